Background: an optimization exercise with open tools, aiming at small area, a short achievable clock period and few clock cycles. Do not read the settings as production practice. Function was checked by simulation only, so behaviour that the tests miss may differ from the original. Runs are listed by start time; runs that overlapped did not see each other's results, and the first one shown may already differ from the original design. Some runs may be left out. An edit can pass the tests and still lose a function that they never use. Power is estimated from default activity; no workload was simulated.

$ cat flow/run.sh
#!/bin/bash
# synth_recipe.tcl (not shown) runs the flow's synth.tcl, then flattens the netlist and writes it again
# the make line also repeats each setting of config.mk as NAME=value (left out here)
make -C /OpenROAD-flow-scripts/flow DESIGN_CONFIG=/design/flow/config.mk WORK_HOME=/design/flow/orfs CLKGATE_MAP_FILE= SYNTH_SCRIPT=/design/flow/synth_recipe.tcl finish
$ cat flow/constraint.sdc
create_clock -name core_clock -period 10.0 [get_ports {clk}]
set_input_delay 2.0000 -clock core_clock [delete_from_list [all_inputs] [get_ports {clk}]]
set_output_delay 2.0000 -clock core_clock [all_outputs]
set_load 0.01 [all_outputs]
$ cat flow/config.mk
export PLATFORM = sky130hd
export DESIGN_NAME = rbu_ptr
export DESIGN_NICKNAME = rbu_ptr
export VERILOG_FILES = /design/flow/design.v
export SDC_FILE = /design/flow/constraint.sdc
export NUM_CORES = 4
export LEC_CHECK = 0
export CAP_MARGIN = 20
export CORE_MARGIN = 2
export CORE_UTILIZATION = 40
export SLEW_MARGIN = 20
$ cat flow/design.v
module rbu_ptr (
    input  wire        clk,
    input  wire        rst,
    input  wire        cmd_valid,
    output wire        cmd_ready,
    input  wire [31:0] cmd_cw,
    input  wire [31:0] cmd_a0,
    input  wire [31:0] cmd_a1,
    output reg         rsp_valid,
    output reg  [3:0]  rsp_status,
    output reg         rsp_v,
    output reg  [31:0] rsp_r0,
    output reg         alloc_req,
    output reg  [31:0] alloc_size,
    input  wire        alloc_ack,
    input  wire        alloc_ok
);
    localparam NBUF     = 4;
    localparam MIN_CAP  = 5;
    localparam SM_SIZE  = 33'd65536;
    localparam ST_OK      = 4'd0;
    localparam ST_ALLOC   = 4'd1;
    localparam ST_ILLEGAL = 4'd2;
    localparam ST_CTX     = 4'd3;
    localparam ST_SPAN    = 4'd4;
    localparam OP_CREATE   = 8'h01;
    localparam OP_DESTROY  = 8'h02;
    localparam OP_COUNT    = 8'h10;
    localparam OP_REMAIN   = 8'h11;
    localparam OP_INDEXOF  = 8'h12;
    localparam OP_ENSURE   = 8'h18;
    localparam OP_APPEND   = 8'h30;
    localparam OP_APPENDB  = 8'h31;
    localparam OP_PREPEND  = 8'h32;
    localparam OP_PREPENDB = 8'h33;
    localparam OP_CONSUME  = 8'h39;
    localparam OP_CLEAR    = 8'h3C;
    localparam S_IDLE   = 4'd0;
    localparam S_DECODE = 4'd1;
    localparam S_OPER   = 4'd2;
    localparam S_GROW   = 4'd3;
    localparam S_ALLOC  = 4'd4;
    localparam S_RELOC  = 4'd5;
    localparam S_PUT    = 4'd6;
    localparam S_DIV    = 4'd7;
    localparam S_IDX    = 4'd8;
    reg        ctx_valid [0:NBUF-1];
    reg [30:0] ctx_size  [0:NBUF-1];
    reg [30:0] ctx_head  [0:NBUF-1];
    reg [30:0] ctx_tail  [0:NBUF-1];
    reg [30:0] ctx_icap  [0:NBUF-1];
    reg [3:0]  state;
    reg [31:0] cw;
    reg [31:0] a0;
    reg [31:0] a1;
    wire [7:0] op = cw[7:0];
    wire [3:0] bd = cw[11:8];
    wire [1:0] b  = cw[9:8];
    wire       n0 = cw[16];
    wire       kc = cw[18];
    reg [30:0] sz;       
    reg [30:0] hd;       
    reg [30:0] tl;       
    reg [30:0] occ;      
    reg [31:0] new_sz;   
    reg [31:0] need;     
    reg [32:0] rem;
    reg [31:0] dvd;
    reg [5:0]  cnt;
    assign cmd_ready = (state == S_IDLE);
    reg legal;
    always @(*) begin
        case (op)
            OP_CREATE, OP_DESTROY, OP_COUNT, OP_REMAIN, OP_INDEXOF, OP_ENSURE,
            OP_APPENDB, OP_PREPENDB, OP_CONSUME:
                legal = ((cw & 32'hFFFFF0FF) == {24'd0, op});
            OP_APPEND, OP_PREPEND:
                legal = ((cw & 32'hFFFEF0FF) == {24'd0, op});
            OP_CLEAR:
                legal = ((cw & 32'hFFFBF0FF) == {24'd0, op});
            default:
                legal = 1'b0;
        endcase
    end
    wire bd_in_range = (bd < NBUF);
    wire ctx_ok = bd_in_range &&
                  ((op == OP_CREATE) ? !ctx_valid[b] : ctx_valid[b]);
    wire [30:0] c_size = ctx_size[b];
    wire [30:0] c_head = ctx_head[b];
    wire [30:0] c_tail = ctx_tail[b];
    wire [30:0] c_occ  = (c_head <= c_tail) ? (c_tail - c_head)
                                            : (c_size - c_head + c_tail);
    wire [30:0] remaining = sz - 31'd1 - occ;
    wire signed [31:0] need_s = need;
    wire fits = need_s <= $signed({1'b0, remaining});
    wire signed [31:0] a1_s = a1;
    wire [32:0] span_end = {1'b0, a0} + {1'b0, a1};
    wire signed [31:0] a0_s = a0;
    wire [31:0] cap = (a0_s < MIN_CAP) ? MIN_CAP : a0;
    wire [31:0] cons_n = (a0 < {1'b0, occ}) ? a0 : {1'b0, occ};
    wire [31:0] cons_h = {1'b0, hd} + cons_n;
    wire [31:0] cons_w  = (cons_h >= {1'b0, sz}) ? (cons_h - {1'b0, sz}) : cons_h;
    wire [30:0] cons_hd = cons_w[30:0];
    wire [32:0] grow_sz   = {new_sz, 1'b0};
    wire signed [33:0] grow_room = $signed({1'b0, grow_sz}) - $signed({2'b0, occ}) - 34'sd1;
    wire [32:0] rem_sh  = {rem[31:0], dvd[31]};
    wire        rem_ge  = rem_sh >= {2'b0, occ};
    wire [31:0] idx_sum = {1'b0, hd} + rem[31:0];
    wire [31:0] idx     = (idx_sum >= {1'b0, sz}) ? (idx_sum - {1'b0, sz}) : idx_sum;
    wire [31:0] put_t  = {1'b0, tl} + need;
    wire [31:0] put_tw = (put_t >= {1'b0, sz}) ? (put_t - {1'b0, sz}) : put_t;
    wire [30:0] put_tl = put_tw[30:0];
    wire [31:0] put_h  = {1'b0, hd} - need;
    wire [30:0] put_hd = (need > {1'b0, hd}) ? (put_h[30:0] + sz) : put_h[30:0];
    wire [30:0] head_span = sz - hd;
    wire [30:0] tail_span = tl;
    integer i;
    task respond;
        input [3:0]  st;
        input        v;
        input [31:0] r0;
        begin
            rsp_status <= st;
            rsp_v      <= v;
            rsp_r0     <= r0;
            rsp_valid  <= 1'b1;
            state      <= S_IDLE;
        end
    endtask
    always @(posedge clk) begin
        if (rst) begin
            state      <= S_IDLE;
            rsp_valid  <= 1'b0;
            rsp_status <= ST_OK;
            rsp_v      <= 1'b0;
            rsp_r0     <= 32'd0;
            alloc_req  <= 1'b0;
            alloc_size <= 32'd0;
            for (i = 0; i < NBUF; i = i + 1)
                ctx_valid[i] <= 1'b0;
        end else begin
            rsp_valid <= 1'b0;
            case (state)
                S_IDLE: begin
                    if (cmd_valid) begin
                        cw    <= cmd_cw;
                        a0    <= cmd_a0;
                        a1    <= cmd_a1;
                        state <= S_DECODE;
                    end
                end
                S_DECODE: begin
                    sz  <= c_size;
                    hd  <= c_head;
                    tl  <= c_tail;
                    occ <= c_occ;
                    if (!legal)
                        respond(ST_ILLEGAL, 1'b0, 32'd0);
                    else if (!ctx_ok)
                        respond(ST_CTX, 1'b0, 32'd0);
                    else
                        state <= S_OPER;
                end
                S_OPER: begin
                    case (op)
                        OP_CREATE: begin
                            alloc_req  <= 1'b1;
                            alloc_size <= cap;
                            state      <= S_ALLOC;
                        end
                        OP_DESTROY: begin
                            ctx_valid[b] <= 1'b0;
                            respond(ST_OK, 1'b0, 32'd0);
                        end
                        OP_COUNT:
                            respond(ST_OK, 1'b0, {1'b0, occ});
                        OP_REMAIN:
                            respond(ST_OK, 1'b0, {1'b0, remaining});
                        OP_INDEXOF: begin
                            if (occ == 31'd0)
                                respond(ST_OK, 1'b0, 32'd0);
                            else begin
                                rem   <= 33'd0;
                                dvd   <= a0;
                                cnt   <= 6'd32;
                                state <= S_DIV;
                            end
                        end
                        OP_ENSURE, OP_APPENDB, OP_PREPENDB: begin
                            need   <= (op == OP_ENSURE) ? a0 : 32'd1;
                            new_sz <= {1'b0, sz};
                            state  <= S_GROW;
                        end
                        OP_APPEND, OP_PREPEND: begin
                            if (n0 || a1_s <= 0)
                                respond(ST_OK, 1'b0, 32'd0);
                            else if (span_end > SM_SIZE)
                                respond(ST_SPAN, 1'b0, 32'd0);
                            else begin
                                need   <= a1;
                                new_sz <= {1'b0, sz};
                                state  <= S_GROW;
                            end
                        end
                        OP_CONSUME: begin
                            if (a0_s <= 0)
                                respond(ST_OK, 1'b0, 32'd0);
                            else begin
                                ctx_head[b] <= cons_hd;
                                respond(ST_OK, 1'b0, cons_n);
                            end
                        end
                        OP_CLEAR: begin
                            ctx_head[b] <= 31'd0;
                            ctx_tail[b] <= 31'd0;
                            if (kc)
                                respond(ST_OK, 1'b0, 32'd0);
                            else begin
                                alloc_req  <= 1'b1;
                                alloc_size <= {1'b0, ctx_icap[b]};
                                state      <= S_ALLOC;
                            end
                        end
                        default:
                            respond(ST_ILLEGAL, 1'b0, 32'd0);
                    endcase
                end
                S_GROW: begin
                    if (new_sz == {1'b0, sz} && fits) begin
                        if (op == OP_ENSURE)
                            respond(ST_OK, 1'b0, 32'd0);
                        else
                            state <= S_PUT;
                    end else if (grow_sz > 33'h7FFFFFFF) begin
                        respond(ST_ALLOC, 1'b0, 32'd0);
                    end else begin
                        new_sz <= grow_sz[31:0];
                        if (grow_room >= $signed({{2{need[31]}}, need})) begin
                            alloc_req  <= 1'b1;
                            alloc_size <= grow_sz[31:0];
                            state      <= S_ALLOC;
                        end
                    end
                end
                S_ALLOC: begin
                    if (alloc_ack) begin
                        alloc_req <= 1'b0;
                        if (!alloc_ok)
                            respond(ST_ALLOC, 1'b0, 32'd0);
                        else begin
                            case (op)
                                OP_CREATE: begin
                                    ctx_valid[b] <= 1'b1;
                                    ctx_size[b]  <= cap[30:0];
                                    ctx_icap[b]  <= cap[30:0];
                                    ctx_head[b]  <= 31'd0;
                                    ctx_tail[b]  <= 31'd0;
                                    respond(ST_OK, 1'b0, 32'd0);
                                end
                                OP_CLEAR: begin
                                    ctx_size[b] <= ctx_icap[b];
                                    respond(ST_OK, 1'b0, 32'd0);
                                end
                                default:
                                    state <= S_RELOC;
                            endcase
                        end
                    end
                end
                S_RELOC: begin
                    sz <= new_sz[30:0];
                    if (tl < hd) begin
                        if (head_span > tail_span)
                            tl <= tl + sz;
                        else
                            hd <= new_sz[30:0] - head_span;
                    end
                    state <= S_PUT;
                end
                S_PUT: begin
                    ctx_size[b] <= sz;
                    case (op)
                        OP_APPEND, OP_APPENDB: begin
                            ctx_head[b] <= hd;
                            ctx_tail[b] <= put_tl;
                        end
                        OP_PREPEND, OP_PREPENDB: begin
                            ctx_head[b] <= put_hd;
                            ctx_tail[b] <= tl;
                        end
                        default: begin
                            ctx_head[b] <= hd;
                            ctx_tail[b] <= tl;
                        end
                    endcase
                    respond(ST_OK, 1'b0, 32'd0);
                end
                S_DIV: begin
                    rem <= rem_ge ? (rem_sh - {2'b0, occ}) : rem_sh;
                    dvd <= {dvd[30:0], 1'b0};
                    cnt <= cnt - 6'd1;
                    if (cnt == 6'd1)
                        state <= S_IDX;
                end
                S_IDX:
                    respond(ST_OK, 1'b1, idx);
                default:
                    state <= S_IDLE;
            endcase
        end
    end
endmodule
==> results of run 1 <==
## kinds of logic (layout without fill, tap and decap cells)
group | Yosys count | in the layout
mux | 338 | 338
other cells | 1 | 33
compound gates | 2097 | 2097
xor+xnor | 466 | 466
fa+ha+maj | 757 | 757
flops | 930 | 930
simple gates | 1826 | 1826
buf+inv | 718 | 1097
## cell type report
class                   instances  area share
multi-input cells            5485      0.5133
flip-flops and latches        930      0.3382
well taps                    2340     0.03644
repair buffers                408     0.04426
diodes                         32   0.0009967
clock buffers                 128     0.03468
clock inverters                71    0.009204
inverters                     490     0.02291
## tightest hold or removal path, delay by kind of cell (launching register included)
kind / cells / cell delay [ps]
compound gates: 1 / 50
flops: 1 / 310
simple gates: 1 / 50
## cells in the final DEF, fill, tap and decap left out, types with 45 or more instances in the layout
cell / synthesis / routed
edfxtp_1: 854 / 854
ha_1: 711 / 711
nand2_1: 608 / 604
o21ai_0: 567 / 551
a21oi_1: 540 / 538
inv_1: 490 / 489
nor2_1: 450 / 431
xnor2_1: 306 / 306
a21o_1: 253 / 253
buf_4: 1 / 231
mux2i_1: 193 / 192
clkdlybuf4s50_1: 0 / 170
xor2_1: 160 / 160
mux4_2: 125 / 125
nand3_1: 121 / 120
clkbuf_16: 0 / 107
nor3_1: 114 / 106
nand4_1: 106 / 106
nor2b_1: 94 / 94
o21a_1: 90 / 90
a211oi_1: 86 / 86
nand2b_1: 80 / 79
dfxtp_1: 76 / 74
o21bai_1: 66 / 66
a31oi_1: 52 / 52
o211ai_1: 47 / 47
fa_1: 46 / 46
or3_1: 46 / 45
## routing by layer
| layer | wire length, um | track usage |
|---|---|---|
| met3 | 37370 | 0.1062 |
| met4 | 27110 | 0.2513 |
| met1 | 132800 | 0.4675 |
| met5 | 225 | 0 |
| met2 | 147100 | 0.5563 |
## stage by stage
stage | area, um2 | setup WS [ps] | hold slack [ps]
after floorplan | 70820 | 1055 | 476.1
after global placement | 76600 | 813.9 | 447.7
after detailed placement | 76620 | 797.8 | 451.0
after CTS | 80150 | 778.9 | 462.8
after global routing | 80270 | 21.52 | 478.7
final | 80340 | 646.6 | 458.7
## Yosys cell counts (76+ instances only)
library cell	instances
nand2b_1	80
edfxtp_1	854
a21o_1	253
nand3_1	121
nor2_1	450
nand4_1	106
o21a_1	90
nand2_1	608
mux2i_1	193
mux4_2	125
nor3_1	114
o21ai_0	567
inv_1	490
xnor2_1	306
ha_1	711
clkbuf_1	183
dfxtp_1	76
nor2b_1	94
xor2_1	160
a211oi_1	86
a21oi_1	540
## registers in the layout (all words and copies together) (netlist names), 31 cells and up, named ones only
name        flops
need           32
ctx_icap      124
cw             32
hd             31
ctx_head      124
a0             32
rsp_r0         32
new_sz         32
alloc_size     32
occ            31
ctx_tail      124
sz             31
rem            32
dvd            32
a1             32
ctx_size      124
tl             31
## how the worst max path moves through the flow
stage                            from  cells past startpoint                         to
floorplan             sz[1]$_DFFE_PP_                     20    new_sz[0]$_SDFFCE_PP0P_
global placement    occ[13]$_DFFE_PP_                     33   ctx_head[2][1]$_DFFE_PP_
detailed placement  occ[13]$_DFFE_PP_                     33   ctx_head[1][0]$_DFFE_PP_
CTS                 occ[13]$_DFFE_PP_                     34  ctx_head[3][24]$_DFFE_PP_
global route        occ[13]$_DFFE_PP_                     34   ctx_head[3][0]$_DFFE_PP_
finish              occ[13]$_DFFE_PP_                     33  ctx_head[2][27]$_DFFE_PP_
## report_power, final
part           internal [W]  total, W  switching (W)  leakage (nW)
Sequential          0.00499   0.00531       0.000321          8.43
Combinational       0.00469    0.0127        0.00797          22.3
Clock               0.00220   0.00403        0.00183          1.68
==> summary.txt, run 1 <==
Outcome: finished clean
Register-to-register setup slack: 650 ps
Hold Violations, Final: 0
Crit path required time: 10,390 ps
DRT iter0 DRCs: 7,961
Post-DRT Antenna Nets: 0
Worst setup SP type: flip-flop
Hold Path Origin: alloc_size[0]$_SDFFE_PP0P_
Die Area: 180,400 um2
CTS tree: done
Flops & latches, synth: 930
Slew HR: 0.1154
Sequential-to-total area share from yosys stat: 0.3836
Synth cell types: 93
Area of the multi-input gates: 41,240 um2
Gpl congestion: 1.032
Hold WC Path Type: flip-flop to flip-flop
Setup tns final: 0 ps
Max-Cap Viols: 0
Fillers: 16,760
Worst-Margin Slew: 1326 ps
Power Total: 0.02200 W
Hold buffers post-CTS: 0
Global Route Usage Sum: 0.3726
Die Wd: 424.8 um
Final Slew Violations: 0
Share of layout cells above drive strength 1: 0.08932
CTS root buffer: clkbuf_16
CP top delay family: compound AO/OA/AOI/OAI gates
Post-route clock period utilization: 0.9353
Initial antenna violation count: 65
Vias in the first global route: 58,690
Row count: 154
Yosys top cell by area: edfxtp_1
Sink Count: 930
Async S/R FF share, synth: 0
CP Max Fanout: 27
CP max stage cell: or4_1
First-pass DRT Iterations: 8
WHS Path Cells: 2
H-tree Lvls: 3
Crit-path max cell delay: 560 ps
Syn Area/Cell: 9.928 um2
IO Pins: 173
Critical Path AT: 9740 ps
Post-route DRC: 0
Die extent in y: 424.8 um
Crit end category: flip-flop
Final worst path period need: 9353 ps
R2R depth: 33
Fin nets: 8,280
Unrepaired setup endpoints after global routing: false
Hold path endpoint: alloc_size[0]$_SDFFE_PP0P_
Cell Count, Final, Fillers Out: 9,884
CTS clk-pin slew, worst paths: 70 ps
Post-synth top flop: edfxtp_1
Num CTS Buffers: 107
PD cells: 273.8 nW/um2
F_max: 106.9 MHz
Largest family of logic cells by synthesized area: compound AO/OA/AOI/OAI gates
Storage element area: 27,170 um2
Initial Util: 0.4021
Worst VDD drop: 0.1702 mV
CTS resizes: 0
Vias: 62,860
Final HPWL DP: 277.9 mm
Adder-cell share of the synthesized area: 0.1386
Global-route wire length before repair: 466.6 mm
Clock Latency Late Sink: 810 ps
Reg2reg end: ctx_head[2][27]$_DFFE_PP_
Fin Clk Skew: 98.46 ps
Setup Crit Path Kind: flip-flop to flip-flop
Syn Inst Count: 7,133
Origin of the critical flop-to-flop path: occ[13]$_DFFE_PP_
Mapped Area: 70,820 um2
Compound-Gate Fraction of Synth Area: 0.1893
Mux cell area share after synthesis: 0.07021
Post-CTS setup buffer count: 0
Vias per std cell: 6.359
Area grow syn2layout: 13.45%
Routed wire length: 344.6 mm
Largest net degree at the start of global routing: 77
Endpoints failing setup: 0
Number of synthesized flops with an enable pin: 854
Synth top area share: 0.3621
# placed instances: 9,648
Area share of and/or/nand/nor cells after synthesis: 0.1222
Post-synth net total: 7,991
Clock buffer depth: 3
Avg WL per Cell: 34.86 um
Port bufs: 171
Core area: 176,100 um2
Final Util: 0.4562
Synth top area cells: edfxtp_1, ha_1, o21ai_0, mux4_2, a21oi_1
Grt total ovfl: 0
Worst Path Buf+Inv: 5
XOR/XNOR Fraction of Synth Area: 0.05763
LEAKAGE: 32.39 nW
Synth warn: 1
Testbench counts, summed over its fixed seeds: cycles 275,892.
==> inputs of run 2 (changes only) <==
==> flow/design.v (replaced) <==
module rbu_ptr (
    input  wire        clk,
    input  wire        rst,
    input  wire        cmd_valid,
    output wire        cmd_ready,
    input  wire [31:0] cmd_cw,
    input  wire [31:0] cmd_a0,
    input  wire [31:0] cmd_a1,
    output reg         rsp_valid,
    output reg  [3:0]  rsp_status,
    output reg         rsp_v,
    output reg  [31:0] rsp_r0,
    output reg         alloc_req,
    output reg  [31:0] alloc_size,
    input  wire        alloc_ack,
    input  wire        alloc_ok
);
    localparam NBUF = 4;
    localparam K    = 2;             
    localparam DW   = 32 + K - 1;    
    localparam ST_OK      = 4'd0;
    localparam ST_ALLOC   = 4'd1;
    localparam ST_ILLEGAL = 4'd2;
    localparam ST_CTX     = 4'd3;
    localparam ST_SPAN    = 4'd4;
    localparam OP_CREATE   = 8'h01;
    localparam OP_DESTROY  = 8'h02;
    localparam OP_COUNT    = 8'h10;
    localparam OP_REMAIN   = 8'h11;
    localparam OP_INDEXOF  = 8'h12;
    localparam OP_ENSURE   = 8'h18;
    localparam OP_APPEND   = 8'h30;
    localparam OP_APPENDB  = 8'h31;
    localparam OP_PREPEND  = 8'h32;
    localparam OP_PREPENDB = 8'h33;
    localparam OP_CONSUME  = 8'h39;
    localparam OP_CLEAR    = 8'h3C;
    localparam S_IDLE  = 3'd0;
    localparam S_EXEC  = 3'd1;    
    localparam S_DIV   = 3'd2;    
    localparam S_GROW  = 3'd3;    
    localparam S_ALLOC = 3'd4;    
    localparam S_RESP  = 3'd5;    
    function [5:0] bitlen;
        input [31:0] x;
        integer k;
        begin
            bitlen = 6'd0;
            for (k = 0; k < 32; k = k + 1)
                if (x[k]) bitlen = k + 1;
        end
    endfunction
    reg        ctx_v [0:NBUF-1];
    reg [30:0] ctx_s [0:NBUF-1];
    reg [30:0] ctx_h [0:NBUF-1];
    reg [30:0] ctx_o [0:NBUF-1];
    reg [30:0] ctx_i [0:NBUF-1];
    reg [2:0]  state;
    reg [1:0]  b;
    reg        f_bad;        
    reg        f_bdhi;       
    reg        f_create, f_destroy, f_count, f_remain, f_index;
    reg        f_ens;        
    reg        f_put;        
    reg        f_pre;        
    reg        f_consume, f_clear, f_kc;
    reg        f_noop;       
    reg        f_span;       
    reg [31:0] arg;          
    reg [5:0]  bla;          
    reg [DW-1:0] d;          
    reg [4:0]  cnt;
    reg [3:0]  st_q;
    reg        v_q;
    assign cmd_ready = (state == S_IDLE) || (state == S_EXEC) || (state == S_RESP);
    wire [7:0] c_op = cmd_cw[7:0];
    reg c_legal;
    always @(*) begin
        case (c_op)
            OP_CREATE, OP_DESTROY, OP_COUNT, OP_REMAIN, OP_INDEXOF, OP_ENSURE,
            OP_APPENDB, OP_PREPENDB, OP_CONSUME:
                c_legal = ((cmd_cw & 32'hFFFFF0FF) == {24'd0, c_op});
            OP_APPEND, OP_PREPEND:
                c_legal = ((cmd_cw & 32'hFFFEF0FF) == {24'd0, c_op});
            OP_CLEAR:
                c_legal = ((cmd_cw & 32'hFFFBF0FF) == {24'd0, c_op});
            default:
                c_legal = 1'b0;
        endcase
    end
    wire c_app  = (c_op == OP_APPEND)  || (c_op == OP_PREPEND);
    wire c_byte = (c_op == OP_APPENDB) || (c_op == OP_PREPENDB);
    wire c_ensure = (c_op == OP_ENSURE);
    wire a0_nonpos = cmd_a0[31] || (cmd_a0 == 32'd0);
    wire a1_nonpos = cmd_a1[31] || (cmd_a1 == 32'd0);
    wire c_noop = c_app ? (cmd_cw[16] || a1_nonpos) : a0_nonpos;
    wire [32:0] c_span_end = {1'b0, cmd_a0} + {1'b0, cmd_a1};
    wire c_span = c_app && !cmd_cw[16] && !a1_nonpos && (c_span_end > 33'd65536);
    wire a0_small = $signed(cmd_a0) < 32'sd5;
    wire [31:0] c_arg = (c_op == OP_CREATE) ? (a0_small ? 32'd5 : cmd_a0) :
                        c_app  ? cmd_a1 :
                        c_byte ? 32'd1 : cmd_a0;
    wire        cv = ctx_v[b];
    wire [30:0] cs = ctx_s[b];
    wire [30:0] ch = ctx_h[b];
    wire [30:0] co = ctx_o[b];
    wire [30:0] ci = ctx_i[b];
    wire ctx_ok = !f_bdhi && (f_create ? !cv : cv);
    wire early  = f_bad || !ctx_ok || f_span;
    wire [3:0] early_st = f_bad ? ST_ILLEGAL : !ctx_ok ? ST_CTX : ST_SPAN;
    wire        o_zero  = (co == 31'd0);
    wire [31:0] remain  = {1'b0, cs} - {1'b0, co} - 32'd1;
    wire [31:0] need    = {1'b0, co} + arg;            
    wire        fits    = need < {1'b0, cs};
    wire [31:0] occ_put = need;
    wire [31:0] h_sub   = {1'b0, ch} - arg;
    wire [30:0] h_pre   = h_sub[31] ? (h_sub[30:0] + cs) : h_sub[30:0];
    wire        m_lt    = arg < {1'b0, co};
    wire [30:0] c_n     = m_lt ? arg[30:0] : co;
    wire [31:0] h_add   = {1'b0, ch} + {1'b0, c_n};
    wire [31:0] h_addw  = h_add - {1'b0, cs};
    wire [30:0] h_cons  = h_addw[31] ? h_add[30:0] : h_addw[30:0];
    wire [30:0] o_cons  = co - c_n;
    wire [5:0]  blo     = bitlen({1'b0, co});
    wire [6:0]  j0      = {1'b0, bla} - {1'b0, blo};    
    wire        no_div  = j0[6];
    wire [5:0]  j1      = j0[5:0] | (K - 1);             
    wire [DW-1:0] d_init = {{(DW-31){1'b0}}, co} << j1;
    wire [4:0]  cnt_init = j1[5:1];                      
    reg [31:0] rem_n;
    reg [DW-1:0] dk;
    integer k, i;
    always @(*) begin
        rem_n = arg;
        for (k = 0; k < K; k = k + 1) begin
            dk = d >> k;
            if ({{(DW-32){1'b0}}, rem_n} >= dk)
                rem_n = rem_n - dk[31:0];
        end
    end
    wire [31:0] ix_add  = {1'b0, ch} + arg;
    wire [31:0] ix_addw = ix_add - {1'b0, cs};
    wire [31:0] ix      = ix_addw[31] ? ix_add : ix_addw;
    wire [DW-1:0] d2    = d << 1;
    wire        g_ovf   = d[31];
    wire        g_found = d[31:0] > need;
    wire [31:0] ho      = {1'b0, ch} + {1'b0, co};
    wire        wrapped = ho >= {1'b0, cs};
    wire [31:0] hspan2  = {cs - ch, 1'b0};
    wire        keep_h  = hspan2 > {1'b0, co};
    wire [30:0] h_reloc = ch + d[30:0] - cs;
    wire ex     = (state == S_EXEC);
    wire ex_ok  = ex && !early;
    wire ex_done = early || f_destroy || f_count || f_remain ||
                   (f_index && o_zero) || (f_ens && (f_noop || fits)) ||
                   f_consume || (f_clear && f_kc);
    always @(*) begin
        rsp_valid  = (ex && ex_done) || (state == S_RESP);
        rsp_status = ex ? (early ? early_st : ST_OK) : st_q;
        rsp_v      = !ex && v_q;
        rsp_r0     = 32'd0;
        if (ex) begin
            if (!early) begin
                if (f_count)
                    rsp_r0 = {1'b0, co};
                if (f_remain)
                    rsp_r0 = remain;
                if (f_consume && !f_noop)
                    rsp_r0 = {1'b0, c_n};
            end
        end else if (v_q)
            rsp_r0 = ix;
        alloc_req  = (ex_ok && (f_create || (f_clear && !f_kc))) ||
                     ((state == S_GROW) && !g_ovf && g_found) ||
                     (state == S_ALLOC);
        alloc_size = f_clear ? {1'b0, ci} : f_create ? arg : d[31:0];
    end
    always @(posedge clk) begin
        if (rst) begin
            state <= S_IDLE;
            for (i = 0; i < NBUF; i = i + 1)
                ctx_v[i] <= 1'b0;
        end else begin
                case (state)
                    S_EXEC: begin
                        if (alloc_req && alloc_ack) begin
                            st_q  <= alloc_ok ? ST_OK : ST_ALLOC;
                            v_q   <= 1'b0;
                            state <= S_RESP;
                            if (alloc_ok) begin
                                if (f_create) begin
                                    ctx_v[b] <= 1'b1;
                                    ctx_s[b] <= arg[30:0];
                                    ctx_i[b] <= arg[30:0];
                                    ctx_h[b] <= 31'd0;
                                    ctx_o[b] <= 31'd0;
                                end else
                                    ctx_s[b] <= ci;
                            end
                        end else if (ex_done)
                            state <= S_IDLE;
                        else if (f_create || f_clear)
                            state <= S_ALLOC;
                        else if (f_index) begin
                            d     <= d_init;
                            cnt   <= cnt_init;
                            st_q  <= ST_OK;
                            v_q   <= 1'b1;
                            state <= no_div ? S_RESP : S_DIV;
                        end else begin
                            d     <= {{(DW-32){1'b0}}, cs, 1'b0};
                            state <= S_GROW;
                        end
                        if (!early) begin
                            if (f_destroy)
                                ctx_v[b] <= 1'b0;
                            if (f_ens && !f_noop && fits && f_put) begin
                                ctx_o[b] <= occ_put[30:0];
                                if (f_pre)
                                    ctx_h[b] <= h_pre;
                            end
                            if (f_consume && !f_noop) begin
                                ctx_o[b] <= o_cons;
                                ctx_h[b] <= h_cons;
                            end
                            if (f_clear) begin
                                ctx_o[b] <= 31'd0;
                                ctx_h[b] <= 31'd0;
                            end
                        end
                    end
                    S_DIV: begin
                        arg <= rem_n;
                        d   <= d >> K;
                        cnt <= cnt - 5'd1;
                        if (cnt == 5'd0)
                            state <= S_RESP;
                    end
                    S_GROW: begin
                        if (g_ovf) begin
                            st_q  <= ST_ALLOC;
                            v_q   <= 1'b0;
                            state <= S_RESP;
                        end else if (g_found) begin
                            state <= S_ALLOC;
                            if (alloc_ack) begin
                                if (alloc_ok) begin
                                    ctx_s[b] <= d[30:0];
                                    if (wrapped && !keep_h)
                                        ctx_h[b] <= h_reloc;
                                    state <= S_EXEC;
                                end else begin
                                    st_q  <= ST_ALLOC;
                                    v_q   <= 1'b0;
                                    state <= S_RESP;
                                end
                            end
                        end else
                            d <= d2;
                    end
                    S_ALLOC: begin
                        if (alloc_ack) begin
                            st_q  <= alloc_ok ? ST_OK : ST_ALLOC;
                            v_q   <= 1'b0;
                            state <= S_RESP;
                            if (alloc_ok) begin
                                if (f_create) begin
                                    ctx_v[b] <= 1'b1;
                                    ctx_s[b] <= arg[30:0];
                                    ctx_i[b] <= arg[30:0];
                                    ctx_h[b] <= 31'd0;
                                    ctx_o[b] <= 31'd0;
                                end else if (f_clear)
                                    ctx_s[b] <= ci;
                                else begin
                                    ctx_s[b] <= d[30:0];
                                    if (wrapped && !keep_h)
                                        ctx_h[b] <= h_reloc;
                                    state <= S_EXEC;
                                end
                            end
                        end
                    end
                    S_RESP:
                        state <= S_IDLE;
                    default:
                        state <= S_IDLE;
                endcase
            if (cmd_valid && cmd_ready) begin
                state     <= S_EXEC;
                b         <= cmd_cw[9:8];
                f_bad     <= !c_legal;
                f_bdhi    <= cmd_cw[11:10] != 2'b00;
                f_create  <= c_op == OP_CREATE;
                f_destroy <= c_op == OP_DESTROY;
                f_count   <= c_op == OP_COUNT;
                f_remain  <= c_op == OP_REMAIN;
                f_index   <= c_op == OP_INDEXOF;
                f_ens     <= c_ensure || c_app || c_byte;
                f_put     <= c_app || c_byte;
                f_pre     <= (c_op == OP_PREPEND) || (c_op == OP_PREPENDB);
                f_consume <= c_op == OP_CONSUME;
                f_clear   <= c_op == OP_CLEAR;
                f_kc      <= cmd_cw[18];
                f_noop    <= !c_byte && c_noop;
                f_span    <= c_span;
                arg       <= c_arg;
                bla       <= bitlen(cmd_a0);
            end
        end
    end
endmodule
==> run 2 against run 1 <==
Maximum frequency fell by 4.6%. Synthesized cell count fell by 13%. Routed wire length shrank 24%. Still clean. Worst setup slack worse by 450 ps. Global-route usage decreased by 2.7 points. Die area decreased by 19%.
==> summary.txt, run 2 <==
Comb power frac: 0.505
CP Max Fanout: 19
Sink Count: 600
Vias per std cell: 6.342
Gpl congestion: 1.053
Row count: 139
LEAKAGE: 27.08 nW
DRT iter0 DRCs: 6,206
Final Slew Violations: 0
Post-synth net total: 6,971
Largest net degree at the start of global routing: 99
Most frequent cells in the layout: ha_1, edfxtp_1, a21oi_1
Area grow syn2layout: 16.38%
Critical Path AT: 7800 ps
First-pass DRT Iterations: 6
Endpoints failing setup: 0
Post-route DRC: 0
Int Pwr: 0.006593 W
NetSw: 0.004532 W
Mapped Area: 57,500 um2
Worst setup SP type: flip-flop
Outcome: finished clean
H-tree Lvls: 3
Hold buffers post-CTS: 0
Crit path required time: 8000 ps
Initial antenna violation count: 16
Setup Crit Path Kind: flip-flop to output pin
Sequential-to-total area share from yosys stat: 0.3125
Die Area: 146,800 um2
Synth top area share: 0.3107
Initial Util: 0.4017
Hold WC Path Type: flip-flop to flip-flop
Power Total: 0.01113 W
Worst-Margin Slew: 1258 ps
Final worst path period need: 9804 ps
CTS clk-pin slew, worst paths: 60 ps
Post-route clock period utilization: 0.9804
Post-synth top flop: edfxtp_1
Yosys top cell by area: edfxtp_1
Syn Inst Count: 6,185
Grt total ovfl: 0
Async S/R FF share, synth: 0
Port bufs: 171
Global Route Usage Sum: 0.3457
Final WS setup: 195.8 ps
Slew HR: 0.1523
Dpl ws: -15.35 ps
IO Pins: 173
Max-Cap Viols: 0
Synth warn: 1
F_max: 102.0 MHz
Cell Count, Final, Fillers Out: 8,584
Vias: 54,440
Num CTS Buffers: 72
Fin Clk Skew: 37.35 ps
Post-DRT Antenna Nets: 0
Final HPWL DP: 212.7 mm
Clk pwr share: 0.245
Die Wd: 383.1 um
Crit end category: output pin
Hold Violations, Final: 0
Fin nets: 7,407
CTS root buffer: clkbuf_16
Routed wire length: 261.6 mm
Synth top area cells: edfxtp_1, ha_1, mux4_2, a21oi_1, xnor2_1
Global-route wire length before repair: 365.4 mm
Setup tns final: 0 ps
Number of synthesized flops with an enable pin: 595
Flops & latches, synth: 600
Avg WL per Cell: 30.47 um
Top cells by count, synth: ha_1, edfxtp_1, a21oi_1
# placed instances: 8,439
Sequential Power Share: 0.251
Unrepaired setup endpoints after global routing: false
Die extent in y: 383.1 um
Share of layout cells above drive strength 1: 0.1179
Commonest non-fill, non-tap cell in the layout: ha_1
Synth cell types: 95
Clock buffer depth: 3
Core area: 143,100 um2
Vias in the first global route: 51,500
Clock Latency Late Sink: 710 ps
Count leader, synth: ha_1
Syn Area/Cell: 9.296 um2
CTS tree: done
Switching part of the total power: 0.4074
Worst VDD drop: 0.1530 mV
PD cells: 166.3 nW/um2
## run 2: changes by cell type after synthesis, sizes merged, moves of 57 or more
cell / before / now
o21ai: 568 / 441
ha: 711 / 640
a221oi: 32 / 89
mux2i: 193 / 124
a21o: 253 / 151
nand2: 608 / 415
dfxtp: 76 / 5
edfxtp: 854 / 595
## run 2: per-layer routing
metal  share of wire  wire length, um  GRT usage
met5         0.00031               80          0
met4           0.059            15560     0.1646
met3           0.098            25690    0.06236
met2            0.45           116800     0.5530
met1            0.40           103400     0.4513
## run 2: path summary, 6_finish.rpt
kind | start | slack [ps] | depth (start not counted) | to
worst max-delay path | flip-flop | 200 | 26 | rsp_valid
worst min-delay path | state[2]$_SDFFE_PP0P_ | 530 | 1 | state[2]$_SDFFE_PP0P_
worst max register to register | flip-flop | 440 | 36 | ctx_h[0][11]$_DFFE_PP_
worst min register to register | state[2]$_SDFFE_PP0P_ | 530 | 1 | state[2]$_SDFFE_PP0P_
## run 2: final cells by class
type | count | area (um2)
flip-flops and latches | 600 | 17970
inverters | 450 | 1689
well taps | 1903 | 2381
multi-input cells | 4913 | 37410
fillers | 13690 | 76220
diodes | 4 | 10.01
clock inverters | 46 | 568.0
clock buffers | 84 | 1847
repair buffers | 584 | 5031
## run 2: logic make-up after synthesis
kind of cell	Yosys count	share of synthesized area
buffers and inverters	672	0.04509
flip-flops	600	0.3125
AND/OR/NAND/NOR	1583	0.1314
other	1	0.00006522
XOR/XNOR	372	0.05680
multiplexers	258	0.07231
adder cells (fa/ha/maj)	685	0.1549
AO/OA/AOI/OAI	2014	0.2269
## run 2: through the flow
stage / cell area (um2) / hold WS [ps] / util
floorplan: 57500 / 465.4 / -
global placement: 64140 / 510.1 / 0.4481
detailed placement: 64140 / 514.9 / 0.4481
CTS: 66640 / 528.5 / 0.4656
global route: 66900 / 547.1 / 0.4674
finish: 66910 / 533.8 / 0.4675
## run 2: critical path, stage by stage (launching register included)
cell and delay [ps]:
dfxtp_4 430, buf_12 190, buf_12 220, mux4_2 560, inv_1 250, ha_1 330, a21oi_1 230, o21bai_1 140
a2111oi_1 420, nor2_1 120, o211a_1 330, buf_4 170, nor2_1 110, a31oi_1 140, a31oi_1 310, xor2_2 280
inv_1 70, ha_1 290, nand2_1 80, nor3_2 280, nand2_1 130, nor4_2 480, nand3_1 140, and3_1 290
a21oi_1 330, a21oi_2 180, clkdlybuf4s50_1 520
## run 2: power groups by stage
stage               logic, W  registers [W]  clock network [W]
global placement     0.00538        0.00284                  0
floorplan            0.00337        0.00284                  0
detailed placement   0.00540        0.00284                  0
finish               0.00561        0.00279            0.00272
CTS                  0.00545        0.00279            0.00275
global route         0.00601        0.00279            0.00283
## run 2: what timing repair did
item                       CTS  global route
setup buffers                0            10
setup endpoints to repair   33           150
pin swaps                    0             9
cloned                       0             0
resized for setup           21            42
Testbench counts for the RTL of run 2, summed over its fixed seeds: cycles 71,705.
==> inputs of run 3 (changes only) <==
==> flow/design.v (replaced) <==
module rbu_ptr (
    input  wire        clk,
    input  wire        rst,
    input  wire        cmd_valid,
    output wire        cmd_ready,
    input  wire [31:0] cmd_cw,
    input  wire [31:0] cmd_a0,
    input  wire [31:0] cmd_a1,
    output reg         rsp_valid,
    output reg  [3:0]  rsp_status,
    output reg         rsp_v,
    output reg  [31:0] rsp_r0,
    output reg         alloc_req,
    output reg  [31:0] alloc_size,
    input  wire        alloc_ack,
    input  wire        alloc_ok
);
    localparam NBUF = 4;
    localparam K    = 2;             
    localparam DW   = 32 + K - 1;    
    localparam ST_OK      = 4'd0;
    localparam ST_ALLOC   = 4'd1;
    localparam ST_ILLEGAL = 4'd2;
    localparam ST_CTX     = 4'd3;
    localparam ST_SPAN    = 4'd4;
    localparam OP_CREATE   = 8'h01;
    localparam OP_DESTROY  = 8'h02;
    localparam OP_COUNT    = 8'h10;
    localparam OP_REMAIN   = 8'h11;
    localparam OP_INDEXOF  = 8'h12;
    localparam OP_ENSURE   = 8'h18;
    localparam OP_APPEND   = 8'h30;
    localparam OP_APPENDB  = 8'h31;
    localparam OP_PREPEND  = 8'h32;
    localparam OP_PREPENDB = 8'h33;
    localparam OP_CONSUME  = 8'h39;
    localparam OP_CLEAR    = 8'h3C;
    localparam S_IDLE  = 3'd0;
    localparam S_EXEC  = 3'd1;    
    localparam S_DIV   = 3'd2;    
    localparam S_IDX   = 3'd3;    
    localparam S_GROW  = 3'd4;    
    localparam S_ALLOC = 3'd5;    
    localparam S_RESP  = 3'd6;    
    function [5:0] bitlen;
        input [31:0] x;
        integer k;
        begin
            bitlen = 6'd0;
            for (k = 0; k < 32; k = k + 1)
                if (x[k]) bitlen = k + 1;
        end
    endfunction
    reg        ctx_v [0:NBUF-1];
    reg [30:0] ctx_t [0:NBUF-1];
    reg [30:0] ctx_o [0:NBUF-1];
    reg [30:0] ctx_r [0:NBUF-1];
    reg [30:0] ctx_i [0:NBUF-1];
    reg [2:0]  state;
    reg [1:0]  b;
    reg        f_bad;        
    reg        f_bdhi;       
    reg        f_create, f_destroy, f_count, f_remain, f_index;
    reg        f_ens;        
    reg        f_put;        
    reg        f_pre;        
    reg        f_consume, f_clear, f_kc;
    reg        f_noop;       
    reg        f_span;       
    reg [31:0] arg;          
    reg [31:0] argx;         
    reg [5:0]  bla;          
    reg [DW-1:0] d;          
    reg [4:0]  cnt;
    reg        st_err;       
    reg        v_q;          
    assign cmd_ready = (state == S_IDLE) || (state == S_EXEC) || (state == S_RESP);
    wire [7:0] c_op = cmd_cw[7:0];
    reg c_legal;
    always @(*) begin
        case (c_op)
            OP_CREATE, OP_DESTROY, OP_COUNT, OP_REMAIN, OP_INDEXOF, OP_ENSURE,
            OP_APPENDB, OP_PREPENDB, OP_CONSUME:
                c_legal = ((cmd_cw & 32'hFFFFF0FF) == {24'd0, c_op});
            OP_APPEND, OP_PREPEND:
                c_legal = ((cmd_cw & 32'hFFFEF0FF) == {24'd0, c_op});
            OP_CLEAR:
                c_legal = ((cmd_cw & 32'hFFFBF0FF) == {24'd0, c_op});
            default:
                c_legal = 1'b0;
        endcase
    end
    wire c_app    = (c_op == OP_APPEND)  || (c_op == OP_PREPEND);
    wire c_byte   = (c_op == OP_APPENDB) || (c_op == OP_PREPENDB);
    wire c_ensure = (c_op == OP_ENSURE);
    wire a0_nonpos = cmd_a0[31] || (cmd_a0 == 32'd0);
    wire a1_nonpos = cmd_a1[31] || (cmd_a1 == 32'd0);
    wire c_noop = c_app ? (cmd_cw[16] || a1_nonpos) : a0_nonpos;
    wire [16:0] c_span_lo;
    wire        c_span_c;
    rbu_add #(17) add_span (.a(cmd_a0[16:0]), .b(cmd_a1[16:0]), .ci(1'b0), .s(c_span_lo), .co(c_span_c));
    wire c_span_big = (|cmd_a0[31:17]) || (|cmd_a1[31:17]) || c_span_c || (c_span_lo[16] && (|c_span_lo[15:0]));
    wire c_span = c_app && !cmd_cw[16] && !a1_nonpos && c_span_big;
    wire a0_small = cmd_a0[31] || ((cmd_a0[30:3] == 28'd0) && (cmd_a0[2:0] < 3'd5));
    wire [31:0] c_arg = (c_op == OP_CREATE) ? (a0_small ? 32'd5 : cmd_a0) :
                        c_app  ? cmd_a1 :
                        c_byte ? 32'd1 : cmd_a0;
    reg         cv;
    reg  [30:0] ct, co, cr;
    wire [30:0] ci = ctx_i[b];
    wire [1:0]  b_in = cmd_cw[9:8];
    wire        b_hit = (b_in == b);
    wire ctx_ok = !f_bdhi && (f_create ? !cv : cv);
    wire early  = f_bad || !ctx_ok || f_span;
    wire [3:0] early_st = f_bad ? ST_ILLEGAL : !ctx_ok ? ST_CTX : ST_SPAN;
    wire [30:0] an      = arg[30:0];        
    wire        o_zero  = (co == 31'd0);
    wire [32:0] u1;
    rbu_add #(33) add_u1 (.a({2'b0, co}), .b({f_consume, argx}),
                          .ci(f_consume), .s(u1), .co());
    wire [32:0] u2;
    rbu_add #(33) add_u2 (.a({2'b0, cr}), .b({!f_consume, ~argx}),
                          .ci(!f_consume), .s(u2), .co());
    wire [30:0] u3;
    rbu_add #(31) add_u3 (.a(co), .b(cr), .ci(f_ens), .s(u3), .co());
    wire        fits    = !u2[32];
    wire [31:0] need    = u1[31:0];
    wire [30:0] o_put   = u1[30:0];
    wire [30:0] r_put   = u2[30:0];
    wire        m_le    = !u1[32];
    wire [30:0] c_n     = m_le ? an : co;
    wire [30:0] o_cons  = m_le ? u1[30:0] : 31'd0;
    wire [30:0] r_cons  = m_le ? u2[30:0] : u3;
    wire        md_app  = (state == S_EXEC) && !f_index;
    wire        md_idx  = (state == S_IDX) || ((state == S_EXEC) && f_index);
    wire [34:0] ma_a    = {4'b0, ct};
    wire [34:0] ma_x    = md_app ? {4'b0, an} : md_idx ? {3'b0, arg} : 35'd0;
    wire [34:0] ma_o1   = {4'b0, md_idx ? co : 31'd0} ^ {35{md_idx}};
    wire [34:0] ma_o2   = {4'b0, md_idx ? 31'd0 : co} ^ {35{md_app}};
    wire [34:0] ma_r2   = {4'b0, cr} ^ {35{md_app}};
    wire [34:0] s1s, s1c, s2s, s2c, s3s, s3c;
    rbu_csa #(35) csa1 (.a(ma_a), .b(ma_x), .c(ma_o1), .s(s1s), .k(s1c));
    rbu_csa #(35) csa2 (.a(ma_a), .b(ma_x), .c(ma_o2), .s(s2s), .k(s2c));
    rbu_csa #(35) csa3 (.a(s2s), .b(s2c), .c(ma_r2), .s(s3s), .k(s3c));
    wire [34:0] ma_t1, ma_t2;
    rbu_add #(35) add_t1 (.a(s1s), .b(s1c), .ci(md_idx), .s(ma_t1), .co());
    rbu_add #(35) add_t2 (.a(s3s), .b(s3c), .ci(1'b1), .s(ma_t2), .co());
    wire        ma_alt  = md_app ? !ma_t2[34] : md_idx ? ma_t1[34] : 1'b1;
    wire [30:0] ma_res  = ma_alt ? ma_t2[30:0] : ma_t1[30:0];
    wire        t_ge_o, t2_ge_o;
    rbu_add #(31) cmp_w (.a(ct), .b(~co), .ci(1'b1), .s(), .co(t_ge_o));
    rbu_add #(32) cmp_m (.a({ct, 1'b0}), .b({1'b1, ~co}), .ci(1'b1), .s(), .co(t2_ge_o));
    wire        wrapped = !t_ge_o;
    wire        move_t  = !t2_ge_o;
    wire [5:0]  blo     = bitlen({1'b0, co});
    wire [6:0]  j0      = {1'b0, bla} - {1'b0, blo};    
    wire        no_div  = j0[6];
    wire [5:0]  j1      = j0[5:0] | (K - 1);             
    wire [DW-1:0] d_init = {{(DW-31){1'b0}}, co} << j1;
    wire [4:0]  cnt_init = j1[5:1];                      
    wire [32*(K+1)-1:0] remv;
    assign remv[31:0] = arg;
    genvar gk;
    generate
        for (gk = 0; gk < K; gk = gk + 1) begin : dstep
            wire [DW-1:0] dk = d >> gk;
            wire [DW-1:0] df;
            wire          ge;
            rbu_add #(DW) sub (.a({{(DW-32){1'b0}}, remv[32*gk +: 32]}), .b(~dk),
                               .ci(1'b1), .s(df), .co(ge));
            assign remv[32*(gk+1) +: 32] = ge ? df[31:0] : remv[32*gk +: 32];
        end
    endgenerate
    wire [31:0] rem_n = remv[32*K +: 32];
    wire [31:0] g_next  = {d[30:0], 1'b0};
    wire        g_ovf   = g_next[31];
    wire        need_ge;
    rbu_add #(32) cmp_g (.a(need), .b(~g_next), .ci(1'b1), .s(), .co(need_ge));
    wire        g_found = !need_ge;
    wire [30:0] r_grow, r_init;
    rbu_add #(31) add_rg (.a(d[30:0]), .b(~co), .ci(1'b0), .s(r_grow), .co());    
    rbu_add #(31) add_ri (.a(f_create ? an : ci), .b({31{1'b1}}), .ci(1'b0), .s(r_init), .co());
    integer i;
    wire ex       = (state == S_EXEC);
    wire ex_ok    = ex && !early;
    wire ex_done  = early || f_destroy || f_count || f_remain ||
                    (f_index && o_zero) || (f_ens && (f_noop || fits)) ||
                    f_consume || (f_clear && f_kc);
    wire ex_alloc = f_create || (f_clear && !f_kc);
    wire grant    = alloc_req && alloc_ack && alloc_ok;
    wire do_put   = ex_ok && f_ens && !f_noop && fits && f_put;
    wire do_cons  = ex_ok && f_consume && !f_noop;
    wire g_grant  = grant && f_ens;
    reg        v_we, v_wd, t_we, o_we, r_we, i_we;
    reg [30:0] t_wd, o_wd, r_wd;
    always @(*) begin
        v_we = 1'b0; v_wd = 1'b0;
        t_we = 1'b0; t_wd = ma_res;
        o_we = 1'b0; o_wd = o_put;
        r_we = 1'b0; r_wd = r_put;
        i_we = 1'b0;
        if (ex_ok && f_destroy)
            v_we = 1'b1;
        if (do_put) begin
            o_we = 1'b1;
            r_we = 1'b1;
            t_we = !f_pre;
        end
        if (do_cons) begin
            o_we = 1'b1; o_wd = o_cons;
            r_we = 1'b1; r_wd = r_cons;
        end
        if (ex_ok && f_clear) begin
            t_we = 1'b1; t_wd = 31'd0;
            o_we = 1'b1; o_wd = 31'd0;
            r_we = 1'b1; r_wd = u3;
        end
        if (grant && !f_ens) begin
            r_we = 1'b1; r_wd = r_init;
            if (f_create) begin
                v_we = 1'b1; v_wd = 1'b1;
                i_we = 1'b1;
                t_we = 1'b1; t_wd = 31'd0;
                o_we = 1'b1; o_wd = 31'd0;
            end
        end
        if (g_grant) begin
            r_we = 1'b1; r_wd = r_grow;
            t_we = wrapped && move_t;
        end
    end
    always @(*) begin
        rsp_valid  = (ex && ex_done) || (state == S_RESP);
        rsp_status = ex ? (early ? early_st : ST_OK) : (st_err ? ST_ALLOC : ST_OK);
        rsp_v      = !ex && v_q;
        rsp_r0     = 32'd0;
        if (ex) begin
            if (!early) begin
                if (f_count)
                    rsp_r0 = {1'b0, co};
                if (f_remain)
                    rsp_r0 = {1'b0, cr};
                if (f_consume && !f_noop)
                    rsp_r0 = {1'b0, c_n};
            end
        end else if (v_q)
            rsp_r0 = arg;
        alloc_req  = (ex_ok && ex_alloc) || (state == S_ALLOC);
        alloc_size = f_clear ? {1'b0, ci} : f_create ? arg : d[31:0];
    end
    always @(posedge clk) begin
        if (v_we) ctx_v[b] <= v_wd;
        if (t_we) ctx_t[b] <= t_wd;
        if (o_we) ctx_o[b] <= o_wd;
        if (r_we) ctx_r[b] <= r_wd;
        if (i_we) ctx_i[b] <= an;
        if (cmd_valid && cmd_ready) begin
            cv <= (v_we && b_hit) ? v_wd : ctx_v[b_in];
            ct <= (t_we && b_hit) ? t_wd : ctx_t[b_in];
            co <= (o_we && b_hit) ? o_wd : ctx_o[b_in];
            cr <= (r_we && b_hit) ? r_wd : ctx_r[b_in];
        end else begin
            if (v_we) cv <= v_wd;
            if (t_we) ct <= t_wd;
            if (o_we) co <= o_wd;
            if (r_we) cr <= r_wd;
        end
        if (rst) begin
            state <= S_IDLE;
            cv    <= 1'b0;
            for (i = 0; i < NBUF; i = i + 1)
                ctx_v[i] <= 1'b0;
        end else begin
            case (state)
                S_EXEC: begin
                    if (ex_done)
                        state <= S_IDLE;
                    else if (ex_alloc)
                        state <= S_ALLOC;
                    else if (f_index) begin
                        d      <= d_init;
                        cnt    <= cnt_init;
                        st_err <= 1'b0;
                        v_q    <= 1'b1;
                        if (no_div) begin
                            arg   <= {1'b0, ma_res};
                            state <= S_RESP;
                        end else
                            state <= S_DIV;
                    end else begin
                        d     <= {{(DW-31){1'b0}}, u3};
                        state <= S_GROW;
                    end
                end
                S_DIV: begin
                    arg <= rem_n;
                    d   <= d >> K;
                    cnt <= cnt - 5'd1;
                    if (cnt == 5'd0)
                        state <= S_IDX;
                end
                S_IDX: begin
                    arg   <= {1'b0, ma_res};
                    state <= S_RESP;
                end
                S_GROW: begin
                    if (g_ovf) begin
                        st_err <= 1'b1;
                        v_q    <= 1'b0;
                        state  <= S_RESP;
                    end else begin
                        d <= {{(DW-32){1'b0}}, g_next};
                        if (g_found)
                            state <= S_ALLOC;
                    end
                end
                S_RESP:
                    state <= S_IDLE;
                default:
                    ;
            endcase
            if (alloc_req && alloc_ack) begin
                st_err <= !alloc_ok;
                v_q    <= 1'b0;
                state  <= (alloc_ok && f_ens) ? S_EXEC : S_RESP;
            end
            if (cmd_valid && cmd_ready) begin
                state     <= S_EXEC;
                b         <= cmd_cw[9:8];
                f_bad     <= !c_legal;
                f_bdhi    <= cmd_cw[11:10] != 2'b00;
                f_create  <= c_op == OP_CREATE;
                f_destroy <= c_op == OP_DESTROY;
                f_count   <= c_op == OP_COUNT;
                f_remain  <= c_op == OP_REMAIN;
                f_index   <= c_op == OP_INDEXOF;
                f_ens     <= c_ensure || c_app || c_byte;
                f_put     <= c_app || c_byte;
                f_pre     <= (c_op == OP_PREPEND) || (c_op == OP_PREPENDB);
                f_consume <= c_op == OP_CONSUME;
                f_clear   <= c_op == OP_CLEAR;
                f_kc      <= cmd_cw[18];
                f_noop    <= !c_byte && c_noop;
                f_span    <= c_span;
                arg       <= c_arg;
                argx      <= c_arg ^ {32{c_op == OP_CONSUME}};
                bla       <= bitlen(cmd_a0);
            end
        end
    end
endmodule
module rbu_add #(
    parameter W = 32
) (
    input  wire [W-1:0] a,
    input  wire [W-1:0] b,
    input  wire         ci,
    output wire [W-1:0] s,
    output wire         co
);
    localparam L = (W > 32) ? 6 : (W > 16) ? 5 : (W > 8) ? 4 : (W > 4) ? 3 : (W > 2) ? 2 : 1;
    wire [W-1:0] p = a ^ b;
    wire [W-1:0] g = (a & b) | {{(W-1){1'b0}}, p[0] & ci};
    wire [W*(L+1)-1:0] gv, pv;
    assign gv[W-1:0] = g;
    assign pv[W-1:0] = p;
    genvar l, i;
    generate
        for (l = 0; l < L; l = l + 1) begin : lvl
            for (i = 0; i < W; i = i + 1) begin : bt
                if ((i >> l) & 1) begin : op
                    assign gv[(l+1)*W + i] = gv[l*W + i] |
                                             (pv[l*W + i] & gv[l*W + ((i >> l) << l) - 1]);
                    assign pv[(l+1)*W + i] = pv[l*W + i] & pv[l*W + ((i >> l) << l) - 1];
                end else begin : pass
                    assign gv[(l+1)*W + i] = gv[l*W + i];
                    assign pv[(l+1)*W + i] = pv[l*W + i];
                end
            end
        end
    endgenerate
    wire [W-1:0] c = gv[L*W +: W];    
    assign s  = p ^ {c[W-2:0], ci};
    assign co = c[W-1];
endmodule
module rbu_csa #(
    parameter W = 32
) (
    input  wire [W-1:0] a,
    input  wire [W-1:0] b,
    input  wire [W-1:0] c,
    output wire [W-1:0] s,
    output wire [W-1:0] k
);
    wire [W-1:0] m = (a & b) | (a & c) | (b & c);
    assign s = a ^ b ^ c;
    assign k = {m[W-2:0], 1'b0};
endmodule
--- a/flow/config.mk
+++ b/flow/config.mk
@@ -8,4 +8,6 @@
 export CAP_MARGIN = 20
 export CORE_MARGIN = 2
 export CORE_UTILIZATION = 40
+export SETUP_SLACK_MARGIN = 5
 export SLEW_MARGIN = 20
+export TNS_END_PERCENT = 0
==> run 3 against run 2 <==
Combinational power rose by about 60%. Sequential cell count rose by 126. Via count fell by 21%. Die area fell by 8.1%. Synthesized area fell by 8.2%. Synthesized cell count fell by 20%. Utilization fell by 0.48 points. Clock skew fell by 2.6 ps. Critical path type is now flip-flop to flip-flop. Largest cell class unchanged. Highest routed layer unchanged.
==> summary.txt, run 3 <==
Synth cell types: 102
F_max: 153.9 MHz
Top cells by count, synth: edfxtp_1, a21oi_1, nor2_1
Post-route DRC: 0
Hold Path Origin: ctx_v[3]$_SDFFE_PP0P_
Fillers: 12,230
Vias: 43,170
Reg2reg end: d[30]$_DFFE_PP_
Syn Area/Cell: 10.68 um2
Most frequent cells in the layout: edfxtp_1, a21oi_1, nor2_1
Fin nets: 5,758
PD cells: 279.1 nW/um2
Worst setup SP type: flip-flop
Slew HR: 0.1528
Initial Util: 0.4022
Num CTS Buffers: 82
Post-synth net total: 5,545
Final worst path period need: 6497 ps
Die Wd: 367.3 um
Hold Violations, Final: 0
First-pass DRT Iterations: 9
Number of synthesized flops with an enable pin: 716
Avg WL per Cell: 30.73 um
Largest net degree at the start of global routing: 78
Setup tns final: 0 ps
Clock buffer depth: 3
Setup Crit Path Kind: flip-flop to flip-flop
Worst path most repeated cell: a211oi_1
Global-route wire length before repair: 301.2 mm
Final HPWL DP: 159.9 mm
Area of the multi-input gates: 29,590 um2
Post-route clock period utilization: 0.6497
Adder-cell share of the synthesized area: 0.1380
Sink Count: 726
Count leader, synth: edfxtp_1
CP max stage cell: edfxtp_1
Worst-Margin Slew: 1271 ps
Final Slew Violations: 0
Max-Cap Viols: 0
LEAKAGE: 23.25 nW
Origin of the critical flop-to-flop path: co[7]$_DFFE_PP_
Synth top area share: 0.4072
Commonest non-fill, non-tap cell in the layout: edfxtp_1
# placed instances: 6,753
IO Pins: 173
Crit end category: flip-flop
Crit-path max cell delay: 660 ps
Storage element area: 21,710 um2
H-tree Lvls: 3
DRT iter0 DRCs: 5,818
Async S/R FF share, synth: 0
R2R depth: 19
Compound-Gate Fraction of Synth Area: 0.1508
Cell Count, Final, Fillers Out: 6,986
Area grow syn2layout: 15.05%
Endpoints failing setup: 0
Dpl ws: 1478 ps
Crit path required time: 10,430 ps
Mux cell area share after synthesis: 0.09672
Share of layout cells above drive strength 1: 0.1384
Post-synth top flop: edfxtp_1
Initial antenna violation count: 12
Die Area: 134,900 um2
CTS clk-pin slew, worst paths: 60 ps
Outcome: finished clean
Syn Inst Count: 4,946
Synth warn: 1
Sequential-to-total area share from yosys stat: 0.4109
Synth top area cells: edfxtp_1, ha_1, fa_1, mux4_2, a21oi_1
Worst path cell trace: inv_1, a311oi_1, o311ai_0, a211oi_1, o311ai_0, a311oi_1, nor3_1, nor3_1, fa_2, xor2_4, buf_4, nor2_1, a21oi_1, nor2b_1, a211oi_1, a211oi_1, a21oi_1, a22oi_2, o21ai_0
Post-DRT Antenna Nets: 0
Grt total ovfl: 0
Vias per std cell: 6.180
Port bufs: 171
Row count: 133
Flops & latches, synth: 726
Clock Latency Late Sink: 710 ps
Largest family of logic cells by synthesized area: compound AO/OA/AOI/OAI gates
XOR/XNOR Fraction of Synth Area: 0.04561
Critical Path AT: 6920 ps
Final Util: 0.4627
Vias in the first global route: 40,720
Routed wire length: 214.7 mm
Core area: 131,300 um2
Unrepaired setup endpoints after global routing: true
Gpl congestion: 1.051
Hold buffers post-CTS: 0
Global Route Usage Sum: 0.3107
Power Total: 0.01696 W
Worst VDD drop: 0.2195 mV
CTS root buffer: clkbuf_16
Die extent in y: 367.3 um
Area share of and/or/nand/nor cells after synthesis: 0.1142
Register-to-register setup slack: 3500 ps
Worst Path Buf+Inv: 2
WHS Path Cells: 2
Hold path endpoint: ctx_v[3]$_SDFFE_PP0P_
Yosys top cell by area: edfxtp_1
Fin Clk Skew: 34.76 ps
CP top delay family: compound AO/OA/AOI/OAI gates
CP Max Fanout: 33
CTS tree: done
Final WS setup: 3503 ps
Mapped Area: 52,810 um2
Hold WC Path Type: flip-flop to flip-flop
[run 3: cell count changes after synthesis, sizes merged, moves of 56 or more]
cell    delta
ha       -283
fa        +96
xnor2     -88
o21ai    -213
nand2     -70
a221oi    -68
o22ai     -56
mux2     +113
edfxtp   +121
nor2     -106
a21oi    -127
inv       -95
[run 3: cells by family (layout without fill, tap and decap cells)]
| logic type | Yosys count | after routing |
|---|---|---|
| other | 1 | 9 |
| AND/OR/NAND/NOR | 1270 | 1272 |
| adder cells (fa/ha/maj) | 498 | 498 |
| XOR/XNOR | 275 | 277 |
| multiplexers | 363 | 363 |
| flip-flops | 726 | 726 |
| AO/OA/AOI/OAI | 1232 | 1233 |
| buffers and inverters | 581 | 853 |
[run 3: area by class of cell]
| type | count | area share |
|---|---|---|
| diodes | 8 | 0.0003295 |
| clock buffers | 101 | 0.03581 |
| clock inverters | 47 | 0.008670 |
| inverters | 356 | 0.02251 |
| multi-input cells | 3644 | 0.4870 |
| flip-flops and latches | 726 | 0.3573 |
| well taps | 1755 | 0.03614 |
| repair buffers | 349 | 0.05217 |
[run 3: worst max path at each step]
| stage | startpoint | endpoint | slack, ps | depth (start not counted) |
|---|---|---|---|---|
| after floorplan | cmd_valid | arg[0]$_DFFE_PP_ | 4290 | 3 |
| after detailed placement | co[1]$_DFFE_PP_ | rsp_r0[11] | 1480 | 14 |
| final | co[7]$_DFFE_PP_ | d[30]$_DFFE_PP_ | 3500 | 19 |
| after CTS | f_consume$_DFFE_PP_ | rsp_valid | 3610 | 14 |
| after global routing | state[0]$_SDFFE_PP0P_ | ct[11]$_DFFE_PP_ | 3490 | 23 |
| after global placement | co[1]$_DFFE_PP_ | rsp_r0[11] | 1370 | 14 |
[run 3: what timing repair did]
item	CTS	global route
pin swaps	31	28
endpoints found under the hold margin	0	0
setup endpoints to repair	808	855
gates cloned	4	3
resized for setup	185	53
setup buffers	45	24
[run 3: worst min-delay path, stage by stage, from the launching register on]
cell,delay [ps]
dfxtp_1,310
o21ai_0,60
a21oi_1,60
[run 3: power by group]
group          switching, W  internal (W)
clock               0.00134       0.00177
sequential         0.000400       0.00447
combinational       0.00550       0.00348
[run 3: metal layers]
layer,share of wire,global-route usage,wire (um)
met1,0.41,0.4237,87520
met2,0.42,0.4506,89850
met3,0.11,0.08395,24350
met4,0.060,0.1620,12940
met5,0.00012,0,25
[run 3: per-stage QoR]
step	instance area [um2]	hold slack, ps
after floorplan	52840	450.9
after global placement	56820	462.4
after detailed placement	56820	469.5
after CTS	60250	479.3
after global routing	60730	503.7
final	60750	483.1
Testbench counts for the RTL of run 3, summed over its fixed seeds: cycles 76,640.
==> inputs of run 4 (changes only) <==
--- a/flow/design.v
+++ b/flow/design.v
@@ -35,13 +35,22 @@
     localparam OP_PREPENDB = 8'h33;
     localparam OP_CONSUME  = 8'h39;
     localparam OP_CLEAR    = 8'h3C;
-    localparam S_IDLE  = 3'd0;
-    localparam S_EXEC  = 3'd1;    
-    localparam S_DIV   = 3'd2;    
-    localparam S_IDX   = 3'd3;    
-    localparam S_GROW  = 3'd4;    
-    localparam S_ALLOC = 3'd5;    
-    localparam S_RESP  = 3'd6;    
+    localparam S_IDLE  = 0;
+    localparam S_EXEC  = 1;       
+    localparam S_DIV   = 2;       
+    localparam S_IDX   = 3;       
+    localparam S_GROW  = 4;       
+    localparam S_ALLOC = 5;       
+    localparam S_RESP  = 6;       
+    localparam S_SHR   = 7;       
+    localparam [7:0] H_IDLE  = 8'b00000001;
+    localparam [7:0] H_EXEC  = 8'b00000010;
+    localparam [7:0] H_DIV   = 8'b00000100;
+    localparam [7:0] H_IDX   = 8'b00001000;
+    localparam [7:0] H_GROW  = 8'b00010000;
+    localparam [7:0] H_ALLOC = 8'b00100000;
+    localparam [7:0] H_RESP  = 8'b01000000;
+    localparam [7:0] H_SHR   = 8'b10000000;
     function [5:0] bitlen;
         input [31:0] x;
         integer k;
@@ -55,8 +64,8 @@
     reg [30:0] ctx_t [0:NBUF-1];
     reg [30:0] ctx_o [0:NBUF-1];
     reg [30:0] ctx_r [0:NBUF-1];
-    reg [30:0] ctx_i [0:NBUF-1];
-    reg [2:0]  state;
+    reg [4:0]  ctx_k [0:NBUF-1];
+    reg [7:0]  state;
     reg [1:0]  b;
     reg        f_bad;        
     reg        f_bdhi;       
@@ -64,6 +73,7 @@
     reg        f_ens;        
     reg        f_put;        
     reg        f_pre;        
+    reg        m_app;        
     reg        f_consume, f_clear, f_kc;
     reg        f_noop;       
     reg        f_span;       
@@ -74,7 +84,7 @@
     reg [4:0]  cnt;
     reg        st_err;       
     reg        v_q;          
-    assign cmd_ready = (state == S_IDLE) || (state == S_EXEC) || (state == S_RESP);
+    assign cmd_ready = state[S_IDLE] || state[S_EXEC] || state[S_RESP];
     wire [7:0] c_op = cmd_cw[7:0];
     reg c_legal;
     always @(*) begin
@@ -107,7 +117,7 @@
                         c_byte ? 32'd1 : cmd_a0;
     reg         cv;
     reg  [30:0] ct, co, cr;
-    wire [30:0] ci = ctx_i[b];
+    wire [4:0]  ck = ctx_k[b];
     wire [1:0]  b_in = cmd_cw[9:8];
     wire        b_hit = (b_in == b);
     wire ctx_ok = !f_bdhi && (f_create ? !cv : cv);
@@ -131,10 +141,10 @@
     wire [30:0] c_n     = m_le ? an : co;
     wire [30:0] o_cons  = m_le ? u1[30:0] : 31'd0;
     wire [30:0] r_cons  = m_le ? u2[30:0] : u3;
-    wire        md_app  = (state == S_EXEC) && !f_index;
-    wire        md_idx  = (state == S_IDX) || ((state == S_EXEC) && f_index);
+    wire        md_app  = m_app;
+    wire        md_idx  = f_index;
     wire [34:0] ma_a    = {4'b0, ct};
-    wire [34:0] ma_x    = md_app ? {4'b0, an} : md_idx ? {3'b0, arg} : 35'd0;
+    wire [34:0] ma_x    = {3'b0, arg} & {35{m_app | f_index}};
     wire [34:0] ma_o1   = {4'b0, md_idx ? co : 31'd0} ^ {35{md_idx}};
     wire [34:0] ma_o2   = {4'b0, md_idx ? 31'd0 : co} ^ {35{md_app}};
     wire [34:0] ma_r2   = {4'b0, cr} ^ {35{md_app}};
@@ -172,16 +182,16 @@
         end
     endgenerate
     wire [31:0] rem_n = remv[32*K +: 32];
-    wire [31:0] g_next  = {d[30:0], 1'b0};
-    wire        g_ovf   = g_next[31];
+    wire        g_ovf   = d[31] || d[32];
     wire        need_ge;
-    rbu_add #(32) cmp_g (.a(need), .b(~g_next), .ci(1'b1), .s(), .co(need_ge));
+    rbu_add #(32) cmp_g (.a(argx), .b(~d[31:0]), .ci(1'b1), .s(), .co(need_ge));
     wire        g_found = !need_ge;
-    wire [30:0] r_grow, r_init;
+    wire [30:0] r_grow;
     rbu_add #(31) add_rg (.a(d[30:0]), .b(~co), .ci(1'b0), .s(r_grow), .co());    
-    rbu_add #(31) add_ri (.a(f_create ? an : ci), .b({31{1'b1}}), .ci(1'b0), .s(r_init), .co());
+    wire [30:0] d_inc;                                                   
+    rbu_add #(31) add_di (.a(d[30:0]), .b(31'd0), .ci(1'b1), .s(d_inc), .co());
     integer i;
-    wire ex       = (state == S_EXEC);
+    wire ex       = state[S_EXEC];
     wire ex_ok    = ex && !early;
     wire ex_done  = early || f_destroy || f_count || f_remain ||
                     (f_index && o_zero) || (f_ens && (f_noop || fits)) ||
@@ -191,14 +201,15 @@
     wire do_put   = ex_ok && f_ens && !f_noop && fits && f_put;
     wire do_cons  = ex_ok && f_consume && !f_noop;
     wire g_grant  = grant && f_ens;
-    reg        v_we, v_wd, t_we, o_we, r_we, i_we;
+    reg        v_we, v_wd, t_we, o_we, r_we, k_we;
+    reg [4:0]  k_wd;
     reg [30:0] t_wd, o_wd, r_wd;
     always @(*) begin
         v_we = 1'b0; v_wd = 1'b0;
         t_we = 1'b0; t_wd = ma_res;
         o_we = 1'b0; o_wd = o_put;
         r_we = 1'b0; r_wd = r_put;
-        i_we = 1'b0;
+        k_we = 1'b0; k_wd = 5'd0;
         if (ex_ok && f_destroy)
             v_we = 1'b1;
         if (do_put) begin
@@ -216,21 +227,25 @@
             r_we = 1'b1; r_wd = u3;
         end
         if (grant && !f_ens) begin
-            r_we = 1'b1; r_wd = r_init;
+            r_we = 1'b1; r_wd = f_create ? an : d[30:0];
+            k_we = 1'b1;
             if (f_create) begin
                 v_we = 1'b1; v_wd = 1'b1;
-                i_we = 1'b1;
                 t_we = 1'b1; t_wd = 31'd0;
                 o_we = 1'b1; o_wd = 31'd0;
             end
         end
+        if (state[S_RESP] && f_create && !st_err) begin
+            r_we = 1'b1;
+        end
         if (g_grant) begin
             r_we = 1'b1; r_wd = r_grow;
+            k_we = 1'b1; k_wd = ck + cnt;
             t_we = wrapped && move_t;
         end
     end
     always @(*) begin
-        rsp_valid  = (ex && ex_done) || (state == S_RESP);
+        rsp_valid  = (ex && ex_done) || state[S_RESP];
         rsp_status = ex ? (early ? early_st : ST_OK) : (st_err ? ST_ALLOC : ST_OK);
         rsp_v      = !ex && v_q;
         rsp_r0     = 32'd0;
@@ -245,15 +260,16 @@
             end
         end else if (v_q)
             rsp_r0 = arg;
-        alloc_req  = (ex_ok && ex_alloc) || (state == S_ALLOC);
-        alloc_size = f_clear ? {1'b0, ci} : f_create ? arg : d[31:0];
+        alloc_req  = (ex_ok && f_create) || (state[S_GROW] && !g_ovf && g_found) ||
+                     (state[S_SHR] && cnt == 5'd0) || state[S_ALLOC];
+        alloc_size = f_clear ? {1'b0, d_inc} : f_create ? arg : d[31:0];
     end
     always @(posedge clk) begin
         if (v_we) ctx_v[b] <= v_wd;
         if (t_we) ctx_t[b] <= t_wd;
         if (o_we) ctx_o[b] <= o_wd;
         if (r_we) ctx_r[b] <= r_wd;
-        if (i_we) ctx_i[b] <= an;
+        if (k_we) ctx_k[b] <= k_wd;
         if (cmd_valid && cmd_ready) begin
             cv <= (v_we && b_hit) ? v_wd : ctx_v[b_in];
             ct <= (t_we && b_hit) ? t_wd : ctx_t[b_in];
@@ -266,17 +282,22 @@
             if (r_we) cr <= r_wd;
         end
         if (rst) begin
-            state <= S_IDLE;
+            state <= H_IDLE;
             cv    <= 1'b0;
             for (i = 0; i < NBUF; i = i + 1)
                 ctx_v[i] <= 1'b0;
         end else begin
-            case (state)
-                S_EXEC: begin
+            case (1'b1)
+                state[S_EXEC]: begin
                     if (ex_done)
-                        state <= S_IDLE;
-                    else if (ex_alloc)
-                        state <= S_ALLOC;
+                        state <= H_IDLE;
+                    else if (f_create)
+                        state <= H_ALLOC;
+                    else if (f_clear) begin
+                        d     <= {{(DW-31){1'b0}}, u3};
+                        cnt   <= ck;
+                        state <= H_SHR;
+                    end
                     else if (f_index) begin
                         d      <= d_init;
                         cnt    <= cnt_init;
@@ -284,48 +305,65 @@
                         v_q    <= 1'b1;
                         if (no_div) begin
                             arg   <= {1'b0, ma_res};
-                            state <= S_RESP;
+                            state <= H_RESP;
                         end else
-                            state <= S_DIV;
+                            state <= H_DIV;
                     end else begin
-                        d     <= {{(DW-31){1'b0}}, u3};
-                        state <= S_GROW;
+                        d     <= {{(DW-32){1'b0}}, u3, 1'b0};
+                        argx  <= need;
+                        cnt   <= 5'd1;
+                        m_app <= 1'b0;
+                        state <= H_GROW;
                     end
                 end
-                S_DIV: begin
+                state[S_DIV]: begin
                     arg <= rem_n;
                     d   <= d >> K;
                     cnt <= cnt - 5'd1;
                     if (cnt == 5'd0)
-                        state <= S_IDX;
+                        state <= H_IDX;
                 end
-                S_IDX: begin
+                state[S_IDX]: begin
                     arg   <= {1'b0, ma_res};
-                    state <= S_RESP;
+                    state <= H_RESP;
                 end
-                S_GROW: begin
+                state[S_GROW]: begin
                     if (g_ovf) begin
                         st_err <= 1'b1;
                         v_q    <= 1'b0;
-                        state  <= S_RESP;
+                        state  <= H_RESP;
+                    end else if (g_found)
+                        state <= H_ALLOC;
+                    else begin
+                        d   <= d << 1;
+                        cnt <= cnt + 5'd1;
+                    end
+                end
+                state[S_RESP]:
+                    state <= H_IDLE;
+                state[S_SHR]: begin
+                    if (cnt == 5'd0)
+                        state <= H_ALLOC;
+                    else if (cnt == 5'd1) begin
+                        d   <= d >> 1;
+                        cnt <= 5'd0;
                     end else begin
-                        d <= {{(DW-32){1'b0}}, g_next};
-                        if (g_found)
-                            state <= S_ALLOC;
+                        d   <= d >> 2;
+                        cnt <= cnt - 5'd2;
                     end
                 end
-                S_RESP:
-                    state <= S_IDLE;
                 default:
                     ;
             endcase
             if (alloc_req && alloc_ack) begin
                 st_err <= !alloc_ok;
                 v_q    <= 1'b0;
-                state  <= (alloc_ok && f_ens) ? S_EXEC : S_RESP;
+                state  <= (alloc_ok && f_ens) ? H_EXEC : H_RESP;
+                m_app  <= f_put && !f_pre;
+                argx   <= f_create ? 32'd1 : arg;
             end
             if (cmd_valid && cmd_ready) begin
-                state     <= S_EXEC;
+                state     <= H_EXEC;
                 b         <= cmd_cw[9:8];
                 f_bad     <= !c_legal;
                 f_bdhi    <= cmd_cw[11:10] != 2'b00;
@@ -337,6 +375,7 @@
                 f_ens     <= c_ensure || c_app || c_byte;
                 f_put     <= c_app || c_byte;
                 f_pre     <= (c_op == OP_PREPEND) || (c_op == OP_PREPENDB);
+                m_app     <= (c_op == OP_APPEND) || (c_op == OP_APPENDB);
                 f_consume <= c_op == OP_CONSUME;
                 f_clear   <= c_op == OP_CLEAR;
                 f_kc      <= cmd_cw[18];
==> run 4 against run 3 <==
Still clean on timing, DRC and antenna. Synthesized area is 5.0% lower. First-iteration DRC count rose by 6.3%. Combinational power grew 78%. Clock power is 8.4% lower. Sequential share of layout area fell by 3.4 points. Largest power group unchanged. Highest routed layer unchanged.
==> summary.txt, run 4 <==
Vias per std cell: 6.284
Flops & latches, synth: 628
XOR/XNOR Fraction of Synth Area: 0.05101
WHS Path Cells: 2
Compound-Gate Fraction of Synth Area: 0.1708
Avg WL per Cell: 31.22 um
Async S/R FF share, synth: 0
Worst path cell trace: ha_1, a21o_1, a21oi_2, nor3b_2, a211oi_4, buf_6, o2111ai_4, a21oi_1, a311oi_4, a21bo_2, a21boi_4, or2_4, buf_2
Largest net degree at the start of global routing: 86
Crit path required time: 8000 ps
CP max stage cell: edfxtp_1
Number of synthesized flops with an enable pin: 613
Count leader, synth: edfxtp_1
LEAKAGE: 22.61 nW
Register-to-register setup slack: 3540 ps
Crit-path max cell delay: 730 ps
Critical Path AT: 4520 ps
Fin nets: 5,776
Final Util: 0.4663
H-tree Lvls: 3
Num CTS Buffers: 74
Post-synth top flop: edfxtp_1
Yosys top cell by area: edfxtp_1
Worst VDD drop: 0.4007 mV
Clock buffer depth: 3
Synth top area cells: edfxtp_1, ha_1, fa_1, mux4_2, a21oi_1
CTS clk-pin slew, worst paths: 60 ps
F_max: 153.3 MHz
Clock Latency Late Sink: 740 ps
DRT iter0 DRCs: 6,186
Crit end category: output pin
Final worst path period need: 6523 ps
Die Wd: 358.1 um
Grt total ovfl: 0
Endpoints failing setup: 0
Slew HR: 0.1872
Global-route wire length before repair: 301.8 mm
R2R depth: 18
Final Slew Violations: 0
Die extent in y: 358.1 um
Hold Violations, Final: 0
Post-route DRC: 0
Gpl congestion: 1.028
Mapped Area: 50,170 um2
Synth cell types: 104
Port bufs: 171
Initial antenna violation count: 10
Fin Clk Skew: 75.68 ps
Final HPWL DP: 162.6 mm
Syn Area/Cell: 10.13 um2
Sink Count: 628
Outcome: finished clean
CTS tree: done
Share of layout cells above drive strength 1: 0.1411
Sequential-to-total area share from yosys stat: 0.3729
Reg2reg end: ct[4]$_DFFE_PP_
Die Area: 128,300 um2
Largest family of logic cells by synthesized area: compound AO/OA/AOI/OAI gates
Core area: 124,100 um2
Row count: 129
Hold WC Path Type: flip-flop to flip-flop
Most frequent cells in the layout: edfxtp_1, nor2_1, a21oi_1
Area grow syn2layout: 15.36%
Initial Util: 0.4042
Vias: 43,150
Hold buffers post-CTS: 0
Hold Path Origin: ctx_v[0]$_SDFFE_PP0P_
Setup tns final: 0 ps
Post-synth net total: 5,563
Vias in the first global route: 40,840
Top cells by count, synth: edfxtp_1, nor2_1, a21oi_1
Routed wire length: 214.4 mm
Area share of and/or/nand/nor cells after synthesis: 0.1208
Syn Inst Count: 4,952
Global Route Usage Sum: 0.3306
First-pass DRT Iterations: 7
Worst-Margin Slew: 1206 ps
Origin of the critical flop-to-flop path: co[9]$_DFFE_PP_
IO Pins: 173
PD cells: 418.6 nW/um2
CP Max Fanout: 4
Adder-cell share of the synthesized area: 0.1485
Max-Cap Viols: 0
Synth warn: 1
Mux cell area share after synthesis: 0.08927
Post-DRT Antenna Nets: 0
Commonest non-fill, non-tap cell in the layout: edfxtp_1
Post-route clock period utilization: 0.6523
Worst setup SP type: flip-flop
Hold path endpoint: ctx_v[0]$_SDFFE_PP0P_
Synth top area share: 0.3669
CTS root buffer: clkbuf_16
Setup Crit Path Kind: flip-flop to output pin
Unrepaired setup endpoints after global routing: true
Top Registers: ctx_o (124), ctx_r (124), ctx_t (124)
-- run 4: metrics by stage --
step / total power [W] / area (um2) / instances / hold WS [ps] / setup WS [ps]
2_1_floorplan: 0.01482 / 50210 / 4952 / 441.1 / 4204
3_3_place_gp: 0.02011 / 53980 / 6627 / 458.6 / 2251
3_5_place_dp: 0.02025 / 53980 / 6627 / 464.7 / 2184
4_1_cts: 0.02370 / 57400 / 6826 / 471.2 / 3510
5_1_grt: 0.02546 / 57860 / 6861 / 496.8 / 3444
6_report: 0.02422 / 57870 / 6866 / 472.2 / 3477
-- run 4: worst max-delay path: cells and delay by family (launching register included) --
| family | cells | cell delay, ps |
|---|---|---|
| compound gates | 8 | 1730 |
| fa+ha+maj | 1 | 400 |
| buf+inv | 2 | 300 |
| flops | 1 | 730 |
| simple gates | 2 | 630 |
-- run 4: timing repair --
item	in CTS	in global routing
endpoints found under the hold margin	0	0
gates resized for setup	218	49
pin swaps	35	31
gates cloned	5	2
setup buffers	59	33
setup endpoints to repair	1135	1032
-- run 4: power breakdown --
part           total, W  internal (W)  switching (W)
Clock           0.00285       0.00158        0.00128
Sequential      0.00539       0.00467       0.000723
Combinational    0.0160       0.00585         0.0101
Total            0.0242        0.0121         0.0121
-- run 4: layout make-up --
type / count / area, um2
fillers: 11570 / 66250
well taps: 1637 / 2048
repair buffers: 387 / 3535
diodes: 5 / 12.51
clock buffers: 80 / 1874
clock inverters: 55 / 629.4
multi-input cells: 3739 / 29790
inverters: 335 / 1269
flip-flops and latches: 628 / 18710
-- run 4: kinds of logic (layout without fill, tap and decap cells) --
logic type,Yosys count,count (layout)
compound gates,1341,1341
xor+xnor,290,290
fa+ha+maj,510,510
buf+inv,586,857
flops,628,628
mux,297,297
other cells,1,6
simple gates,1299,1300
-- run 4: worst max-delay path by stage --
stage                              from                end  slack, ps
finish                  cr[9]$_DFFE_PP_          rsp_valid       3480
global route        f_consume$_DFFE_PP_          rsp_valid       3440
CTS                 f_consume$_DFFE_PP_         rsp_r0[25]       3510
detailed placement     arg[0]$_DFFE_PP_  arg[29]$_DFFE_PP_       2180
global placement       arg[0]$_DFFE_PP_   arg[7]$_DFFE_PP_       2250
floorplan              arg[0]$_DFFE_PP_  arg[23]$_DFFE_PP_       4200
-- run 4: metal layers --
| layer | wire length, um | GRT usage | vias up |
|---|---|---|---|
| met2 | 89810 | 0.4803 | 2566 |
| met4 | 12200 | 0.1646 | 12 |
| met1 | 87330 | 0.4544 | 21310 |
| met5 | 83 | 0 | - |
| met3 | 24950 | 0.08712 | 522 |
| li1 | - | - | 18740 |
Testbench counts for the RTL of run 4, summed over its fixed seeds: cycles 77,627.
==> inputs of run 5 (changes only) <==
--- a/flow/config.mk
+++ b/flow/config.mk
@@ -8,6 +8,8 @@
 export CAP_MARGIN = 20
 export CORE_MARGIN = 2
 export CORE_UTILIZATION = 40
+export CTS_CLUSTER_DIAMETER = 100
+export CTS_CLUSTER_SIZE = 16
 export SETUP_SLACK_MARGIN = 5
 export SLEW_MARGIN = 20
 export TNS_END_PERCENT = 0
==> run 5 against run 4 <==
Utilization decreased by 0.97 points. Cell area decreased by 2.1%. Sequential power about the same. First-iteration DRC count about the same. Total power shrank 3.6%. Critical path depth rose by 6. Register-to-register slack got worse by 80 ps. Die area is the same. Sequential share of layout area increased by 0.69 points. Worst hold slack better by 11 ps. Highest routed layer unchanged.
==> summary.txt, run 5 <==
Outcome: finished clean
Crit path required time: 10,530 ps
Hold buffers post-CTS: 0
Worst Path Buf+Inv: 3
Clock Latency Late Sink: 700 ps
Flops & latches, synth: 628
Max-Cap Viols: 0
Endpoints failing setup: 0
Hold slack: 483.4 ps
Sink Count: 628
Share of layout cells above drive strength 1: 0.1295
H-tree Lvls: 2
Top cells by count, synth: edfxtp_1, nor2_1, a21oi_1
Worst setup SP type: flip-flop
DRT iter0 DRCs: 6,189
Vias: 42,930
CTS tree: done
LEAKAGE: 22.07 nW
Global-route wire length before repair: 299.8 mm
Unrepaired setup endpoints after global routing: true
Clock buffer depth: 3
Post-synth top flop: edfxtp_1
Setup tns final: 0 ps
Area grow syn2layout: 12.97%
Gpl congestion: 1.028
IO Pins: 173
Final worst path period need: 6542 ps
Largest net degree at the start of global routing: 86
Post-synth net total: 5,563
Yosys top cell by area: edfxtp_1
Hold Path Origin: ctx_v[0]$_SDFFE_PP0P_
Syn Area/Cell: 10.13 um2
Post-route clock period utilization: 0.6542
Fin nets: 5,741
Worst path most repeated cell: a21oi_1
Sequential-to-total area share from yosys stat: 0.3729
Post-DRT Antenna Nets: 0
Crit. Startpoint: co[4]$_DFFE_PP_
Origin of the critical flop-to-flop path: co[4]$_DFFE_PP_
CP Max Fanout: 50
PD cells: 412.0 nW/um2
Fin Clk Skew: 32.85 ps
R2R depth: 19
Syn Inst Count: 4,952
Synth top area share: 0.3669
Avg WL per Cell: 31.27 um
Final HPWL DP: 162.6 mm
Routed wire length: 212.6 mm
Final Util: 0.4566
Worst path cell trace: buf_4, clkinvlp_4, o211ai_1, a311oi_2, nor3_1, o311ai_0, a311oi_1, o311ai_1, a311oi_1, o31ai_2, fa_2, xnor2_4, buf_4, a21oi_1, mux2i_1, a21oi_1, o21ai_0, a21oi_1, o22ai_1
F_max: 152.9 MHz
Global Route Usage Sum: 0.3271
CP top delay family: compound AO/OA/AOI/OAI gates
Most frequent cells in the layout: edfxtp_1, nor2_1, a21oi_1
Setup Crit Path Kind: flip-flop to flip-flop
Synth warn: 1
Hold WC Path Type: flip-flop to flip-flop
Crit-path max cell delay: 880 ps
WHS Path Cells: 2
Crit end category: flip-flop
CTS clk-pin slew, worst paths: 70 ps
Synth cell types: 104
Grt total ovfl: 0
Hold Violations, Final: 0
Initial antenna violation count: 16
Slew HR: 0.1788
Num CTS Buffers: 50
Commonest non-fill, non-tap cell in the layout: edfxtp_1
CTS root buffer: clkbuf_16
Port bufs: 171
Initial Util: 0.4042
Number of synthesized flops with an enable pin: 613
CP max stage cell: mux2i_1
Synth top area cells: edfxtp_1, ha_1, fa_1, mux4_2, a21oi_1
Worst-Margin Slew: 1219 ps
Die extent in y: 358.1 um
Worst VDD drop: 0.4031 mV
First-pass DRT Iterations: 9
Die Area: 128,300 um2
Final Slew Violations: 0
Post-route DRC: 0
Die Wd: 358.1 um
Critical Path AT: 7070 ps
Core area: 124,100 um2
Worst path depth: 19
Top Registers: ctx_o (124), ctx_r (124), ctx_t (124)
Mapped Area: 50,170 um2
Count leader, synth: edfxtp_1
Row count: 129
Vias per std cell: 6.314
Vias in the first global route: 40,610
Async S/R FF share, synth: 0
-- run 5: cell counts after synthesis --
No cell type changed its count.
-- run 5: worst reg2reg max path: cells and delay by family (launching register included) --
kind                       cells  cell delay (ps)
AOI/OAI and AO/OA             12             3400
buffers and inverters          3             1040
muxes                          1              880
DFF                            1              370
adders and majority gates      1              350
xor gates and xnor gates       1              250
and+or+nand+nor                1               90
-- run 5: final cells by class --
class | instances | area [um2]
Fill cell | 11680 | 67450
Multi-Input combinational cell | 3739 | 29780
Sequential cell | 628 | 18710
Timing Repair Buffer | 376 | 3357
Tap cell | 1637 | 2048
Clock buffer | 58 | 1281
Inverter | 335 | 1269
Clock inverter | 16 | 200.2
Antenna cell | 10 | 25.02
-- run 5: power breakdown --
group | internal, W | switching, W
Combinational | 0.00584 | 0.0101
Clock | 0.000957 | 0.00106
Sequential | 0.00466 | 0.000725
-- run 5: final timing paths --
kind / end / slack, ps
max reg2reg: d[24]$_DFFE_PP_ / 3460
max: d[24]$_DFFE_PP_ / 3460
min: ctx_v[0]$_SDFFE_PP0P_ / 480
min reg2reg: ctx_v[0]$_SDFFE_PP0P_ / 480
-- run 5: routing by layer --
metal | wire (um) | GRT usage
met1 | 86420 | 0.4501
met2 | 88730 | 0.4750
met3 | 24770 | 0.08529
met4 | 12650 | 0.1637
met5 | 65 | 0
-- run 5: repair_timing --
| action | CTS | global route |
|---|---|---|
| setup buffers | 60 | 24 |
| pin swaps | 38 | 20 |
| gates cloned | 3 | 1 |
| setup endpoints to repair | 1140 | 983 |
| resized for setup | 212 | 25 |
-- run 5: metrics by stage --
stage	setup WS (ps)	area, um2	cells	total power (W)
3_3_place_gp	2251	53980	6627	0.02011
6_report	3458	56670	6799	0.02335
4_1_cts	3565	56320	6764	0.02283
3_5_place_dp	2184	53980	6627	0.02025
2_1_floorplan	4204	50210	4952	0.01482
5_1_grt	3458	56650	6789	0.02457
-- run 5: cells by family after synthesis --
group	count (synthesis)	synth area share
xor gates and xnor gates	290	0.05101
AOI/OAI and AO/OA	1341	0.1708
buffers and inverters	586	0.04667
adders and majority gates	510	0.1485
muxes	297	0.08927
other	1	0.00007475
and+or+nand+nor	1299	0.1208
DFF	628	0.3729
==> inputs of run 6 (changes only) <==
--- a/flow/design.v
+++ b/flow/design.v
@@ -16,7 +16,7 @@
     input  wire        alloc_ok
 );
     localparam NBUF = 4;
-    localparam K    = 2;             
+    localparam K    = 3;             
     localparam DW   = 32 + K - 1;    
     localparam ST_OK      = 4'd0;
     localparam ST_ALLOC   = 4'd1;
@@ -165,23 +165,62 @@
     wire [5:0]  blo     = bitlen({1'b0, co});
     wire [6:0]  j0      = {1'b0, bla} - {1'b0, blo};    
     wire        no_div  = j0[6];
-    wire [5:0]  j1      = j0[5:0] | (K - 1);             
+    reg  [4:0]  cnt_init;
+    reg  [5:0]  j1;
+    always @(*) begin
+        case (j0[4:0])
+            5'd0: begin cnt_init = 5'd0; j1 = 6'd2; end
+            5'd1: begin cnt_init = 5'd0; j1 = 6'd2; end
+            5'd2: begin cnt_init = 5'd0; j1 = 6'd2; end
+            5'd3: begin cnt_init = 5'd1; j1 = 6'd5; end
+            5'd4: begin cnt_init = 5'd1; j1 = 6'd5; end
+            5'd5: begin cnt_init = 5'd1; j1 = 6'd5; end
+            5'd6: begin cnt_init = 5'd2; j1 = 6'd8; end
+            5'd7: begin cnt_init = 5'd2; j1 = 6'd8; end
+            5'd8: begin cnt_init = 5'd2; j1 = 6'd8; end
+            5'd9: begin cnt_init = 5'd3; j1 = 6'd11; end
+            5'd10: begin cnt_init = 5'd3; j1 = 6'd11; end
+            5'd11: begin cnt_init = 5'd3; j1 = 6'd11; end
+            5'd12: begin cnt_init = 5'd4; j1 = 6'd14; end
+            5'd13: begin cnt_init = 5'd4; j1 = 6'd14; end
+            5'd14: begin cnt_init = 5'd4; j1 = 6'd14; end
+            5'd15: begin cnt_init = 5'd5; j1 = 6'd17; end
+            5'd16: begin cnt_init = 5'd5; j1 = 6'd17; end
+            5'd17: begin cnt_init = 5'd5; j1 = 6'd17; end
+            5'd18: begin cnt_init = 5'd6; j1 = 6'd20; end
+            5'd19: begin cnt_init = 5'd6; j1 = 6'd20; end
+            5'd20: begin cnt_init = 5'd6; j1 = 6'd20; end
+            5'd21: begin cnt_init = 5'd7; j1 = 6'd23; end
+            5'd22: begin cnt_init = 5'd7; j1 = 6'd23; end
+            5'd23: begin cnt_init = 5'd7; j1 = 6'd23; end
+            5'd24: begin cnt_init = 5'd8; j1 = 6'd26; end
+            5'd25: begin cnt_init = 5'd8; j1 = 6'd26; end
+            5'd26: begin cnt_init = 5'd8; j1 = 6'd26; end
+            5'd27: begin cnt_init = 5'd9; j1 = 6'd29; end
+            5'd28: begin cnt_init = 5'd9; j1 = 6'd29; end
+            5'd29: begin cnt_init = 5'd9; j1 = 6'd29; end
+            5'd30: begin cnt_init = 5'd10; j1 = 6'd32; end
+            5'd31: begin cnt_init = 5'd10; j1 = 6'd32; end
+            default: begin cnt_init = 5'd0; j1 = 6'd2; end
+        endcase
+    end
     wire [DW-1:0] d_init = {{(DW-31){1'b0}}, co} << j1;
-    wire [4:0]  cnt_init = j1[5:1];                      
-    wire [32*(K+1)-1:0] remv;
-    assign remv[31:0] = arg;
-    genvar gk;
-    generate
-        for (gk = 0; gk < K; gk = gk + 1) begin : dstep
-            wire [DW-1:0] dk = d >> gk;
-            wire [DW-1:0] df;
-            wire          ge;
-            rbu_add #(DW) sub (.a({{(DW-32){1'b0}}, remv[32*gk +: 32]}), .b(~dk),
-                               .ci(1'b1), .s(df), .co(ge));
-            assign remv[32*(gk+1) +: 32] = ge ? df[31:0] : remv[32*gk +: 32];
-        end
-    endgenerate
-    wire [31:0] rem_n = remv[32*K +: 32];
+    localparam WS = DW + 2;
+    wire [WS-1:0] rx  = {{(WS-32){1'b0}}, arg};
+    wire [WS-1:0] dA  = {2'b00, d};
+    wire [WS-1:0] dB  = {3'b000, d[DW-1:1]};
+    wire [WS-1:0] dC  = {4'b0000, d[DW-1:2]};
+    wire [WS-1:0] a1, a2, a3, dvs, dvk;
+    rbu_add #(WS) sub1 (.a(rx), .b(~dA), .ci(1'b1), .s(a1), .co());
+    rbu_add #(WS) sub2 (.a(rx), .b(~dB), .ci(1'b1), .s(a2), .co());
+    rbu_csa #(WS) csa_d (.a(rx), .b(~dA), .c(~dB), .s(dvs), .k(dvk));
+    rbu_add #(WS) sub3 (.a(dvs), .b({dvk[WS-1:1], 1'b1}), .ci(1'b1), .s(a3), .co());
+    wire        q1  = !a1[WS-1];
+    wire [31:0] rA  = q1 ? (!a3[WS-1] ? a3[31:0] : a1[31:0])
+                         : (!a2[WS-1] ? a2[31:0] : arg);
+    wire [WS-1:0] b1;
+    rbu_add #(WS) sub4 (.a({{(WS-32){1'b0}}, rA}), .b(~dC), .ci(1'b1), .s(b1), .co());
+    wire [31:0] rem_n = !b1[WS-1] ? b1[31:0] : rA;
     wire        g_ovf   = d[31] || d[32];
     wire        need_ge;
     rbu_add #(32) cmp_g (.a(argx), .b(~d[31:0]), .ci(1'b1), .s(), .co(need_ge));
--- a/flow/config.mk
+++ b/flow/config.mk
@@ -8,8 +8,6 @@
 export CAP_MARGIN = 20
 export CORE_MARGIN = 2
 export CORE_UTILIZATION = 40
-export CTS_CLUSTER_DIAMETER = 100
-export CTS_CLUSTER_SIZE = 16
 export SETUP_SLACK_MARGIN = 5
 export SLEW_MARGIN = 20
 export TNS_END_PERCENT = 0
==> run 6 against run 5 <==
Still clean on timing, DRC and antenna. Routed wire length rose by 20%. Die area is 9.7% higher. Register-to-register slack barely moved. Worst hold slack better by 1.6 ps. Largest cell class unchanged. Via count is 16% higher. Maximum frequency up 0.12%. Highest routed layer unchanged.
==> summary.txt, run 6 <==
Dpl ws: 2360 ps
Async S/R FF share, synth: 0
Setup Crit Path Kind: flip-flop to flip-flop
WHS Path Cells: 2
Post-route DRC: 0
Initial antenna violation count: 31
Critical Path AT: 6960 ps
Largest family of logic cells by synthesized area: compound AO/OA/AOI/OAI gates
Port bufs: 171
Sink Count: 629
Final Util: 0.4725
Area grow syn2layout: 17.64%
Fin Clk Skew: 79.31 ps
Worst setup SP type: flip-flop
Comb power frac: 0.703
Clk pwr share: 0.107
CTS root buffer: clkbuf_16
Mux cell area share after synthesis: 0.08933
Unrepaired setup endpoints after global routing: true
R2R depth: 22
Hold Path Origin: ctx_v[3]$_SDFFE_PP0P_
Crit. Startpoint: co[5]$_DFFE_PP_
Synth top area share: 0.3347
Switching part of the total power: 0.5147
Reg2reg end: d[15]$_DFFE_PP_
Final Slew Violations: 0
Fin nets: 6,649
Outcome: finished clean
Vias: 49,850
Origin of the critical flop-to-flop path: co[5]$_DFFE_PP_
Num CTS Buffers: 74
Synth top area cells: edfxtp_1, ha_1, fa_1, mux4_2, a21oi_1
Commonest non-fill, non-tap cell in the layout: edfxtp_1
Endpoints failing setup: 0
CTS tree: done
Number of synthesized flops with an enable pin: 614
Yosys top cell by area: edfxtp_1
Hold buffers post-CTS: 0
Synth cell types: 105
Post-DRT Antenna Nets: 0
Syn Inst Count: 5,593
XOR/XNOR Fraction of Synth Area: 0.05342
Sequential Power Share: 0.190
NetSw: 0.01328 W
CTS clk-pin slew, worst paths: 70 ps
Final worst path period need: 6534 ps
Adder-cell share of the synthesized area: 0.1655
Most frequent cells in the layout: edfxtp_1, nor2_1, nand2_1
LEAKAGE: 25.47 nW
H-tree Lvls: 3
Vias in the first global route: 46,730
Top cells by count, synth: edfxtp_1, nor2_1, a21oi_1
Routed wire length: 255.9 mm
Global-route wire length before repair: 354.5 mm
PD cells: 398.1 nW/um2
Slew HR: 0.08577
IO Pins: 173
Worst-Margin Slew: 1359 ps
Grt total ovfl: 0
F_max: 153.0 MHz
Final instance area: 64,810 um2
Final HPWL DP: 192.1 mm
Hold path endpoint: ctx_v[3]$_SDFFE_PP0P_
Vias per std cell: 6.400
Count leader, synth: edfxtp_1
Crit path required time: 10,430 ps
Worst VDD drop: 0.3471 mV
Post-synth top flop: edfxtp_1
Final WS setup: 3466 ps
Top Registers: ctx_o (124), ctx_r (124), ctx_t (124)
Power Total: 0.02580 W
Setup tns final: 0 ps
Area share of and/or/nand/nor cells after synthesis: 0.1237
Crit end category: flip-flop
Post-route clock period utilization: 0.6534
Die extent in y: 375.1 um
Sequential-to-total area share from yosys stat: 0.3401
First-pass DRT Iterations: 9
Register-to-register setup slack: 3470 ps
Share of layout cells above drive strength 1: 0.1562
Die Wd: 375.1 um
Gpl congestion: 1.054
Global Route Usage Sum: 0.3558
Synth warn: 1
CP Max Fanout: 21
Largest net degree at the start of global routing: 64
Core area: 137,200 um2
Flops & latches, synth: 629
Placed Area: 59,260 um2
Mapped Area: 55,090 um2
Clock Latency Late Sink: 740 ps
Hold Violations, Final: 0
Initial Util: 0.4017
Syn Area/Cell: 9.850 um2
Die Area: 140,700 um2
Int Pwr: 0.01252 W
DRT iter0 DRCs: 6,668
Compound-Gate Fraction of Synth Area: 0.1811
Hold WC Path Type: flip-flop to flip-flop
Clock buffer depth: 3
Max-Cap Viols: 0
Avg WL per Cell: 32.86 um
Row count: 136
Post-synth net total: 6,312
==> run 6: through the flow <==
step	hold WS [ps]	cells
after global routing	493.2	7785
after detailed placement	468.8	7406
after CTS	478.1	7724
after floorplan	446.5	5593
final	485.0	7789
after global placement	465.1	7399
==> run 6: how the worst max path moves through the flow <==
stage | endpoint | slack [ps] | cells after the start
floorplan | arg[13]$_DFFE_PP_ | 4070 | 28
global placement | arg[29]$_DFFE_PP_ | 2410 | 24
detailed placement | arg[29]$_DFFE_PP_ | 2360 | 24
CTS | arg[2]$_DFFE_PP_ | 3600 | 28
global route | arg[26]$_DFFE_PP_ | 3410 | 28
finish | d[15]$_DFFE_PP_ | 3470 | 22
==> run 6: critical path, stage by stage, from the launching register on <==
cell      delay [ps]
edfxtp_1         500
inv_1            290
a311oi_2         400
nor3_1            80
o311ai_0         400
a311oi_1         250
o311ai_1         350
a311oi_1         170
o31ai_2          310
inv_1             80
ha_1             280
and3b_1          190
or3_4            390
nand2_4          170
mux2_2           380
a211oi_4         300
buf_12           230
mux2i_1          280
mux2i_1          180
mux2i_2          310
mux2i_1          260
a221oi_1         330
nor2_1            60
==> run 6: power groups by stage <==
stage,registers (W),clock network [W],logic (W)
global placement,0.00510,0,0.0157
floorplan,0.00475,0,0.0102
finish,0.00490,0.00277,0.0181
global route,0.00489,0.00290,0.0192
CTS,0.00488,0.00281,0.0172
detailed placement,0.00511,0,0.0158
==> run 6: metal layers <==
layer / vias up / global-route usage / share of wire
met2: 3147 / 0.4992 / 0.41
met4: 22 / 0.2530 / 0.087
met1: 24500 / 0.4626 / 0.39
met5: - / 0 / 0.00059
li1: 21410 / - / -
met3: 773 / 0.1114 / 0.12
==> run 6: kinds of logic (layout without fill, tap and decap cells) <==
kind of cell	after synthesis	count (layout)
adders and majority gates	619	619
other	1	9
xor gates and xnor gates	336	336
muxes	353	353
buffers and inverters	658	1048
DFF	629	629
and+or+nand+nor	1480	1484
AOI/OAI and AO/OA	1517	1517
==> run 6: what timing repair did <==
action,4_1_cts,5_1_grt
endpoints found under the setup margin,1231,1120
setup buffers,181,49
gates resized for setup,237,50
pin swaps,41,31
cloned,4,2
==> run 6: cell type report <==
cell class / count / area (um2)
antenna: 8 / 20.02
clock buffer: 90 / 1943
clock inverter: 43 / 494.2
fill: 12820 / 72340
inverter: 378 / 1528
multi-input combinational: 4310 / 34970
sequential: 629 / 18740
tap: 1794 / 2245
timing repair buffer: 537 / 4871
Testbench counts for the RTL of run 6, summed over its fixed seeds: cycles 70,030.

## port drivers added, routing unchanged
How much do the figures lean on ideal ports? The routed layouts below were timed once more, with nothing changed but the port constraints. Step 1 (the two cells are an assumption about what drives the block):
set clk [get_ports {clk}]
set_driving_cell -lib_cell sky130_fd_sc_hd__clkbuf_16 $clk
set_driving_cell -lib_cell sky130_fd_sc_hd__buf_2 [delete_from_list [all_inputs] $clk]
Step 2 moves the port delays by t, midway between the first and last clock arrival at a register: inputs arrive t later, outputs are due t later. That takes back most of the time a late clock gives input paths. a / b / c = ideal / step 1 / step 2; a / b = the first two.
run | t, ns | setup WS [ns] | latest minus earliest clock arrival (ns) | worst register clock-pin slew, ns
run 1 | 0.853 | 0.647 / 0.647 / 0.647 | 0.098 / 0.099 | 0.08 / 0.08
run 2 | 0.772 | 0.196 / 0.117 / 0.442 | 0.037 / 0.037 | 0.07 / 0.07
run 3 | 0.768 | 3.503 / 3.503 / 2.951 | 0.034 / 0.035 | 0.07 / 0.07
run 4 | 0.775 | 3.477 / 3.406 / 3.334 | 0.076 / 0.076 | 0.08 / 0.08
run 5 | 0.764 | 3.458 / 3.427 / 3.323 | 0.033 / 0.033 | 0.09 / 0.09
run 6 | 0.777 | 3.466 / 3.408 / 3.318 | 0.079 / 0.080 | 0.08 / 0.08
After both steps every run listed still meets setup and hold. The setup slack of run 3, which loses most, moves by 0.000 ns with the drivers and by -0.552 ns with both steps.
